What follows belongs to an exercise in optimizing a design on an open flow for a short achievable clock period and few clock cycles; a production flow would make more cautious choices. Function was checked by simulation only, so behaviour that the tests miss may differ from the original. The runs stand in the order in which they began. Some may have run side by side, so a run need not build on the results above it, and the first need not be the original design. Some runs may be left out. An edit can pass the tests and still lose a function that they never use.

==> design/flow/design.v <==
module plio_enc (
    input  wire        clk,
    input  wire        rst,
    input  wire        go,
    input  wire [15:0] win_start,
    input  wire [15:0] win_count,
    input  wire [15:0] src_len,
    input  wire [15:0] dst_len,
    output reg         pm_re,      
    output reg  [15:0] pm_addr,
    input  wire [31:0] pm_rdata,
    output reg         lm_we,
    output reg  [15:0] lm_addr,
    output reg  [15:0] lm_wdata,
    output wire        busy,
    output reg         done,
    output reg  [15:0] result,
    output reg  [3:0]  fcode,
    output reg  [31:0] finfo
);
    localparam [3:0] F_NONE        = 4'd0;
    localparam [3:0] F_SRC_BOUNDS  = 4'd2;
    localparam [3:0] F_DST_BOUNDS  = 4'd3;
    localparam [3:0] F_VALUE_RANGE = 4'd4;
    localparam [31:0] MAX_SH_VALUE = 32'd134217727;    
    localparam [3:0] S_IDLE  = 4'd0;
    localparam [3:0] S_CHECK = 4'd1;    
    localparam [3:0] S_HDR   = 4'd2;    
    localparam [3:0] S_READ0 = 4'd3;    
    localparam [3:0] S_WAIT0 = 4'd4;    
    localparam [3:0] S_SCAN  = 4'd5;    
    localparam [3:0] S_SWAIT = 4'd6;    
    localparam [3:0] S_FLUSH = 4'd7;    
    localparam [3:0] S_LVL   = 4'd8;    
    localparam [3:0] S_SH1   = 4'd9;    
    localparam [3:0] S_ZN    = 4'd10;   
    localparam [3:0] S_HN    = 4'd11;   
    localparam [3:0] S_ADV   = 4'd12;   
    localparam [3:0] S_FIN3  = 4'd13;   
    localparam [3:0] S_FIN4  = 4'd14;   
    localparam [3:0] S_FIN   = 4'd15;   
    reg [3:0] state;
    reg [15:0] c_start;
    reg [15:0] c_count;
    reg [15:0] c_src_len;
    reg [15:0] c_dst_len;
    reg [15:0] xe;         
    reg [15:0] ip;         
    reg [15:0] x1;         
    reg [15:0] iz;         
    reg [15:0] op;         
    reg [31:0] pv;         
    reg [31:0] nv;         
    reg [31:0] hi;         
    reg [2:0]  hidx;       
    reg [15:0] zn_left;    
    reg [15:0] hn_left;    
    assign busy = (state != S_IDLE);
    wire [31:0] rd_clamped = pm_rdata[31] ? 32'd0 : pm_rdata;
    wire signed [32:0] dv     = $signed({1'b0, pv}) - $signed({1'b0, hi});
    wire        [32:0] dv_abs = dv[32] ? -dv : dv;
    wire               dv_big = (dv_abs > 33'd4095);
    reg [15:0] hdr_addr;
    reg [15:0] hdr_word;
    always @(*) begin
        case (hidx)
        3'd0:    begin hdr_addr = 16'd0; hdr_word = 16'h0000; end
        3'd1:    begin hdr_addr = 16'd1; hdr_word = 16'h0007; end
        3'd2:    begin hdr_addr = 16'd2; hdr_word = 16'hff9c; end
        3'd3:    begin hdr_addr = 16'd5; hdr_word = 16'h0000; end
        default: begin hdr_addr = 16'd6; hdr_word = 16'h0000; end
        endcase
    end
    always @(*) begin
        pm_re   = 1'b0;
        pm_addr = 16'd0;
        case (state)
        S_READ0: begin
            pm_re   = 1'b1;
            pm_addr = c_start;
        end
        S_SCAN: begin
            pm_re   = (ip != xe);
            pm_addr = ip + 16'd1;
        end
        default: ;
        endcase
    end
    task emit;
        input [15:0] w;
        begin
            lm_we    <= 1'b1;
            lm_addr  <= op;
            lm_wdata <= w;
            op       <= op + 16'd1;
        end
    endtask
    task finish;
        input [15:0] res;
        begin
            state  <= S_IDLE;
            done   <= 1'b1;
            result <= res;
            fcode  <= F_NONE;
            finfo  <= 32'd0;
        end
    endtask
    task fault;
        input [3:0]  code;
        input [31:0] info;
        begin
            state  <= S_IDLE;
            done   <= 1'b1;
            result <= 16'd0;
            fcode  <= code;
            finfo  <= info;
        end
    endtask
    always @(posedge clk) begin
        if (rst) begin
            state    <= S_IDLE;
            done     <= 1'b0;
            result   <= 16'd0;
            fcode    <= F_NONE;
            finfo    <= 32'd0;
            lm_we    <= 1'b0;
            lm_addr  <= 16'd0;
            lm_wdata <= 16'd0;
        end else begin
            done  <= 1'b0;
            lm_we <= 1'b0;
            case (state)
            S_IDLE: begin
                if (go) begin
                    c_start   <= win_start;
                    c_count   <= win_count;
                    c_src_len <= src_len;
                    c_dst_len <= dst_len;
                    if (win_count == 16'd0)
                        finish(16'd0);
                    else
                        state <= S_CHECK;
                end
            end
            S_CHECK: begin
                if ({1'b0, c_start} + {1'b0, c_count} > {1'b0, c_src_len})
                    fault(F_SRC_BOUNDS, {16'd0, (c_start > c_src_len) ? c_start : c_src_len});
                else if (c_dst_len < 16'd7)
                    fault(F_DST_BOUNDS, {16'd0, c_dst_len});
                else begin
                    hidx  <= 3'd0;
                    xe    <= c_start + c_count - 16'd1;
                    state <= S_HDR;
                end
            end
            S_HDR: begin
                lm_we    <= 1'b1;
                lm_addr  <= hdr_addr;
                lm_wdata <= hdr_word;
                hidx     <= hidx + 3'd1;
                if (hidx == 3'd4)
                    state <= S_READ0;
            end
            S_READ0: state <= S_WAIT0;
            S_WAIT0: begin
                pv    <= rd_clamped;
                nv    <= 32'd0;
                x1    <= c_start;
                iz    <= c_start;
                hi    <= 32'd1;
                ip    <= c_start;
                op    <= 16'd7;
                state <= S_SCAN;
            end
            S_SCAN: begin
                if (ip != xe) begin
                    state <= S_SWAIT;
                end else begin
                    if (pv == 32'd0)
                        x1 <= xe + 16'd1;
                    state <= S_FLUSH;
                end
            end
            S_SWAIT: begin
                nv <= rd_clamped;
                if (rd_clamped == pv) begin
                    ip    <= ip + 16'd1;
                    state <= S_SCAN;
                end else if (pv == 32'd0) begin
                    pv    <= rd_clamped;
                    x1    <= ip + 16'd1;
                    ip    <= ip + 16'd1;
                    state <= S_SCAN;
                end else begin
                    state <= S_FLUSH;
                end
            end
            S_FLUSH: begin
                hn_left <= ip - x1 + 16'd1;
                zn_left <= x1 - iz;
                state   <= S_LVL;
            end
            S_LVL: begin
                if (pv != 32'd0 && dv != 33'sd0) begin
                    if (dv_big) begin
                        if (pv > MAX_SH_VALUE)
                            fault(F_VALUE_RANGE, {16'd0, x1});
                        else if (op >= c_dst_len)
                            fault(F_DST_BOUNDS, {16'd0, op});
                        else begin
                            emit({4'd1, pv[11:0]});
                            state <= S_SH1;
                        end
                    end else if (op >= c_dst_len) begin
                        fault(F_DST_BOUNDS, {16'd0, op});
                    end else begin
                        hi <= pv;
                        if (hn_left == 16'd1 && zn_left == 16'd0) begin
                            emit({dv[32] ? 4'd7 : 4'd6, dv_abs[11:0]});
                            state <= S_ADV;
                        end else begin
                            emit({dv[32] ? 4'd3 : 4'd2, dv_abs[11:0]});
                            state <= S_ZN;
                        end
                    end
                end else begin
                    state <= S_ZN;
                end
            end
            S_SH1: begin
                if (op >= c_dst_len)
                    fault(F_DST_BOUNDS, {16'd0, op});
                else begin
                    hi <= pv;
                    emit(pv[27:12]);
                    state <= S_ZN;
                end
            end
            S_ZN: begin
                if (zn_left == 16'd0) begin
                    state <= S_HN;
                end else if (op >= c_dst_len) begin
                    fault(F_DST_BOUNDS, {16'd0, op});
                end else if (zn_left > 16'd4094) begin
                    emit({4'd0, 12'd4094});
                    zn_left <= zn_left - 16'd4094;
                end else if (hn_left == 16'd1 && pv != 32'd0) begin
                    emit({4'd5, zn_left[11:0] + 12'd1});
                    zn_left <= 16'd0;
                    state   <= S_ADV;
                end else begin
                    emit({4'd0, zn_left[11:0]});
                    zn_left <= 16'd0;
                    state   <= S_HN;
                end
            end
            S_HN: begin
                if (hn_left == 16'd0) begin
                    state <= S_ADV;
                end else if (op >= c_dst_len) begin
                    fault(F_DST_BOUNDS, {16'd0, op});
                end else if (hn_left > 16'd4095) begin
                    emit({4'd4, 12'd4095});
                    hn_left <= hn_left - 16'd4095;
                end else begin
                    emit({4'd4, hn_left[11:0]});
                    hn_left <= 16'd0;
                    state   <= S_ADV;
                end
            end
            S_ADV: begin
                x1 <= ip + 16'd1;
                iz <= ip + 16'd1;
                pv <= nv;
                ip <= ip + 16'd1;
                if (ip == xe)
                    state <= S_FIN3;
                else
                    state <= S_SCAN;
            end
            S_FIN3: begin
                lm_we    <= 1'b1;
                lm_addr  <= 16'd3;
                lm_wdata <= {1'b0, op[14:0]};
                state    <= S_FIN4;
            end
            S_FIN4: begin
                lm_we    <= 1'b1;
                lm_addr  <= 16'd4;
                lm_wdata <= {15'd0, op[15]};
                state    <= S_FIN;
            end
            S_FIN: finish(op);
            default: state <= S_IDLE;
            endcase
        end
    end
endmodule
==> design/flow/run.sh <==
#!/bin/bash
# synth_recipe.tcl (not shown) runs the flow's synth.tcl, then flattens the netlist and writes it again
# the make line also repeats each setting of config.mk as NAME=value (left out here)
make -C /OpenROAD-flow-scripts/flow DESIGN_CONFIG=/design/flow/config.mk WORK_HOME=/design/flow/orfs CLKGATE_MAP_FILE= SYNTH_SCRIPT=/design/flow/synth_recipe.tcl finish
==> design/flow/config.mk <==
export PLATFORM = sky130hd
export DESIGN_NAME = plio_enc
export DESIGN_NICKNAME = plio_enc
export VERILOG_FILES = /design/flow/design.v
export SDC_FILE = /design/flow/constraint.sdc
export NUM_CORES = 4
export LEC_CHECK = 0
export CAP_MARGIN = 20
export CORE_MARGIN = 2
export CORE_UTILIZATION = 40
export SLEW_MARGIN = 20
==> design/flow/constraint.sdc <==
create_clock -name core_clock -period 10.0 [get_ports {clk}]
set_input_delay 2.0000 -clock core_clock [delete_from_list [all_inputs] [get_ports {clk}]]
set_output_delay 2.0000 -clock core_clock [all_outputs]
set_load 0.01 [all_outputs]
==> results of run 1 <==
==> registers in the layout (all words and copies together) (netlist names), 31 cells and up <==
| name | count |
|---|---|
| finfo | 32 |
| hi | 32 |
| nv | 31 |
| pv | 31 |
==> per-layer routing <==
metal	track usage	wire length [um]
met4	0.109	3720
met1	0.323	36300
met5	0	11
met3	0.0303	4750
met2	0.465	43900
==> cell usage after synthesis, types with 15 or more instances <==
master     count
a211oi_1      30
a21o_1        34
a21oi_1      186
a221oi_1      21
a22o_1        33
a31oi_1       24
and2_1        65
and3_1        25
buf_2         16
clkbuf_1     107
dfxtp_1       90
edfxtp_1     273
ha_1         184
inv_1        213
mux2i_1       29
nand2_1      205
nand2b_1      52
nand3_1       83
nand4_1       46
nor2_1       271
nor2b_1       20
nor3_1        44
nor4_1        30
nor4bb_1      15
o211ai_1      18
o21ai_0      186
o21bai_1      15
o221ai_1      19
o22ai_1       15
o2bb2ai_1     16
o32ai_1       21
or3_1         17
xnor2_1      115
xor2_1        59
==> worst register-to-register path, cell delays in order (launching register included) <==
cell and delay, ns:
edfxtp_1 0.66, inv_1 0.11, ha_1 0.40, inv_1 0.12, nor2_1 0.06, nor2_1 0.18
o21bai_1 0.09, a21oi_1 0.25, o21bai_1 0.11, a21oi_1 0.27, o21bai_1 0.10, a21oi_1 0.26
o21bai_1 0.11, a21oi_1 0.31, o21bai_1 0.11, a21oi_1 0.18, xnor2_1 0.11, ha_1 0.30
and3_1 0.15, nand3_1 0.13, nor4_1 0.46, a21oi_1 0.08, a221o_1 0.35, buf_4 0.25
or2_2 0.41, a31oi_4 0.48, buf_4 0.42, a22o_1 0.22
==> layout make-up <==
cell class / instances / area (um^2)
clock buffers: 60 / 1200
clock inverters: 16 / 190
fillers: 5995 / 33300
inverters: 215 / 807
multi-input cells: 2091 / 14300
flip-flops and latches: 363 / 10000
well taps: 846 / 1060
repair buffers: 241 / 2310
==> cell families (layout without fill, tap and decap cells) <==
family / count (synthesis) / count (layout)
mux: 35 / 35
simple gates: 928 / 928
compound gates: 765 / 765
flops: 363 / 363
buf+inv: 358 / 532
fa+ha+maj: 189 / 189
xor+xnor: 174 / 174
==> worst min-delay path by stage <==
stage	cells after the start	endpoint	slack [ns]
final	1	fcode[3]	0.46
after global routing	1	finfo[16]	0.47
after CTS	1	finfo[18]	0.46
after detailed placement	1	finfo[28]	0.44
after global placement	1	finfo[31]	0.44
after floorplan	1	finfo[0]	0.49
==> through the flow <==
stage          instance area (um^2)  cells  utilization
6_report                      29900   3832        0.473
5_1_grt                       29900   3832        0.473
4_1_cts                       29900   3831        0.473
3_5_place_dp                  28500   3755        0.451
3_3_place_gp                  28500   3755        0.451
2_1_floorplan                 25600   2812            -
==> flow_metrics.tcl, run 1 <==
set metrics [dict create \
    status "timing/DRC/antenna clean" \
    start_util 0.405 \
    rsz0062_at_grt "false" \
    synth_edf_count 273 \
    clock_skew_ns 0.0366 \
    antenna_left 0 \
    cts-root-buf "clkbuf_16" \
    synth_area_leaders "edfxtp_1, ha_1, dfxtp_1, nor2_1, xnor2_1" \
    routed_via_density 5.85 \
    finalSetupViolations 0 \
    crit_start "c_start[2]" \
    final_layout_size_suffix_gt1_frac 0.0589 \
    postSynthAreaPerCell_um2 9.10 \
    synthSimpleGateAreaFrac 0.184 \
    path_depth 27 \
    finalCriticalPeriod_ns 6.73 \
    cp_common_cell "a21oi_1" \
    critPathBufInv 4 \
    max_slew_margin 0.288 \
    cts-resized-gates 0 \
    rows 92 \
    hold-worst-slack_ns 0.457 \
    cts_tree "built" \
    synth_comb_area_leader "compound AO/OA/AOI/OAI gates" \
    routed_wirelength_um 88700 \
    synth_seq_cells 363 \
    dr.pass1.iters 6 \
    min_from "fcode[3]" \
    final_nets 3243 \
    synth_compound_area_frac 0.202 \
    antenna_found_initial 1 \
    grtUsageTotal 0.263 \
    cap_viol_max_count 0 \
    clkLatencyLatePin_ns 0.59 \
    gp_congestion 1.01 \
    synthMuxAreaShare 0.0140 \
    synth_cells 2812 \
    cp_data_arrival_time_ns 7.23 \
    cts-hold-fix-buffers 0 \
    critPathMaxStageDelay_ns 0.66 \
    cts_buffers 43 \
    regToRegSetupSlack_ns 3.27 \
    clk_pin_slew_ns 0.05 \
    grt_pass1_vias 21900 \
    grt_max_degree 78 \
    drt_iter0_drc 2022 \
    netlist_area_um2 25600 \
    fp.dieW_um 257 \
    vias 22400 \
    synth_adder_area_share 0.0939 \
    layout_common_cells "edfxtp_1, nor2_1, inv_1" \
    synthArstFlopShare 0 \
    io_pins 203 \
    synth_cell_types 107 \
    worst_slew_pin_slew_ns 1.06 \
    yosys.area.top_type "edfxtp_1" \
    crit_slowest_cell "edfxtp_1" \
    synth-xor-area-share 0.0596 \
    drc 0 \
    wl_per_cell_um 23.1 \
    endpoint "result[10]" \
    end_kind "flop" \
    timing.final.ws_setup_ns 3.27 \
    timing.final.crit_share 0.673 \
    slew_violations 0 \
    cts_sinks 363 \
    r2r_cells 27 \
    antenna_cells 0 \
    cts_buffer_depth 3 \
    cp_max_fo 35 \
    worst_setup_path_start_kind "flop" \
    hold_viol 0 \
    dieArea_um2 66000 \
    final_common_cell "edfxtp_1" \
    yosys_warnings 1 \
    cp_data_required_time_ns 10.50 \
    worstSetupPathType "reg2reg" \
    synth-seq-area-share 0.391 \
    synth_top_area_share 0.320 \
    die_h_um 257 \
    io_buffers 202 \
    dp_worst_setup_slack_ns 3.33 \
    htree_num_levels 2 \
    setup_tns_ns 0 \
    hold_class "reg2reg" \
    area_growth_pct 16.8 \
    core_um2 63200 \
    timing.rr.end "result[10]" \
    overflow 0 \
    max_freq_mhz 148 \
    ys.flop_type "edfxtp_1" \
    critical_path.top_delay_family "compound AO/OA/AOI/OAI gates" \
    cts_setup_buffers 0 \
    grt_pass1_wl_um 134000 \
    r2r-start "c_start[2]" \
    dp_hpwl_um 68600 \
]
Testbench counts, summed over its fixed seeds: cycles 849,097.
Power of run 1 is not shown: the default activity estimate is doubtful for this run.
==> inputs of run 2 (changes only) <==
==> design/flow/design.v (replaced) <==
module plio_enc (
    input  wire        clk,
    input  wire        rst,
    input  wire        go,
    input  wire [15:0] win_start,
    input  wire [15:0] win_count,
    input  wire [15:0] src_len,
    input  wire [15:0] dst_len,
    output reg         pm_re,
    output reg  [15:0] pm_addr,
    input  wire [31:0] pm_rdata,
    output reg         lm_we,
    output reg  [15:0] lm_addr,
    output reg  [15:0] lm_wdata,
    output wire        busy,
    output reg         done,
    output reg  [15:0] result,
    output reg  [3:0]  fcode,
    output reg  [31:0] finfo
);
    localparam [3:0] F_NONE        = 4'd0;
    localparam [3:0] F_SRC_BOUNDS  = 4'd2;
    localparam [3:0] F_DST_BOUNDS  = 4'd3;
    localparam [3:0] F_VALUE_RANGE = 4'd4;
    localparam [2:0] S_IDLE  = 3'd0;
    localparam [2:0] S_CHECK = 3'd1;
    localparam [2:0] S_RUN   = 3'd2;
    localparam [2:0] S_E3    = 3'd3;
    localparam [2:0] S_E4    = 3'd4;
    localparam [2:0] S_FIN   = 3'd5;
    localparam QD = 8;           
    localparam QA = 3;
    reg  [2:0]  state;
    reg         busy_r;
    assign busy = busy_r;
    reg [15:0] c_start, c_count, c_src, c_dst;
    reg [15:0] rd_rem;       
    reg        rd_first;     
    reg        r_v, r_first, r_last;    
    reg        R_full, firstR, lastR, nzR, eqR;
    reg [30:0] vR, HR;       
    reg        C_full, firstC, lastC, nzC, eqpC, eqhiC;
    reg [30:0] vC;
    reg [31:0] dvC;          
    reg [15:0] idxC;
    reg [15:0] nzcnt;        
    reg        nzc_nz;
    reg [15:0] npcnt;        
    reg        q_l1  [0:QD-1];
    reg        q_l2  [0:QD-1];
    reg        q_vr  [0:QD-1];
    reg        q_pn  [0:QD-1];
    reg        q_last[0:QD-1];
    reg [15:0] q_w1  [0:QD-1];
    reg [15:0] q_w2  [0:QD-1];
    reg [15:0] q_zn  [0:QD-1];
    reg [15:0] q_hn  [0:QD-1];
    reg [15:0] q_x1  [0:QD-1];
    reg [QA-1:0] q_wp, q_rp;
    reg [QA:0]   q_cnt;
    reg [2:0]  hdr_cnt;
    reg [15:0] op;
    reg [15:0] room;         
    reg        full;         
    wire        rd_neg   = pm_rdata[31];
    wire [30:0] rd_clamp = rd_neg ? 31'd0 : pm_rdata[30:0];
    wire        rd_nz    = ~rd_neg & (|pm_rdata[30:0]);
    wire        rd_eq    = rd_neg ? ~nzR : (pm_rdata[30:0] == vR);
    wire running   = (state == S_CHECK) || (state == S_RUN);
    wire capture   = r_v && running;
    wire step   = C_full && (R_full || lastC);
    wire move   = R_full && (!C_full || step);
    wire eqn    = eqR;
    wire start  = firstC || !eqpC;
    wire endr   = lastC || !eqn;
    wire r_full = nzC && start && endr;       
    wire r_head = nzC && start && !endr;      
    wire r_tail = nzC && !start && endr;      
    wire r_zero = !nzC && lastC;              
    wire        sign  = dvC[31];
    wire        big   = sign ? (~(&dvC[31:12]) | (dvC[11:0] == 12'd0)) : (|dvC[31:12]);
    wire [11:0] abs12 = sign ? (12'd0 - dvC[11:0]) : dvC[11:0];
    wire        tbig  = |vC[30:27];
    wire        chg   = !eqhiC;
    wire        is_single = r_full && !nzc_nz;
    wire        p_l1  = chg && (r_full || r_head);
    wire        p_l2  = p_l1 && big;
    wire        p_vr  = p_l2 && tbig;
    wire [15:0] p_w1  = big ? {4'd1, vC[11:0]}
                            : {is_single ? (sign ? 4'd7 : 4'd6) : (sign ? 4'd3 : 4'd2), abs12};
    wire [15:0] p_w2  = vC[27:12];
    wire [15:0] p_zn  = r_zero ? nzcnt + 16'd1 : (nzC && start) ? nzcnt : 16'd0;
    wire        p_pn  = r_full;
    wire [15:0] p_hn  = r_tail ? npcnt + 16'd1 :
                        (r_full && !nzc_nz && !(chg && !big)) ? 16'd1 : 16'd0;
    wire        p_push = step && (r_zero || r_full || r_tail || (r_head && (chg || nzc_nz)));
    wire        h_have = (q_cnt != 0);
    wire        h_l1   = q_l1[q_rp];
    wire        h_l2   = q_l2[q_rp];
    wire        h_vr   = q_vr[q_rp];
    wire        h_pn   = q_pn[q_rp];
    wire        h_last = q_last[q_rp];
    wire [15:0] h_w1   = q_w1[q_rp];
    wire [15:0] h_w2   = q_w2[q_rp];
    wire [15:0] h_zn   = q_zn[q_rp];
    wire [15:0] h_hn   = q_hn[q_rp];
    wire [15:0] h_x1   = q_x1[q_rp];
    wire        znz    = |h_zn;
    wire        zbig   = (h_zn > 16'd4094);
    wire        hnz    = |h_hn;
    wire        hbig   = (h_hn > 16'd4095);
    reg [15:0] h_word;
    reg        h_rest;
    always @(*) begin
        if (h_l1) begin
            h_word = h_w1;
            h_rest = h_l2 | znz | hnz;
        end else if (h_l2) begin
            h_word = h_w2;
            h_rest = znz | hnz;
        end else if (znz) begin
            h_word = zbig ? {4'd0, 12'd4094}
                          : (h_pn ? {4'd5, h_zn[11:0] + 12'd1} : {4'd0, h_zn[11:0]});
            h_rest = zbig | hnz;
        end else begin
            h_word = hbig ? {4'd4, 12'd4095} : {4'd4, h_hn[11:0]};
            h_rest = hbig;
        end
    end
    reg [15:0] hdr_addr, hdr_word;
    always @(*) begin
        case (hdr_cnt)
        3'd0:    begin hdr_addr = 16'd0; hdr_word = 16'h0000; end
        3'd1:    begin hdr_addr = 16'd1; hdr_word = 16'h0007; end
        3'd2:    begin hdr_addr = 16'd2; hdr_word = 16'hff9c; end
        3'd3:    begin hdr_addr = 16'd5; hdr_word = 16'h0000; end
        default: begin hdr_addr = 16'd6; hdr_word = 16'h0000; end
        endcase
    end
    wire hdr_busy = (hdr_cnt != 3'd5);
    wire w_try    = (state == S_RUN) && !hdr_busy && h_have;
    wire w_vr     = w_try && h_vr;
    wire w_dst    = w_try && !h_vr && full;
    wire w_emit   = w_try && !h_vr && !full;
    wire w_pop    = w_emit && !h_rest;
    wire src_bad  = ({1'b0, c_start} + {1'b0, c_count}) > {1'b0, c_src};
    integer k;
    always @(posedge clk) begin
        if (rst) begin
            state   <= S_IDLE;
            busy_r  <= 1'b0;
            done    <= 1'b0;
            pm_re   <= 1'b0;
            lm_we   <= 1'b0;
            r_v     <= 1'b0;
            R_full  <= 1'b0;
            C_full  <= 1'b0;
            q_cnt   <= 0;
            q_wp    <= 0;
            q_rp    <= 0;
            hdr_cnt <= 3'd5;
        end else begin
            done  <= 1'b0;
            lm_we <= 1'b0;
            r_v     <= pm_re;
            r_first <= rd_first;
            r_last  <= (rd_rem == 16'd1);
            if (pm_re) begin
                rd_first <= 1'b0;
                pm_addr  <= pm_addr + 16'd1;
                rd_rem   <= rd_rem - 16'd1;
                pm_re    <= (rd_rem != 16'd1) && (q_cnt <= QD - 4);
            end else begin
                pm_re    <= (rd_rem != 16'd0) && (q_cnt <= QD - 4) && running;
            end
            if (capture) begin
                vR     <= rd_clamp;
                nzR    <= rd_nz;
                eqR    <= rd_eq;
                HR     <= r_first ? 31'd1 : (nzR ? vR : HR);
                firstR <= r_first;
                lastR  <= r_last;
            end
            R_full <= capture || (R_full && !move);
            if (move) begin
                vC     <= vR;
                nzC    <= nzR;
                eqpC   <= eqR;
                firstC <= firstR;
                lastC  <= lastR;
                dvC    <= {1'b0, vR} - {1'b0, HR};
                eqhiC  <= (vR == HR);
                idxC   <= firstR ? c_start : idxC + 16'd1;
            end
            C_full <= move || (C_full && !step);
            if (step) begin
                if (!nzC) begin
                    nzcnt  <= nzcnt + 16'd1;
                    nzc_nz <= 1'b1;
                end else begin
                    nzcnt  <= 16'd0;
                    nzc_nz <= 1'b0;
                    npcnt  <= start ? 16'd1 : npcnt + 16'd1;
                end
            end
            if (p_push) begin
                q_l1[q_wp]   <= p_l1;
                q_l2[q_wp]   <= p_l2;
                q_vr[q_wp]   <= p_vr;
                q_pn[q_wp]   <= p_pn;
                q_last[q_wp] <= lastC;
                q_w1[q_wp]   <= p_w1;
                q_w2[q_wp]   <= p_w2;
                q_zn[q_wp]   <= p_zn;
                q_hn[q_wp]   <= p_hn;
                q_x1[q_wp]   <= idxC;
                q_wp         <= q_wp + 1'b1;
            end
            if (w_emit) begin
                lm_we    <= 1'b1;
                lm_addr  <= op;
                lm_wdata <= h_word;
                op       <= op + 16'd1;
                room     <= room - 16'd1;
                full     <= (room == 16'd1);
                if (h_l1)
                    q_l1[q_rp] <= 1'b0;
                else if (h_l2)
                    q_l2[q_rp] <= 1'b0;
                else if (znz)
                    q_zn[q_rp] <= zbig ? h_zn - 16'd4094 : 16'd0;
                else
                    q_hn[q_rp] <= hbig ? h_hn - 16'd4095 : 16'd0;
                if (w_pop) begin
                    q_rp <= q_rp + 1'b1;
                    if (h_last)
                        state <= S_E3;
                end
            end
            q_cnt <= q_cnt + (p_push ? 1'b1 : 1'b0) - (w_pop ? 1'b1 : 1'b0);
            if (state == S_RUN && hdr_busy) begin
                lm_we    <= 1'b1;
                lm_addr  <= hdr_addr;
                lm_wdata <= hdr_word;
                hdr_cnt  <= hdr_cnt + 3'd1;
            end
            case (state)
            S_IDLE: begin
                if (go) begin
                    c_start  <= win_start;
                    c_count  <= win_count;
                    c_src    <= src_len;
                    c_dst    <= dst_len;
                    pm_addr  <= win_start;
                    pm_re    <= 1'b1;
                    rd_rem   <= win_count;
                    rd_first <= 1'b1;
                    busy_r   <= 1'b1;
                    state    <= S_CHECK;
                end
            end
            S_CHECK: begin
                op      <= 16'd7;
                room    <= c_dst - 16'd7;
                full    <= (c_dst == 16'd7);
                hdr_cnt <= 3'd0;
                nzcnt   <= 16'd0;
                nzc_nz  <= 1'b0;
                if (c_count == 16'd0) begin
                    state  <= S_IDLE;
                    busy_r <= 1'b0;
                    done   <= 1'b1;
                    result <= 16'd0;
                    fcode  <= F_NONE;
                    finfo  <= 32'd0;
                end else if (src_bad) begin
                    state  <= S_IDLE;
                    busy_r <= 1'b0;
                    done   <= 1'b1;
                    result <= 16'd0;
                    fcode  <= F_SRC_BOUNDS;
                    finfo  <= {16'd0, (c_start > c_src) ? c_start : c_src};
                end else if (c_dst < 16'd7) begin
                    state  <= S_IDLE;
                    busy_r <= 1'b0;
                    done   <= 1'b1;
                    result <= 16'd0;
                    fcode  <= F_DST_BOUNDS;
                    finfo  <= {16'd0, c_dst};
                end else begin
                    state <= S_RUN;
                end
            end
            S_RUN: begin
                if (w_vr || w_dst) begin
                    state  <= S_IDLE;
                    busy_r <= 1'b0;
                    done   <= 1'b1;
                    result <= 16'd0;
                    fcode  <= w_vr ? F_VALUE_RANGE : F_DST_BOUNDS;
                    finfo  <= {16'd0, w_vr ? h_x1 : op};
                end
            end
            S_E3: begin
                lm_we    <= 1'b1;
                lm_addr  <= 16'd3;
                lm_wdata <= {1'b0, op[14:0]};
                state    <= S_E4;
            end
            S_E4: begin
                lm_we    <= 1'b1;
                lm_addr  <= 16'd4;
                lm_wdata <= {15'd0, op[15]};
                state    <= S_FIN;
            end
            S_FIN: begin
                state  <= S_IDLE;
                busy_r <= 1'b0;
                done   <= 1'b1;
                result <= op;
                fcode  <= F_NONE;
                finfo  <= 32'd0;
            end
            default: state <= S_IDLE;
            endcase
            if ((state == S_CHECK && (c_count == 16'd0 || src_bad || c_dst < 16'd7)) ||
                (state == S_RUN && (w_vr || w_dst)) || state == S_FIN) begin
                pm_re  <= 1'b0;
                R_full <= 1'b0;
                C_full <= 1'b0;
                q_cnt  <= 0;
                q_wp   <= 0;
                q_rp   <= 0;
            end
        end
    end
endmodule
==> run 2 against run 1 <==
  * Still clean on timing, DRC and antenna
  * Die area grew 100%
  * First-iteration DRC count grew 55%
  * Hold slack lost 0.0064 ns
  * Critical path depth shrank 19
  * Cell area grew 99%
  * Non-clock buffer count grew 5
  * Utilization shrank 1.3 points
  * Sequential share of layout area grew 20 points
  * Highest routed layer is now met4
==> flow_metrics.tcl, run 2 <==
set metrics [dict create \
    hold_depth 0 \
    dieArea_um2 132000 \
    synth_top_area_share 0.602 \
    final_common_cell "edfxtp_1" \
    max_slew_margin 0.229 \
    core_um2 129000 \
    netlist_area_um2 51800 \
    drt_iter0_drc 3138 \
    hold_class "reg2reg" \
    synth_seq_cells 1080 \
    worst_setup_path_start_kind "flop" \
    finalSetupViolations 0 \
    dr.pass1.iters 6 \
    max_freq_mhz 169 \
    finalCriticalPeriod_ns 5.90 \
    slew_violations 0 \
    synth_cell_types 86 \
    status "timing/DRC/antenna clean" \
    final_layout_size_suffix_gt1_frac 0.120 \
    io_pins 203 \
    top_layer_used "met4" \
    routed_via_density 5.61 \
    cts-root-buf "clkbuf_16" \
    synth_most_common_cell "edfxtp_1" \
    ys.flop_type "edfxtp_1" \
    worstSetupPathType "reg2reg" \
    routed_wirelength_um 141000 \
    cts-hold-fix-buffers 0 \
    synth_area_leaders "edfxtp_1, mux4_2, ha_1, nor2_1, nand2_1" \
    synth_edf_count 1038 \
    critPathMaxStageDelay_ns 0.97 \
    dp_hpwl_um 93100 \
    vias 33000 \
    cap_viol_max_count 0 \
    grt_max_degree 147 \
    cp_max_fo 36 \
    route.met3.wl_um 10400 \
    r2r_cells 8 \
    grt_pass1_vias 31500 \
    clk_pin_slew_ns 0.06 \
    layout_common_cells "edfxtp_1, nor2_1, nand2_1" \
    cp_data_arrival_time_ns 6.23 \
    grt_pass1_wl_um 207000 \
    postSynthAreaPerCell_um2 13.4 \
    yosys.area.top_type "edfxtp_1" \
    area_growth_pct 14.6 \
    fp.dieW_um 364 \
    synth_cells 3876 \
    clock_skew_ns 0.0427 \
    antenna_left 0 \
    wl_per_cell_um 23.9 \
    drc 0 \
    worst_slew_pin_slew_ns 1.15 \
    rsz0062_at_grt "false" \
    antenna_found_initial 6 \
    clkLatencyLatePin_ns 0.72 \
    cp_cell_sequence "buf_4, mux4_2, mux2i_1, nand4_1, nor4_4, and2_1, nand2_1, nand2b_1" \
    critPathBufInv 1 \
    end_kind "flop" \
    overflow 0 \
    cts-resized-gates 0 \
    timing.final.crit_share 0.590 \
    htree_num_levels 3 \
    start_util 0.402 \
    final_nets 4261 \
    min_from "lastR" \
    regToRegSetupSlack_ns 4.10 \
    antenna_cells 0 \
    met2_length_um 64100 \
    synth_commonest_cells "edfxtp_1, nor2_1, nand2_1" \
    wl_met1_um 63000 \
    critical_path.top_delay_family "simple AND/OR/NAND/NOR gates" \
    cts_tree "built" \
    gp_congestion 0.881 \
    hold_viol 0 \
    timing.rr.end "q_hn[0][14]" \
    crit_slowest_cell "nand2b_1" \
    die_h_um 364 \
    grtUsageTotal 0.209 \
    cts_buffer_depth 3 \
    cts_setup_buffers 0 \
    yosys_warnings 1 \
    synthArstFlopShare 0 \
    cts_buffers 115 \
    io_buffers 185 \
    cp_data_required_time_ns 10.33 \
    synth-seq-area-share 0.618 \
    hold-path-endpoint "lastC" \
    rows 132 \
    cts_sinks 1080 \
    setup_tns_ns 0 \
]
run 2: metal layers:
layer	vias up	GRT usage
li1	15000	-
met1	16500	0.309
met2	1302	0.326
met3	189	0.0308
met4	0	0.0477
met5	-	0
run 2: through the flow:
stage	cells	hold slack (ns)	worst slack [ns]	area, um^2	util
floorplan	3892	0.400	1.05	51900	-
global placement	5674	0.401	4.14	55400	0.430
detailed placement	5675	0.439	4.06	55400	0.430
CTS	5886	0.465	4.01	59300	0.460
global route	5887	0.478	3.63	59400	0.460
finish	5887	0.451	4.10	59400	0.460
run 2: cells by family after synthesis:
kind of cell	synth area share
flip-flops	0.618
adder cells (fa/ha/maj)	0.0273
AND/OR/NAND/NOR	0.110
buffers and inverters	0.0300
AO/OA/AOI/OAI	0.0771
other	0.0000724
XOR/XNOR	0.0374
multiplexers	0.101
run 2: area by class of cell:
class                      count  area [um^2]
fill                       11400        69600
timing repair buffer         246         2330
multi-input combinational   2492        18500
clock buffer                 136         3010
inverter                     116          435
tap                         1742         2180
sequential                  1080        32000
clock inverter                75          881
run 2: worst max-delay path by stage:
stage | end | depth (start not counted)
after floorplan | c_count[0] | 2
after global placement | q_hn[2][12] | 8
after detailed placement | q_hn[1][15] | 9
after CTS | q_hn[1][1] | 9
after global routing | q_hn[4][14] | 9
final | q_hn[0][14] | 8
Testbench counts for the RTL of run 2, summed over its fixed seeds: cycles 374,714.
Power of run 2 is not shown: the default activity estimate is doubtful for this run.
==> inputs of run 3 (changes only) <==
==> design/flow/design.v (replaced) <==
module plio_enc (
    input  wire        clk,
    input  wire        rst,
    input  wire        go,
    input  wire [15:0] win_start,
    input  wire [15:0] win_count,
    input  wire [15:0] src_len,
    input  wire [15:0] dst_len,
    output reg         pm_re,
    output reg  [15:0] pm_addr,
    input  wire [31:0] pm_rdata,
    output reg         lm_we,
    output reg  [15:0] lm_addr,
    output reg  [15:0] lm_wdata,
    output wire        busy,
    output reg         done,
    output reg  [15:0] result,
    output reg  [3:0]  fcode,
    output reg  [31:0] finfo
);
    localparam [3:0] F_NONE        = 4'd0;
    localparam [3:0] F_SRC_BOUNDS  = 4'd2;
    localparam [3:0] F_DST_BOUNDS  = 4'd3;
    localparam [3:0] F_VALUE_RANGE = 4'd4;
    localparam [2:0] S_IDLE  = 3'd0;
    localparam [2:0] S_CHK1  = 3'd1;    
    localparam [2:0] S_CHK2  = 3'd2;    
    localparam [2:0] S_CHK3  = 3'd3;    
    localparam [2:0] S_RUN   = 3'd4;
    localparam [2:0] S_E3    = 3'd5;    
    localparam [2:0] S_E4    = 3'd6;    
    localparam [2:0] S_FIN   = 3'd7;    
    localparam QD = 8;           
    localparam QA = 3;
    localparam RW = 55;          
    localparam B_LAST = 54;      
    localparam B_VR   = 53;      
    localparam B_L1   = 52;      
    localparam B_L2   = 51;      
    localparam B_PN   = 50;      
    localparam B_ISH  = 49;      
    localparam B_CNZ  = 48;      
    reg  [2:0]  state;
    reg         busy_r;
    assign busy = busy_r;
    reg [15:0] c_start, c_count, c_src, c_dst;
    reg [16:0] ck_sum;
    reg [17:0] ck_lim;       
    reg        ck_safe;      
    reg        tb_any;       
    reg        all_cap;      
    reg        lm4_done;     
    reg        ck_zero, ck_src, ck_dst;
    reg [15:0] ck_info;
    wire       chk_end = ck_zero || ck_src || ck_dst;
    reg [15:0] rd_rem;       
    reg        rd_first;     
    reg        r_v, r_first, r_last;    
    reg        R_full, firstR, lastR, nzR, eqR;
    reg [30:0] vR, HR;       
    reg        C_full, firstC, lastC, nzC, eqpC, eqhiC;
    reg [30:0] vC;
    reg        signC, bigC;  
    reg [11:0] abs12C;       
    reg [15:0] idxC;
    reg [15:0] nzcnt;        
    reg        nzc_nz;
    reg [15:0] npcnt;        
    reg [RW-1:0] q_mem [0:QD-1];
    reg [QA-1:0] q_wp, q_rp;
    reg [QA:0]   q_cnt;
    reg          q_have;     
    reg          hv;
    reg [RW-1:0] H;
    reg [2:0]  hdr_cnt;
    reg [15:0] op;
    reg [15:0] room;         
    reg        full;         
    wire        rd_neg   = pm_rdata[31];
    wire [30:0] rd_clamp = rd_neg ? 31'd0 : pm_rdata[30:0];
    wire        rd_nz    = ~rd_neg & (|pm_rdata[30:0]);
    wire        rd_eq    = rd_neg ? ~nzR : (pm_rdata[30:0] == vR);
    wire running   = (state == S_CHK1) || (state == S_CHK2) || (state == S_CHK3) || (state == S_RUN);
    wire capture   = r_v && running;
    wire [31:0] dvR    = {1'b0, vR} - {1'b0, HR};
    wire [11:0] ndvR   = HR[11:0] - vR[11:0];
    wire        signR  = dvR[31];
    wire        bigR   = signR ? (~(&dvR[31:12]) | (dvR[11:0] == 12'd0)) : (|dvR[31:12]);
    wire step   = C_full && (R_full || lastC);
    wire eqn    = eqR;
    wire start  = firstC || !eqpC;
    wire fast   = C_full && R_full && lastR && eqR && !lastC && (!nzC || !start);
    wire lastE  = lastC || fast;
    wire move   = R_full && !fast && (!C_full || step);
    wire endr   = lastE || !eqn;
    wire r_full = nzC && start && endr;       
    wire r_head = nzC && start && !endr;      
    wire r_tail = nzC && !start && endr;      
    wire r_zero = !nzC && lastE;              
    wire        tbig  = |vC[30:27];
    wire        chg   = !eqhiC;
    wire        lvl_small = chg && !bigC;
    wire        is_single = r_full && !nzc_nz;
    wire        p_l1  = chg && (r_full || r_head);
    wire        p_l2  = p_l1 && bigC;
    wire        p_vr  = p_l2 && tbig;
    wire [15:0] p_w1  = bigC ? {4'd1, vC[11:0]}
                             : {is_single ? (signC ? 4'd7 : 4'd6) : (signC ? 4'd3 : 4'd2), abs12C};
    wire [15:0] p_w2  = p_vr ? idxC : vC[27:12];
    wire        p_ish = r_tail || (r_full && !nzc_nz);
    wire [15:0] p_cnt = r_zero ? nzcnt + {14'd0, fast, !fast} :
                        r_tail ? npcnt + {14'd0, fast, !fast} :
                        nzc_nz ? nzcnt :
                        r_full ? {15'd0, !lvl_small} : 16'd0;
    wire        p_cnz = r_zero || r_tail || nzc_nz || (r_full && !lvl_small);
    wire        p_pn  = r_full;
    wire        p_push = step && (r_zero || r_full || r_tail || (r_head && (chg || nzc_nz)));
    wire [RW-1:0] p_rec = {lastE, p_vr, p_l1, p_l2, p_pn, p_ish, p_cnz, p_w1, p_w2, p_cnt};
    wire        h_l1   = H[B_L1];
    wire        h_l2   = H[B_L2];
    wire        h_vr   = H[B_VR];
    wire        h_pn   = H[B_PN];
    wire        h_ish  = H[B_ISH];
    wire        h_cnz  = H[B_CNZ];
    wire        h_last = H[B_LAST];
    wire [15:0] h_w1   = H[47:32];
    wire [15:0] h_w2   = H[31:16];
    wire [15:0] h_cnt  = H[15:0];
    wire        cbig   = (|h_cnt[15:12]) || (!h_ish && (&h_cnt[11:0]));
    reg [15:0] h_word;
    reg        h_rest;
    always @(*) begin
        if (h_l1) begin
            h_word = h_w1;
            h_rest = h_l2 | h_cnz;
        end else if (h_l2) begin
            h_word = h_w2;
            h_rest = h_cnz;
        end else if (h_ish) begin
            h_word = cbig ? {4'd4, 12'd4095} : {4'd4, h_cnt[11:0]};
            h_rest = cbig;
        end else begin
            h_word = cbig ? {4'd0, 12'd4094}
                          : (h_pn ? {4'd5, h_cnt[11:0] + 12'd1} : {4'd0, h_cnt[11:0]});
            h_rest = cbig;
        end
    end
    reg [15:0] hdr_addr, hdr_word;
    always @(*) begin
        case (hdr_cnt)
        3'd0:    begin hdr_addr = 16'd0; hdr_word = 16'h0000; end
        3'd1:    begin hdr_addr = 16'd1; hdr_word = 16'h0007; end
        3'd2:    begin hdr_addr = 16'd2; hdr_word = 16'hff9c; end
        3'd3:    begin hdr_addr = 16'd5; hdr_word = 16'h0000; end
        default: begin hdr_addr = 16'd6; hdr_word = 16'h0000; end
        endcase
    end
    wire hdr_busy = (hdr_cnt != 3'd5);
    wire w_try    = (state == S_RUN) && !hdr_busy && hv;
    wire w_vr     = w_try && h_vr;
    wire w_dst    = w_try && !h_vr && full;
    wire w_emit   = w_try && !h_vr && !full;
    wire w_pop    = w_emit && !h_rest;
    wire h_free   = !hv || w_pop;
    wire ld_fifo  = h_free && q_have;
    wire ld_byp   = h_free && !q_have && p_push;
    wire q_push   = p_push && !ld_byp;
    wire [QA:0] q_cnt_nx = q_cnt + (q_push ? 1'b1 : 1'b0) - (ld_fifo ? 1'b1 : 1'b0);
    wire go_start  = (state == S_IDLE) && go;
    wire chk_fail  = (state == S_CHK3) && chk_end;
    wire fault_end = (state == S_RUN) && (w_vr || w_dst);
    wire ending    = chk_fail || fault_end || (state == S_FIN);
    wire hdr_wr    = (state == S_RUN) && hdr_busy;
    wire lm4_wr    = (state == S_RUN) && !hdr_busy && !hv && ck_safe && all_cap && !tb_any && !lm4_done;
    always @(posedge clk) begin
        if (rst) begin
            state   <= S_IDLE;
            busy_r  <= 1'b0;
            done    <= 1'b0;
            pm_re   <= 1'b0;
            lm_we   <= 1'b0;
            hdr_cnt <= 3'd5;
        end else begin
            done   <= ending;
            busy_r <= go_start || (busy_r && !ending);
            lm_we  <= w_emit || hdr_wr || lm4_wr || (state == S_E3) || (state == S_E4);
            if (go_start)
                pm_re <= 1'b1;
            else if (ending)
                pm_re <= 1'b0;
            else if (pm_re)
                pm_re <= (rd_rem != 16'd1) && (q_cnt <= QD - 4);
            else
                pm_re <= (rd_rem != 16'd0) && (q_cnt <= QD - 4) && running;
            if (state == S_CHK3)
                hdr_cnt <= 3'd0;
            else if (hdr_wr)
                hdr_cnt <= hdr_cnt + 3'd1;
            case (state)
            S_IDLE:  if (go) state <= S_CHK1;
            S_CHK1:  state <= S_CHK2;
            S_CHK2:  state <= S_CHK3;
            S_CHK3:  state <= chk_end ? S_IDLE : S_RUN;
            S_RUN:   if (w_vr || w_dst) state <= S_IDLE;
                     else if (w_pop && h_last) state <= S_E3;
            S_E3:    state <= lm4_done ? S_FIN : S_E4;
            S_E4:    state <= S_FIN;
            default: state <= S_IDLE;
            endcase
        end
    end
    always @(posedge clk) begin
        if (state == S_IDLE) begin
            c_start  <= win_start;
            c_count  <= win_count;
            c_src    <= src_len;
            c_dst    <= dst_len;
            pm_addr  <= win_start;
            rd_rem   <= win_count;
            rd_first <= 1'b1;
        end else if (pm_re) begin
            rd_first <= 1'b0;
            pm_addr  <= pm_addr + 16'd1;
            rd_rem   <= rd_rem - 16'd1;
        end
        r_v     <= pm_re;
        r_first <= rd_first;
        r_last  <= (rd_rem == 16'd1);
        if (state == S_CHK1) begin
            ck_sum  <= {1'b0, c_start} + {1'b0, c_count};
            ck_zero <= (c_count == 16'd0);
            ck_dst  <= (c_dst < 16'd7);
            ck_info <= ((c_start > c_src) ? c_start : c_src);
            ck_lim  <= {2'd0, c_count} + {1'd0, c_count, 1'b0} + 18'd7;
        end
        if (state == S_CHK2) begin
            ck_src  <= ck_sum > {1'b0, c_src};
            ck_safe <= (ck_lim <= {2'd0, c_dst}) && (ck_lim < 18'd32768);
        end
        if (state == S_CHK1) begin
            tb_any   <= 1'b0;
            all_cap  <= 1'b0;
            lm4_done <= 1'b0;
        end else begin
            if (capture && !rd_neg && (|pm_rdata[30:27]))
                tb_any <= 1'b1;
            if (capture && r_last)
                all_cap <= 1'b1;
            if (lm4_wr)
                lm4_done <= 1'b1;
        end
        if (state == S_CHK1) begin
            op   <= 16'd7;
            room <= c_dst - 16'd7;
            full <= (c_dst == 16'd7);
        end else if (w_emit) begin
            op   <= op + 16'd1;
            room <= room - 16'd1;
            full <= (room == 16'd1);
        end
        if (w_emit) begin
            lm_addr  <= op;
            lm_wdata <= h_word;
        end else if (hdr_wr) begin
            lm_addr  <= hdr_addr;
            lm_wdata <= hdr_word;
        end else if (state == S_E3) begin
            lm_addr  <= 16'd3;
            lm_wdata <= {1'b0, op[14:0]};
        end else begin
            lm_addr  <= 16'd4;
            lm_wdata <= {15'd0, op[15]};
        end
        if (chk_fail) begin
            result <= 16'd0;
            if (ck_zero) begin
                fcode <= F_NONE;
                finfo <= 32'd0;
            end else if (ck_src) begin
                fcode <= F_SRC_BOUNDS;
                finfo <= {16'd0, ck_info};
            end else begin
                fcode <= F_DST_BOUNDS;
                finfo <= {16'd0, c_dst};
            end
        end else if (fault_end) begin
            result <= 16'd0;
            fcode  <= w_vr ? F_VALUE_RANGE : F_DST_BOUNDS;
            finfo  <= {16'd0, w_vr ? h_w2 : op};
        end else if (state == S_FIN) begin
            result <= op;
            fcode  <= F_NONE;
            finfo  <= 32'd0;
        end
    end
    wire clear = (state == S_IDLE) || (state == S_CHK1);
    always @(posedge clk) begin
        if (capture) begin
            vR     <= rd_clamp;
            nzR    <= rd_nz;
            eqR    <= rd_eq;
            HR     <= r_first ? 31'd1 : (nzR ? vR : HR);
            firstR <= r_first;
            lastR  <= r_last;
        end
        R_full <= !clear && (capture || (R_full && !move && !fast));
        if (move) begin
            vC     <= vR;
            nzC    <= nzR;
            eqpC   <= eqR;
            firstC <= firstR;
            lastC  <= lastR;
            signC  <= signR;
            bigC   <= bigR;
            abs12C <= signR ? ndvR : dvR[11:0];
            eqhiC  <= (vR == HR);
            idxC   <= firstR ? c_start : idxC + 16'd1;
        end
        C_full <= !clear && (move || (C_full && !step));
        if (clear) begin
            nzcnt  <= 16'd0;
            nzc_nz <= 1'b0;
        end else if (step) begin
            if (!nzC) begin
                nzcnt  <= nzcnt + 16'd1;
                nzc_nz <= 1'b1;
            end else begin
                nzcnt  <= 16'd0;
                nzc_nz <= 1'b0;
                npcnt  <= start ? 16'd1 : npcnt + 16'd1;
            end
        end
        if (q_push)
            q_mem[q_wp] <= p_rec;
        if (clear) begin
            q_wp   <= 0;
            q_rp   <= 0;
            q_cnt  <= 0;
            q_have <= 1'b0;
        end else begin
            if (q_push)
                q_wp <= q_wp + 1'b1;
            if (ld_fifo)
                q_rp <= q_rp + 1'b1;
            q_cnt  <= q_cnt_nx;
            q_have <= q_push || (q_cnt[QA:1] != 0) || (q_have && !ld_fifo);
        end
        if (h_free)
            H <= q_have ? q_mem[q_rp] : p_rec;
        else if (w_emit) begin
            if (h_l1)
                H[B_L1] <= 1'b0;
            else if (h_l2)
                H[B_L2] <= 1'b0;
            else
                H[15:0] <= h_cnt - (h_ish ? 16'd4095 : 16'd4094);
        end
        if (clear)
            hv <= 1'b0;
        else if (h_free)
            hv <= q_have || p_push;
    end
endmodule
==> design/flow/flow/run.sh (new file) <==
#!/bin/bash
# The standard layout (standard.sh, unchanged synthesis and steps),
# with timing repair aimed below the clock period: repair_timing works on
# every path with less than 7 ns of slack at the design's 10 ns clock.
set -euo pipefail
bash standard.sh SETUP_SLACK_MARGIN=7 finish > standard_flow.log 2>&1
==> design/flow/standard.sh (new file) <==
#!/bin/bash
# synth_recipe.tcl (not shown) runs the flow's synth.tcl, then flattens the netlist and writes it again
# the make line also repeats each setting of config.mk as NAME=value (left out here)
make -C /OpenROAD-flow-scripts/flow DESIGN_CONFIG=/design/flow/config.mk WORK_HOME=/design/flow/orfs CLKGATE_MAP_FILE= SYNTH_SCRIPT=/design/flow/synth_recipe.tcl "${@:-finish}"
--- a/design/flow/config.mk
+++ b/design/flow/config.mk
@@ -6,4 +6,5 @@
 export NUM_CORES = 4
 export LEC_CHECK = 0
+export ABC_CLOCK_PERIOD_IN_PS = 3000
 export CAP_MARGIN = 20
 export CORE_MARGIN = 2
removed: design/flow/run.sh
==> run 3 against run 2 <==
  * Via count shrank 11%
  * Worst setup slack gained 2.5 ns
  * Sequential cell count shrank 144
  * Non-clock buffer count grew 257
  * Critical endpoint is now q_mem[4][46]
  * Largest cell class unchanged
==> flow_metrics.tcl, run 3 <==
set metrics [dict create \
    status "timing/DRC/antenna clean" \
    cts-root-buf "clkbuf_16" \
    cp_data_arrival_time_ns 3.84 \
    cts_buffer_depth 3 \
    worst_slew_pin_slew_ns 0.951 \
    finalSetupViolations 0 \
    grt_max_degree 91 \
    fp.dieW_um 337 \
    cp_cell_sequence "and3_4, and3_4, a311o_1, mux2_4, nor2_4, o21ai_2, and2_4, buf_6, o21a_4, buf_6, buf_6, nand2_8, buf_6, nor3_4, buf_12, buf_12, buf_16" \
    cts_tree "built" \
    slew_violations 0 \
    io_buffers 185 \
    overflow 0 \
    clock_skew_ns 0.0408 \
    synth_cell_types 90 \
    drt_iter0_drc 2944 \
    synth_area_leaders "edfxtp_1, mux4_2, dfxtp_1, ha_1, xnor2_1" \
    route.met3.wl_um 8780 \
    max_freq_mhz 296 \
    routed_wirelength_um 129000 \
    synth_most_common_cell "edfxtp_1" \
    wl_per_cell_um 23.8 \
    grt_pass1_wl_um 183000 \
    dr.pass1.iters 6 \
    worstSetupPathType "reg2reg" \
    worst_setup_path_start_kind "flop" \
    final_nets 4118 \
    htree_num_levels 3 \
    final_layout_size_suffix_gt1_frac 0.247 \
    cp_common_cell "buf_6" \
    crit_slowest_cell "edfxtp_1" \
    gp_congestion 0.882 \
    synth_cells 3379 \
    setup_tns_ns 0 \
    grtUsageTotal 0.218 \
    synth_top_area_share 0.557 \
    synth-seq-area-share 0.609 \
    max_slew_margin 0.366 \
    clk_pin_slew_ns 0.06 \
    netlist_area_um2 44300 \
    vias 29500 \
    end_kind "flop" \
    top_layer_used "met5" \
    critPathMaxStageDelay_ns 0.40 \
    die_h_um 337 \
    wl_met1_um 55000 \
    area_growth_pct 26.6 \
    dieArea_um2 113000 \
    postSynthAreaPerCell_um2 13.1 \
    layout_common_cells "edfxtp_1, nor2_1, nand2_1" \
    grt_pass1_vias 27900 \
    cts-hold-fix-buffers 0 \
    antenna_left 0 \
    rows 122 \
    met2_length_um 61900 \
    reg_top3 "q_mem x432, H x54" \
    hold_depth 0 \
    yosys.area.top_type "edfxtp_1" \
    timing.final.crit_share 0.337 \
    final_common_cell "edfxtp_1" \
    largest-register "q_mem" \
    synth_commonest_cells "edfxtp_1, nor2_1, nand2_1" \
    core_um2 110000 \
    hold_class "reg2reg" \
    start_util 0.402 \
    hold_viol 0 \
    io_pins 203 \
    r2r_cells 17 \
    antenna_cells 0 \
    synthArstFlopShare 0 \
    cts_buffers 99 \
    synth_seq_cells 936 \
    largest_reg_flops 432 \
    routed_via_density 5.44 \
    synth_edf_count 821 \
    drc 0 \
    antenna_found_initial 3 \
    finalCriticalPeriod_ns 3.37 \
    ys.flop_type "edfxtp_1" \
    rsz0062_at_grt "true" \
    yosys_warnings 1 \
    clkLatencyLatePin_ns 0.70 \
    cts_sinks 936 \
    cp_data_required_time_ns 10.47 \
    cap_viol_max_count 0 \
    cp_max_fo 7 \
    dp_hpwl_um 80800 \
]
run 3: cell types whose count changed in the layout (fill, tap and decap cells not counted), sizes merged, moves of 39 or more:
cell           delta
nand2            -73
buf             +327
nor2            -100
ha               +66
a21oi            -40
clkdlybuf4s50    -88
o21ai            -94
mux4             -61
inv              +39
dfxtp            +73
edfxtp          -217
run 3: routing by layer:
layer / global-route usage / vias up
met1: 0.305 / 14700
met3: 0.0342 / 184
li1: - / 13500
met5: 0 / -
met2: 0.355 / 1037
met4: 0.0538 / 4
run 3: timing repair:
action	CTS	global route
gates cloned	40	19
setup endpoints to repair	896	657
gates resized for setup	709	161
setup buffers	152	65
pin swaps	72	80
hold endpoints to repair	0	0
run 3: final cells by class:
class	count	area, um^2
sequential	936	27100
multi-input combinational	2141	17200
clock inverter	53	571
tap	1488	1860
fill	9357	54200
timing repair buffer	503	6010
clock buffer	132	2690
inverter	158	633
run 3: worst paths after layout:
check	start	endpoint	slack (ns)
worst max-delay path	H[7]	q_mem[4][46]	6.63
worst min register to register	rd_first	r_first	0.35
worst min-delay path	rd_first	r_first	0.35
worst max register to register	H[7]	q_mem[4][46]	6.63
run 3: critical path: cells and delay by family, from the launching register on:
family	cells	cell delay, ns
AO/OA/AOI/OAI	3	0.70
buffers and inverters	7	1.00
flip-flops	1	0.40
multiplexers	1	0.29
AND/OR/NAND/NOR	6	0.75
run 3: logic make-up (layout without fill, tap and decap cells):
logic type,after synthesis,in the layout,synth area share
flops,936,936,0.609
buf+inv,319,846,0.0296
mux,239,239,0.0859
other cells,1,17,0.0000847
simple gates,924,924,0.101
fa+ha+maj,181,181,0.0521
compound gates,552,553,0.0776
xor+xnor,227,227,0.0449
run 3: stage by stage:
step	util	std cells	worst slack, ns	cell area [um^2]	hold WS (ns)
after floorplan	-	3395	5.73	44600	0.331
final	0.509	5411	6.63	56100	0.353
after CTS	0.494	5326	6.62	54500	0.355
after detailed placement	0.435	4949	5.68	47900	0.343
after global routing	0.509	5411	6.53	56100	0.362
after global placement	0.435	4949	5.75	47900	0.337
Testbench counts for the RTL of run 3, summed over its fixed seeds: cycles 371,917.
Power of run 3 is not shown: the default activity estimate is doubtful for this run.
==> inputs of run 4 (changes only) <==
--- a/design/flow/design.v
+++ b/design/flow/design.v
@@ -59,4 +59,7 @@
     reg        R_full, firstR, lastR, nzR, eqR;
     reg [30:0] vR, HR;       
+    reg [31:0] HRp;          
+    reg [30:0] HRm;          
+    reg        HRge;         
     reg        C_full, firstC, lastC, nzC, eqpC, eqhiC;
     reg [30:0] vC;
@@ -66,5 +69,6 @@
     reg [15:0] nzcnt;        
     reg        nzc_nz;
-    reg [15:0] npcnt;        
+    reg [15:0] nz1, nz2;     
+    reg [15:0] np1, np2;     
     reg [RW-1:0] q_mem [0:QD-1];
     reg [QA-1:0] q_wp, q_rp;
@@ -83,8 +87,8 @@
     wire running   = (state == S_CHK1) || (state == S_CHK2) || (state == S_CHK3) || (state == S_RUN);
     wire capture   = r_v && running;
-    wire [31:0] dvR    = {1'b0, vR} - {1'b0, HR};
+    wire [11:0] dvR    = vR[11:0] - HR[11:0];
     wire [11:0] ndvR   = HR[11:0] - vR[11:0];
-    wire        signR  = dvR[31];
-    wire        bigR   = signR ? (~(&dvR[31:12]) | (dvR[11:0] == 12'd0)) : (|dvR[31:12]);
+    wire        signR  = (vR < HR);
+    wire        bigR   = signR ? (HRge && (HRm >= vR)) : ({1'b0, vR} >= HRp);
     wire step   = C_full && (R_full || lastC);
     wire eqn    = eqR;
@@ -109,6 +113,6 @@
     wire [15:0] p_w2  = p_vr ? idxC : vC[27:12];
     wire        p_ish = r_tail || (r_full && !nzc_nz);
-    wire [15:0] p_cnt = r_zero ? nzcnt + {14'd0, fast, !fast} :
-                        r_tail ? npcnt + {14'd0, fast, !fast} :
+    wire [15:0] p_cnt = r_zero ? (fast ? nz2 : nz1) :
+                        r_tail ? (fast ? np2 : np1) :
                         nzc_nz ? nzcnt :
                         r_full ? {15'd0, !lvl_small} : 16'd0;
@@ -211,4 +215,5 @@
     end
     always @(posedge clk) begin
+        pm_addr <= (state == S_IDLE) ? win_start : pm_addr + {15'd0, pm_re};
         if (state == S_IDLE) begin
             c_start  <= win_start;
@@ -216,10 +221,8 @@
             c_src    <= src_len;
             c_dst    <= dst_len;
-            pm_addr  <= win_start;
             rd_rem   <= win_count;
             rd_first <= 1'b1;
         end else if (pm_re) begin
             rd_first <= 1'b0;
-            pm_addr  <= pm_addr + 16'd1;
             rd_rem   <= rd_rem - 16'd1;
         end
@@ -272,24 +275,14 @@
             lm_wdata <= {15'd0, op[15]};
         end
-        if (chk_fail) begin
-            result <= 16'd0;
-            if (ck_zero) begin
-                fcode <= F_NONE;
-                finfo <= 32'd0;
-            end else if (ck_src) begin
-                fcode <= F_SRC_BOUNDS;
-                finfo <= {16'd0, ck_info};
-            end else begin
-                fcode <= F_DST_BOUNDS;
-                finfo <= {16'd0, c_dst};
-            end
-        end else if (fault_end) begin
-            result <= 16'd0;
-            fcode  <= w_vr ? F_VALUE_RANGE : F_DST_BOUNDS;
-            finfo  <= {16'd0, w_vr ? h_w2 : op};
-        end else if (state == S_FIN) begin
-            result <= op;
-            fcode  <= F_NONE;
-            finfo  <= 32'd0;
+        result <= (state == S_FIN) ? op : 16'd0;
+        if (state == S_CHK3) begin
+            fcode <= ck_zero ? F_NONE : ck_src ? F_SRC_BOUNDS : F_DST_BOUNDS;
+            finfo <= ck_zero ? 32'd0 : {16'd0, ck_src ? ck_info : c_dst};
+        end else if (state == S_RUN) begin
+            fcode <= w_vr ? F_VALUE_RANGE : F_DST_BOUNDS;
+            finfo <= {16'd0, w_vr ? h_w2 : op};
+        end else begin
+            fcode <= F_NONE;
+            finfo <= 32'd0;
         end
     end
@@ -300,5 +293,14 @@
             nzR    <= rd_nz;
             eqR    <= rd_eq;
-            HR     <= r_first ? 31'd1 : (nzR ? vR : HR);
+            if (r_first) begin
+                HR   <= 31'd1;
+                HRp  <= 32'd4097;
+                HRge <= 1'b0;
+            end else if (nzR) begin
+                HR   <= vR;
+                HRp  <= {1'b0, vR} + 32'd4096;
+                HRm  <= vR - 31'd4096;
+                HRge <= |vR[30:12];
+            end
             firstR <= r_first;
             lastR  <= r_last;
@@ -313,23 +315,25 @@
             signC  <= signR;
             bigC   <= bigR;
-            abs12C <= signR ? ndvR : dvR[11:0];
+            abs12C <= signR ? ndvR : dvR;
             eqhiC  <= (vR == HR);
             idxC   <= firstR ? c_start : idxC + 16'd1;
         end
         C_full <= !clear && (move || (C_full && !step));
-        if (clear) begin
+        if (clear || (step && nzC)) begin
             nzcnt  <= 16'd0;
+            nz1    <= 16'd1;
+            nz2    <= 16'd2;
             nzc_nz <= 1'b0;
         end else if (step) begin
-            if (!nzC) begin
-                nzcnt  <= nzcnt + 16'd1;
-                nzc_nz <= 1'b1;
-            end else begin
-                nzcnt  <= 16'd0;
-                nzc_nz <= 1'b0;
-                npcnt  <= start ? 16'd1 : npcnt + 16'd1;
-            end
+            nzcnt  <= nz1;
+            nz1    <= nz2;
+            nz2    <= nz2 + 16'd1;
+            nzc_nz <= 1'b1;
+        end
+        if (step && nzC) begin
+            np1 <= start ? 16'd2 : np2;
+            np2 <= start ? 16'd3 : np2 + 16'd1;
         end
-        if (q_push)
+        if (!q_cnt[QA])
             q_mem[q_wp] <= p_rec;
         if (clear) begin
==> design/flow/flow/run.sh (replaced) <==
#!/bin/bash
# The standard layout (standard.sh, unchanged synthesis and steps),
# with timing repair aimed below the clock period: repair_timing works on
# every path with less than 7.5 ns of slack at the design's 10 ns clock.
set -euo pipefail
bash standard.sh SETUP_SLACK_MARGIN=7.5 finish > standard_flow.log 2>&1
==> run 4 against run 3 <==
  * Cell count increased by 6.9%
  * Synthesized area increased by 8.1%
  * Wire length decreased by 2.7%
  * Global-route usage decreased by 1.9 points
  * Hold slack got worse by 0.0067 ns
  * Die area increased by 8.0%
  * Utilization decreased by 0.86 points
  * Maximum frequency increased by 4.2%
  * Register-to-register slack improved by 0.29 ns
  * Count of clock-buffer cells in the layout increased by 16
==> flow_metrics.tcl, run 4 <==
set metrics [dict create \
    netlist_area_um2 47800 \
    placed_area_um2 51700 \
    yosys.area.top_type "edfxtp_1" \
    timing.final.ws_setup_ns 6.76 \
    rows 126 \
    cts-root-buf "clkbuf_16" \
    cts_tree "built" \
    rsz0062_at_grt "true" \
    slew_violations 0 \
    vias 30700 \
    synthMuxAreaShare 0.0897 \
    end_kind "primary output" \
    grt_pass1_vias 29900 \
    cp_cell_sequence "buf_6" \
    cp_data_required_time_ns 8.00 \
    fp.dieW_um 350 \
    synth_compound_area_frac 0.0686 \
    synth_commonest_cells "edfxtp_1, nor2_1, nand2_1" \
    routed_wirelength_um 125000 \
    dieArea_um2 122000 \
    synth_cells 3634 \
    dp.cells 5299 \
    synth_seq_cells 1036 \
    gp_congestion 0.848 \
    worstSetupPathType "reg2out" \
    crit_start "pm_re" \
    clkLatencyLatePin_ns 0.71 \
    antenna_cells 0 \
    antenna_found_initial 5 \
    dp_worst_setup_slack_ns 5.64 \
    nFillCells 10100 \
    area_growth_pct 23.8 \
    postSynthAreaPerCell_um2 13.2 \
    synth_top_area_share 0.536 \
    cp_max_fo 2 \
    cap_viol_max_count 0 \
    cts_buffer_depth 3 \
    cts_sinks 1036 \
    cp_data_arrival_time_ns 1.24 \
    final_common_cell "edfxtp_1" \
    clock_skew_ns 0.0354 \
    grt_max_degree 104 \
    io_buffers 185 \
    hold_viol 0 \
    finalSetupViolations 0 \
    setup_tns_ns 0 \
    core_um2 118000 \
    final_nets 4421 \
    synth_comb_area_leader "simple AND/OR/NAND/NOR gates" \
    hold_class "reg2reg" \
    synthArstFlopShare 0 \
    critical_path.top_delay_family "flip-flops" \
    synthSimpleGateAreaFrac 0.0965 \
    ys.flop_type "edfxtp_1" \
    layout_common_cells "edfxtp_1, nand2_1, nor2_1" \
    drt_iter0_drc 2543 \
    finalInstanceArea_um2 59200 \
    worst_slew_pin_slew_ns 1.02 \
    largest-register "q_mem" \
    final_layout_size_suffix_gt1_frac 0.253 \
    critPathMaxStageDelay_ns 0.40 \
    dp_hpwl_um 77000 \
    crit_slowest_cell "dfxtp_4" \
    io_pins 203 \
    yosys_warnings 1 \
    stdcell_count 5786 \
    grt_pass1_wl_um 185000 \
    htree_num_levels 3 \
    synth_edf_count 854 \
    status "timing/DRC/antenna clean" \
    synth-xor-area-share 0.0421 \
    timing.final.crit_share 0.324 \
    synth_adder_area_share 0.0605 \
    start_util 0.404 \
    routed_via_density 5.31 \
    critPathBufInv 1 \
    antenna_left 0 \
    grtUsageTotal 0.199 \
    synth_most_common_cell "edfxtp_1" \
    largest_reg_flops 432 \
    drc 0 \
    wl_per_cell_um 21.7 \
    dr.pass1.iters 5 \
    max_slew_margin 0.320 \
    synth_area_leaders "edfxtp_1, dfxtp_1, ha_1, mux4_2, mux2i_1" \
    synth-seq-area-share 0.612 \
    die_h_um 350 \
    worst_setup_path_start_kind "flop" \
    min_from "rd_first" \
    cts_buffers 111 \
    r2r-start "H[0]" \
    max_freq_mhz 309 \
    clk_pin_slew_ns 0.06 \
    finalCriticalPeriod_ns 3.24 \
    overflow 0 \
    synth_cell_types 84 \
    reg_top3 "q_mem x432, H x54" \
]
==> run 4: changes by cell type after synthesis, sizes merged, moves of 17 or more <==
cell,before,now
dfxtp,115,182
nand4,37,57
nor2b,79,59
ha,174,224
o21ai,173,148
mux2i,83,134
inv,154,182
a221o,22,5
edfxtp,821,854
and2,23,56
==> run 4: worst paths after layout <==
check	slack (ns)	depth (start not counted)	end
setup / recovery	6.76	1	pm_re
hold reg to reg	0.35	0	r_first
hold / removal	0.35	0	r_first
setup reg to reg	6.92	18	q_cnt[2]
==> run 4: metrics by stage <==
step / util / hold slack, ns
3_5_place_dp: 0.436 / 0.340
4_1_cts: 0.484 / 0.345
3_3_place_gp: 0.436 / 0.334
2_1_floorplan: - / 0.331
5_1_grt: 0.500 / 0.358
6_report: 0.500 / 0.346
==> run 4: logic make-up (layout without fill, tap and decap cells) <==
group                    Yosys count  in the layout
flip-flops                      1036           1036
AND/OR/NAND/NOR                  951            955
AO/OA/AOI/OAI                    541            541
buffers and inverters            358            890
multiplexers                     288            288
XOR/XNOR                         230            230
adder cells (fa/ha/maj)          229            229
other                              1             17
==> run 4: what timing repair did <==
item,CTS,global route
gates cloned,7,8
pin swaps,99,110
endpoints found under the setup margin,1217,551
resized for setup,677,272
endpoints found under the hold margin,0,0
hold buffers,0,0
setup buffers,157,110
==> run 4: metal layers <==
metal | up-vias | track usage | share of wire
li1 | 14400 | - | -
met1 | 15300 | 0.283 | 0.45
met2 | 897 | 0.322 | 0.47
met3 | 191 | 0.0268 | 0.054
met4 | 0 | 0.0510 | 0.023
met5 | - | 0 | 0
==> run 4: layout make-up <==
cell class | count | area, um^2 | area share
repair inverters | 5 | 98.8 | 0.00167
clock inverters | 57 | 529 | 0.00894
well taps | 1600 | 2000 | 0.0338
clock buffers | 148 | 3030 | 0.0512
flip-flops and latches | 1036 | 29400 | 0.497
inverters | 186 | 741 | 0.0125
repair buffers | 494 | 4670 | 0.0788
multi-input cells | 2260 | 18700 | 0.316
Testbench counts for the RTL of run 4, summed over its fixed seeds: cycles 371,917.
Power of run 4 is not shown: the default activity estimate is doubtful for this run.
==> inputs of run 5 (changes only) <==
--- a/design/flow/design.v
+++ b/design/flow/design.v
@@ -168,6 +168,7 @@
     wire h_free   = !hv || w_pop;
     wire ld_fifo  = h_free && q_have;
-    wire ld_byp   = h_free && !q_have && p_push;
-    wire q_push   = p_push && !ld_byp;
+    wire p_pushq  = p_push && !direct;
+    wire ld_byp   = h_free && !q_have && p_pushq;
+    wire q_push   = p_pushq && !ld_byp;
     wire [QA:0] q_cnt_nx = q_cnt + (q_push ? 1'b1 : 1'b0) - (ld_fifo ? 1'b1 : 1'b0);
     wire go_start  = (state == S_IDLE) && go;
@@ -176,5 +177,10 @@
     wire ending    = chk_fail || fault_end || (state == S_FIN);
     wire hdr_wr    = (state == S_RUN) && hdr_busy;
-    wire lm4_wr    = (state == S_RUN) && !hdr_busy && !hv && ck_safe && all_cap && !tb_any && !lm4_done;
+    wire rd_tb     = !pm_rdata[31] && (|pm_rdata[30:27]);
+    wire lm4_wr    = (state == S_RUN) && !hdr_busy && !hv && ck_safe && !tb_any && !lm4_done &&
+                     (all_cap || (capture && r_last && !rd_tb));
+    wire [15:0] d_cnt = nzC ? np2 : nz2;
+    wire d_small   = nzC ? (np2[15:12] == 4'd0) : ((nz2[15:12] == 4'd0) && !(&nz2[11:0]));
+    wire direct    = fast && (state == S_RUN) && !hdr_busy && !hv && !q_have && lm4_done && !full && d_small;
     always @(posedge clk) begin
         if (rst) begin
@@ -188,5 +194,5 @@
             done   <= ending;
             busy_r <= go_start || (busy_r && !ending);
-            lm_we  <= w_emit || hdr_wr || lm4_wr || (state == S_E3) || (state == S_E4);
+            lm_we  <= w_emit || direct || hdr_wr || lm4_wr || (state == S_E3) || (state == S_E4);
             if (go_start)
                 pm_re <= 1'b1;
@@ -207,5 +213,5 @@
             S_CHK3:  state <= chk_end ? S_IDLE : S_RUN;
             S_RUN:   if (w_vr || w_dst) state <= S_IDLE;
-                     else if (w_pop && h_last) state <= S_E3;
+                     else if ((w_pop && h_last) || direct) state <= S_E3;
             S_E3:    state <= lm4_done ? S_FIN : S_E4;
             S_E4:    state <= S_FIN;
@@ -257,5 +263,5 @@
             room <= c_dst - 16'd7;
             full <= (c_dst == 16'd7);
-        end else if (w_emit) begin
+        end else if (w_emit || direct) begin
             op   <= op + 16'd1;
             room <= room - 16'd1;
@@ -265,4 +271,7 @@
             lm_addr  <= op;
             lm_wdata <= h_word;
+        end else if (direct) begin
+            lm_addr  <= op;
+            lm_wdata <= {nzC ? 4'd4 : 4'd0, d_cnt[11:0]};
         end else if (hdr_wr) begin
             lm_addr  <= hdr_addr;
@@ -363,5 +372,5 @@
             hv <= 1'b0;
         else if (h_free)
-            hv <= q_have || p_push;
+            hv <= q_have || p_pushq;
     end
 endmodule
==> run 5 against run 4 <==
  * Still clean
  * First-iteration DRC count is 6.4% higher
  * Global-route usage is 1.2 points higher
  * Hold slack hardly changed
  * Die area is 0.68% higher
  * Wire length is 6.4% higher
  * Highest routed layer is now met5
==> flow_metrics.tcl, run 5 <==
set metrics [dict create \
    dp_hpwl_um 85400 \
    antenna_found_initial 3 \
    netlist_area_um2 48200 \
    synthArstFlopShare 0 \
    dr.pass1.iters 5 \
    end_kind "primary output" \
    cts_sinks 1036 \
    synth_seq_cells 1036 \
    fp.dieW_um 351 \
    worst_slew_pin_slew_ns 1.05 \
    clock_skew_ns 0.0295 \
    antenna_left 0 \
    synth-seq-area-share 0.608 \
    core_um2 120000 \
    largest_reg_flops 432 \
    cp_data_required_time_ns 8.00 \
    yosys_warnings 1 \
    grt_pass1_vias 30600 \
    finalSetupViolations 0 \
    vias 31400 \
    routed_via_density 5.39 \
    io_buffers 185 \
    max_slew_margin 0.299 \
    largest-register "q_mem" \
    cp_cell_sequence "buf_6" \
    final_common_cell "edfxtp_1" \
    drt_iter0_drc 2707 \
    io_pins 203 \
    rsz0062_at_grt "true" \
    ys.flop_type "edfxtp_1" \
    synth_edf_count 854 \
    die_h_um 351 \
    grtUsageTotal 0.212 \
    worst_setup_path_start_kind "flop" \
    hold_viol 0 \
    start_util 0.403 \
    clkLatencyLatePin_ns 0.70 \
    cts_buffer_depth 3 \
    status "timing/DRC/antenna clean" \
    synth_most_common_cell "edfxtp_1" \
    cts-hold-fix-buffers 0 \
    cp_max_fo 2 \
    critical_path.top_delay_family "flip-flops" \
    wl_per_cell_um 22.9 \
    critPathMaxStageDelay_ns 0.41 \
    routed_wirelength_um 133000 \
    crit_slowest_cell "dfxtp_4" \
    overflow 0 \
    synth_top_area_share 0.532 \
    layout_common_cells "edfxtp_1, nand2_1, nor2_1" \
    synth_cells 3699 \
    grt_pass1_wl_um 196000 \
    cap_viol_max_count 0 \
    clk_pin_slew_ns 0.06 \
    htree_num_levels 3 \
    yosys.area.top_type "edfxtp_1" \
    worstSetupPathType "reg2out" \
    final_nets 4456 \
    setup_tns_ns 0 \
    cts_tree "built" \
    dieArea_um2 123000 \
    grt_max_degree 89 \
    max_freq_mhz 310 \
    hold_class "reg2reg" \
    slew_violations 0 \
    reg_top3 "q_mem x432, H x54" \
    critPathBufInv 1 \
    synth_cell_types 90 \
    rows 127 \
    postSynthAreaPerCell_um2 13.0 \
    gp_congestion 0.866 \
    cp_data_arrival_time_ns 1.23 \
    cts_buffers 107 \
    final_layout_size_suffix_gt1_frac 0.257 \
    timing.final.crit_share 0.323 \
    synth_area_leaders "edfxtp_1, dfxtp_1, ha_1, mux4_2, mux2i_1" \
    synth_commonest_cells "edfxtp_1, nand2_1, nor2_1" \
    finalCriticalPeriod_ns 3.23 \
    cts-root-buf "clkbuf_16" \
    area_growth_pct 24.1 \
    drc 0 \
]
## run 5: cell count changes in the layout (fill, tap and decap cells not counted), moves of 13 or more
cell     delta
xor2_1     -20
buf_6      -13
mux2_4     +14
nand2_1    +23
and3_1     -14
## run 5: kinds of logic (layout without fill, tap and decap cells)
family          after synthesis  count (layout)  synth area share
compound gates              571             575            0.0731
other cells                   1              18         0.0000779
buf+inv                     369             863            0.0304
mux                         288             288            0.0892
flops                      1036            1036             0.608
simple gates                974             980            0.0971
xor+xnor                    232             232            0.0422
fa+ha+maj                   228             228            0.0598
## run 5: worst reg2reg max path, stage by stage (launching register included)
cell      delay [ns]
edfxtp_1        0.50
ha_4            0.34
nand3_4         0.08
or3_4           0.38
or4_4           0.46
o21ba_4         0.32
nor2_4          0.08
buf_6           0.14
buf_6           0.12
a211oi_2        0.16
a21oi_2         0.05
xor2_1          0.14
## run 5: repair_timing
| item | in CTS | in global routing |
|---|---|---|
| setup endpoints to repair | 975 | 554 |
| setup buffers | 156 | 75 |
| gates cloned | 14 | 11 |
| resized for setup | 828 | 202 |
| pin swaps | 103 | 69 |
## run 5: final timing paths
path / slack, ns / cells past startpoint / startpoint / to
max: 6.77 / 1 / busy_r / busy
min reg2reg: 0.35 / 0 / rd_first / r_first
min: 0.35 / 0 / rd_first / r_first
max reg2reg: 6.98 / 11 / vR[29] / abs12C[3]
## run 5: per-layer routing
| layer | GRT usage | vias to the layer above | wire [um] |
|---|---|---|---|
| li1 | - | 14600 | - |
| met1 | 0.296 | 15700 | 59800 |
| met3 | 0.0300 | 238 | 6450 |
| met4 | 0.0656 | 2 | 4370 |
| met2 | 0.341 | 890 | 62800 |
| met5 | 0 | - | 11 |
## run 5: per-stage QoR
step           setup WS [ns]  cells  utilization  area [um^2]  hold WS (ns)
2_1_floorplan           6.66   3715            -        48600         0.331
3_3_place_gp            5.81   5377        0.435        52100         0.337
3_5_place_dp            5.81   5377        0.436        52100         0.337
4_1_cts                 6.74   5745        0.487        58300         0.345
5_1_grt                 6.74   5831        0.500        59800         0.359
6_report                6.77   5832        0.500        59800         0.347
## run 5: final cells by class
class	instances	area, um^2
flip-flops and latches	1036	29400
clock buffers	132	2860
inverters	189	741
clock inverters	66	686
repair inverters	1	5.00
multi-input cells	2320	19400
fillers	10200	59900
well taps	1612	2020
repair buffers	475	4610
diodes	1	2.50
Testbench counts for the RTL of run 5, summed over its fixed seeds: cycles 370,595.
Power of run 5 is not shown: the default activity estimate is doubtful for this run.
==> inputs of run 6 (changes only) <==
--- a/design/flow/design.v
+++ b/design/flow/design.v
@@ -171,5 +171,7 @@
     wire ld_byp   = h_free && !q_have && p_pushq;
     wire q_push   = p_pushq && !ld_byp;
-    wire [QA:0] q_cnt_nx = q_cnt + (q_push ? 1'b1 : 1'b0) - (ld_fifo ? 1'b1 : 1'b0);
+    wire [QA:0] q_cnt_up = q_cnt + 1'b1;
+    wire [QA:0] q_cnt_dn = q_cnt - 1'b1;
+    wire [QA:0] q_cnt_nx = (q_push == ld_fifo) ? q_cnt : q_push ? q_cnt_up : q_cnt_dn;
     wire go_start  = (state == S_IDLE) && go;
     wire chk_fail  = (state == S_CHK3) && chk_end;
--- a/design/flow/config.mk
+++ b/design/flow/config.mk
@@ -9,4 +9,4 @@
 export CAP_MARGIN = 20
 export CORE_MARGIN = 2
-export CORE_UTILIZATION = 40
+export CORE_UTILIZATION = 65
 export SLEW_MARGIN = 20
==> run 6 against run 5 <==
  * Die area fell by 38%
  * Sequential share of layout area rose by 0.75 points
  * Worst setup slack barely moved
  * Synthesized area fell by 0.20%
  * Maximum frequency barely moved
  * Hold slack improved by 0.0076 ns
  * Critical path type unchanged
  * Wire length rose by 0.80%
  * Critical endpoint is now pm_re
==> flow_metrics.tcl, run 6 <==
set metrics [dict create \
    reg_top3 "q_mem x432, H x54" \
    clk_pin_slew_ns 0.06 \
    htree_num_levels 3 \
    hold_class "reg2reg" \
    dr.pass1.iters 17 \
    worstSetupPathType "reg2out" \
    clock_skew_ns 0.0230 \
    synth_commonest_cells "edfxtp_1, nor2_1, nand2_1" \
    r2r_cells 11 \
    core_um2 73100 \
    nFillCells 4007 \
    final_layout_size_suffix_gt1_frac 0.259 \
    dp_worst_setup_slack_ns 6.00 \
    clkLatencyLatePin_ns 0.68 \
    status "timing/DRC/antenna clean" \
    wl_per_cell_um 26.0 \
    max_freq_mhz 310 \
    hold_viol 0 \
    gp_congestion 0.932 \
    r2r-start "vR[25]" \
    timing.final.crit_share 0.323 \
    crit_start "pm_re" \
    synth_area_leaders "edfxtp_1, dfxtp_1, ha_1, mux4_2, mux2i_1" \
    slew_violations 0 \
    synth_edf_count 854 \
    worst_slew_pin_slew_ns 1.05 \
    cp_cell_sequence "buf_6, buf_6" \
    cp_max_fo 2 \
    regToRegSetupSlack_ns 7.08 \
    cts_buffers 104 \
    layout_common_cells "edfxtp_1, nor2_1, nand2_1" \
    synth_seq_cells 1036 \
    routed_via_density 6.39 \
    postSynthAreaPerCell_um2 13.0 \
    synth_most_common_cell "edfxtp_1" \
    antenna_cells 0 \
    grt_pass1_vias 32500 \
    grt_max_degree 83 \
    cap_viol_max_count 0 \
    final_nets 4445 \
    dieArea_um2 76100 \
    final_util 0.806 \
    rows 99 \
    cts_tree "built" \
    grtUsageTotal 0.346 \
    antenna_left 0 \
    area_growth_pct 22.5 \
    timing.rr.end "abs12C[10]" \
    vias 33100 \
    cts-root-buf "clkbuf_16" \
    io_pins 203 \
    final_common_cell "edfxtp_1" \
    end_kind "primary output" \
    finalCriticalPeriod_ns 3.23 \
    overflow 0 \
    drt_iter0_drc 3563 \
    timing.final.ws_setup_ns 6.77 \
    fp.dieW_um 276 \
    synth_cells 3686 \
    die_h_um 276 \
    start_util 0.658 \
    setup_tns_ns 0 \
    cts-hold-fix-buffers 0 \
    ys.flop_type "edfxtp_1" \
    dp_hpwl_um 82100 \
    finalSetupViolations 0 \
    max_slew_margin 0.297 \
    ff_latch_area_um2 29400 \
    cts_sinks 1036 \
    endpoint "pm_re" \
    rsz0062_at_grt "true" \
    antenna_found_initial 1 \
    yosys.area.top_type "edfxtp_1" \
    yosys_warnings 1 \
    cp_data_arrival_time_ns 1.23 \
    drc 0 \
    synth_cell_types 70 \
    grt_pass1_wl_um 196000 \
    io_buffers 185 \
    netlist_area_um2 48100 \
    cp_data_required_time_ns 8.00 \
    routed_wirelength_um 135000 \
    critPathMaxStageDelay_ns 0.32 \
    multi_input_area_um2 19400 \
    cts_buffer_depth 3 \
    synth-seq-area-share 0.609 \
    synthArstFlopShare 0 \
    hold_depth 0 \
    worst_setup_path_start_kind "flop" \
    crit_slowest_cell "dfxtp_2" \
    synth_top_area_share 0.533 \
    cp_common_cell "buf_6" \
    largest_reg_flops 432 \
    largest-register "q_mem" \
]
run 6: cells by family (layout without fill, tap and decap cells):
| family | Yosys count | count (layout) | synth area share |
|---|---|---|---|
| adder cells (fa/ha/maj) | 224 | 224 | 0.0589 |
| XOR/XNOR | 236 | 236 | 0.0430 |
| other | 1 | 17 | 0.0000780 |
| buffers and inverters | 368 | 870 | 0.0305 |
| flip-flops | 1036 | 1036 | 0.609 |
| multiplexers | 298 | 298 | 0.0914 |
| AND/OR/NAND/NOR | 965 | 967 | 0.0962 |
| AO/OA/AOI/OAI | 558 | 565 | 0.0706 |
run 6: stage by stage:
| step | instance area, um^2 | hold slack, ns | instances |
|---|---|---|---|
| final | 58900 | 0.354 | 5172 |
| after global placement | 51000 | 0.337 | 4703 |
| after CTS | 57100 | 0.353 | 5077 |
| after detailed placement | 51000 | 0.343 | 4703 |
| after floorplan | 48400 | 0.331 | 3702 |
| after global routing | 58900 | 0.359 | 5172 |
run 6: timing repair:
action / CTS / global route
gates cloned: 15 / 2
pin swaps: 95 / 106
gates resized for setup: 808 / 249
setup buffers: 163 / 93
endpoints found under the setup margin: 977 / 713
run 6: cell type report:
type                    count  share of cell area
multi-input cells        2307               0.329
inverters                 189              0.0127
repair buffers            483              0.0775
clock buffers             131              0.0478
repair inverters            2            0.000297
flip-flops and latches   1036               0.500
well taps                 959              0.0204
clock inverters            65              0.0129
run 6: layer usage:
metal | global-route usage | part of all wire
met1 | 0.449 | 0.38
met2 | 0.574 | 0.49
met3 | 0.0566 | 0.076
met4 | 0.165 | 0.053
met5 | 0 | 0
run 6: how the worst min path moves through the flow:
stage,from,slack (ns),endpoint
4_1_cts,rd_first,0.35,r_first
6_report,rd_first,0.35,r_first
3_3_place_gp,rd_first,0.34,r_first
3_5_place_dp,rd_first,0.34,r_first
5_1_grt,rd_first,0.36,r_first
2_1_floorplan,rd_first,0.33,r_first
run 6: critical path, delay by kind of cell, from the launching register on:
family,cells,cell delay [ns]
buf+inv,2,0.25
flops,1,0.32
Testbench counts for the RTL of run 6, summed over its fixed seeds: cycles 370,595.
Power of run 6 is not shown: the default activity estimate is doubtful for this run.
==> inputs of run 7 (changes only) <==
--- a/design/flow/design.v
+++ b/design/flow/design.v
@@ -46,5 +46,5 @@
     reg [15:0] c_start, c_count, c_src, c_dst;
     reg [16:0] ck_sum;
-    reg [17:0] ck_lim;       
+    reg [17:0] ck_3n;        
     reg        ck_safe;      
     reg        tb_any;       
@@ -55,5 +55,6 @@
     wire       chk_end = ck_zero || ck_src || ck_dst;
     reg [15:0] rd_rem;       
-    reg        rd_first;     
+    reg [15:0] na;           
+    reg        iss_first, iss_last;     
     reg        r_v, r_first, r_last;    
     reg        R_full, firstR, lastR, nzR, eqR;
@@ -179,4 +180,5 @@
     wire ending    = chk_fail || fault_end || (state == S_FIN);
     wire hdr_wr    = (state == S_RUN) && hdr_busy;
+    wire issue     = running && !ending && (rd_rem != 16'd0) && (q_cnt <= QD - 4);
     wire rd_tb     = !pm_rdata[31] && (|pm_rdata[30:27]);
     wire lm4_wr    = (state == S_RUN) && !hdr_busy && !hv && ck_safe && !tb_any && !lm4_done &&
@@ -197,12 +199,5 @@
             busy_r <= go_start || (busy_r && !ending);
             lm_we  <= w_emit || direct || hdr_wr || lm4_wr || (state == S_E3) || (state == S_E4);
-            if (go_start)
-                pm_re <= 1'b1;
-            else if (ending)
-                pm_re <= 1'b0;
-            else if (pm_re)
-                pm_re <= (rd_rem != 16'd1) && (q_cnt <= QD - 4);
-            else
-                pm_re <= (rd_rem != 16'd0) && (q_cnt <= QD - 4) && running;
+            pm_re <= go_start || issue;
             if (state == S_CHK3)
                 hdr_cnt <= 3'd0;
@@ -223,19 +218,23 @@
     end
     always @(posedge clk) begin
-        pm_addr <= (state == S_IDLE) ? win_start : pm_addr + {15'd0, pm_re};
+        pm_addr <= (state == S_IDLE) ? win_start : na;
         if (state == S_IDLE) begin
-            c_start  <= win_start;
-            c_count  <= win_count;
-            c_src    <= src_len;
-            c_dst    <= dst_len;
-            rd_rem   <= win_count;
-            rd_first <= 1'b1;
-        end else if (pm_re) begin
-            rd_first <= 1'b0;
-            rd_rem   <= rd_rem - 16'd1;
+            c_start   <= win_start;
+            c_count   <= win_count;
+            c_src     <= src_len;
+            c_dst     <= dst_len;
+            na        <= win_start + 16'd1;
+            rd_rem    <= win_count - 16'd1;
+            iss_first <= 1'b1;
+            iss_last  <= (win_count == 16'd1);
+        end else if (issue) begin
+            na        <= na + 16'd1;
+            rd_rem    <= rd_rem - 16'd1;
+            iss_first <= 1'b0;
+            iss_last  <= (rd_rem == 16'd1);
         end
         r_v     <= pm_re;
-        r_first <= rd_first;
-        r_last  <= (rd_rem == 16'd1);
+        r_first <= iss_first;
+        r_last  <= iss_last;
         if (state == S_CHK1) begin
             ck_sum  <= {1'b0, c_start} + {1'b0, c_count};
@@ -243,9 +242,9 @@
             ck_dst  <= (c_dst < 16'd7);
             ck_info <= ((c_start > c_src) ? c_start : c_src);
-            ck_lim  <= {2'd0, c_count} + {1'd0, c_count, 1'b0} + 18'd7;
+            ck_3n   <= {2'd0, c_count} + {1'd0, c_count, 1'b0};
         end
         if (state == S_CHK2) begin
             ck_src  <= ck_sum > {1'b0, c_src};
-            ck_safe <= (ck_lim <= {2'd0, c_dst}) && (ck_lim < 18'd32768);
+            ck_safe <= (ck_3n <= {2'd0, room}) && (ck_3n < 18'd32761);
         end
         if (state == S_CHK1) begin
==> run 7 against run 6 <==
  * Still clean on timing, DRC and antenna
  * Critical path depth shrank 1
  * Worst setup slack better by 0.055 ns
  * Synthesized area grew 1.7%
  * Synthesized cell count is 1.4% higher
  * Non-clock buffer count up 66
  * Hold slack is essentially flat
  * Utilization rose by 1.0 points
  * Count of clock-buffer cells in the layout grew 2
==> flow_metrics.tcl, run 7 <==
set metrics [dict create \
    worst_slew_pin_slew_ns 1.13 \
    vias 33500 \
    max_slew_margin 0.244 \
    final_common_cell "edfxtp_1" \
    dp_hpwl_um 81500 \
    antenna_found_initial 1 \
    start_util 0.656 \
    synth_edf_count 871 \
    synth_cells 3738 \
    antenna_left 0 \
    fp.dieW_um 278 \
    netlist_area_um2 48900 \
    clk_pin_slew_ns 0.06 \
    gp_congestion 0.932 \
    grtUsageTotal 0.343 \
    critPathMaxStageDelay_ns 0.36 \
    synthArstFlopShare 0 \
    cp_cell_sequence "buf_6" \
    final_layout_size_suffix_gt1_frac 0.291 \
    cts_buffers 104 \
    multi_input_area_um2 20300 \
    wl_per_cell_um 25.8 \
    grt_pass1_vias 33200 \
    cts-root-buf "clkbuf_16" \
    die_h_um 278 \
    cts_tree "built" \
    cts_sinks 1053 \
    max_freq_mhz 315 \
    htree_num_levels 3 \
    core_um2 74400 \
    rows 100 \
    dieArea_um2 77400 \
    hold_viol 0 \
    drc 0 \
    largest-register "q_mem" \
    grt_pass1_wl_um 200000 \
    end_kind "primary output" \
    antenna_cells 0 \
    routed_via_density 6.33 \
    rsz0062_at_grt "true" \
    grt_max_degree 80 \
    worst_setup_path_start_kind "flop" \
    routed_wirelength_um 136000 \
    r2r_cells 12 \
    reg_top3 "q_mem x432, H x54" \
    io_pins 203 \
    critical_path.top_delay_family "flip-flops" \
    setup_tns_ns 0 \
    slew_violations 0 \
    synth_seq_cells 1053 \
    finalSetupViolations 0 \
    synth_most_common_cell "edfxtp_1" \
    area_growth_pct 24.3 \
    postSynthAreaPerCell_um2 13.1 \
    drt_iter0_drc 3530 \
    synth_commonest_cells "edfxtp_1, nor2_1, nand2_1" \
    status "timing/DRC/antenna clean" \
    layout_common_cells "edfxtp_1, nand2_1, buf_4" \
    hold_class "reg2reg" \
    synth_top_area_share 0.535 \
    cp_data_arrival_time_ns 1.17 \
    clock_skew_ns 0.0331 \
    timing.final.crit_share 0.317 \
    synth_cell_types 85 \
    yosys.area.top_type "edfxtp_1" \
    clkLatencyLatePin_ns 0.69 \
    cp_data_required_time_ns 8.00 \
    nFillCells 3928 \
    overflow 0 \
    dr.pass1.iters 7 \
    io_buffers 185 \
    cap_viol_max_count 0 \
    ff_latch_area_um2 29900 \
    synth-seq-area-share 0.610 \
    cts_buffer_depth 3 \
    worstSetupPathType "reg2out" \
    crit_slowest_cell "dfxtp_4" \
    largest_reg_flops 432 \
    yosys_warnings 1 \
    final_nets 4554 \
    finalCriticalPeriod_ns 3.17 \
    path_depth 1 \
    synth_area_leaders "edfxtp_1, dfxtp_1, ha_1, mux4_2, mux2i_1" \
    ys.flop_type "edfxtp_1" \
    critPathBufInv 1 \
    hold-worst-slack_ns 0.354 \
    hold_depth 0 \
    cp_max_fo 1 \
]
-- run 7: cell count changes in the layout (fill, tap and decap cells not counted), sizes merged, moves of 10 or more --
cell / delta
xnor2: +14
nor3: +10
edfxtp: +17
clkdlybuf4s50: -24
o21ai: -29
ha: -11
a31oi: +15
nand2: +25
nand3: -14
a21oi: -12
a21o: +11
buf: +78
-- run 7: what timing repair did --
| action | in CTS | in global routing |
|---|---|---|
| setup buffers | 202 | 117 |
| endpoints found under the setup margin | 1098 | 754 |
| pin swaps | 144 | 133 |
| hold buffers | 0 | 0 |
| gates cloned | 16 | 2 |
| gates resized for setup | 989 | 305 |
-- run 7: per-layer routing --
metal | vias up | part of all wire | global-route usage
met3 | 403 | 0.079 | 0.0492
met1 | 16600 | 0.38 | 0.450
met4 | 0 | 0.057 | 0.174
met5 | - | 0 | 0
met2 | 1718 | 0.49 | 0.564
li1 | 14800 | - | -
-- run 7: through the flow --
stage               cells   util  cell area [um^2]  setup slack [ns]
global route         5295  0.816             60800              6.83
finish               5295  0.816             60800              6.83
floorplan            3754      -             49500              6.62
global placement     4768  0.698             52000              5.77
detailed placement   4768  0.698             52000              5.80
CTS                  5176  0.788             58700              6.81
-- run 7: final cells by class --
type | instances | area share
clock buffers | 133 | 0.0463
clock inverters | 57 | 0.00869
inverters | 193 | 0.0133
multi-input cells | 2339 | 0.333
flip-flops and latches | 1053 | 0.492
well taps | 969 | 0.0200
repair buffers | 549 | 0.0853
repair inverters | 2 | 0.000762
-- run 7: kinds of logic (layout without fill, tap and decap cells) --
| group | count (synthesis) | in the layout | share of synthesized area |
|---|---|---|---|
| fa+ha+maj | 214 | 214 | 0.0555 |
| other cells | 1 | 17 | 0.0000767 |
| compound gates | 534 | 536 | 0.0676 |
| mux | 302 | 302 | 0.0912 |
| buf+inv | 369 | 934 | 0.0308 |
| simple gates | 1022 | 1027 | 0.102 |
| flops | 1053 | 1053 | 0.610 |
| xor+xnor | 243 | 243 | 0.0436 |
-- run 7: final timing paths --
kind	from	slack (ns)	endpoint
hold / removal	iss_first	0.35	r_first
setup / recovery	lm_we	6.83	lm_we
hold reg to reg	iss_first	0.35	r_first
setup reg to reg	np2[14]	6.91	q_cnt[3]
Testbench counts for the RTL of run 7, summed over its fixed seeds: cycles 370,595.
Power of run 7 is not shown: the default activity estimate is doubtful for this run.
==> inputs of run 8 (changes only) <==
--- a/design/flow/design.v
+++ b/design/flow/design.v
@@ -72,4 +72,6 @@
     reg [15:0] nz1, nz2;     
     reg [15:0] np1, np2;     
+    reg        nz2_sm;       
+    reg        np2_sm;       
     reg [RW-1:0] q_mem [0:QD-1];
     reg [QA-1:0] q_wp, q_rp;
@@ -185,5 +187,5 @@
                      (all_cap || (capture && r_last && !rd_tb));
     wire [15:0] d_cnt = nzC ? np2 : nz2;
-    wire d_small   = nzC ? (np2[15:12] == 4'd0) : ((nz2[15:12] == 4'd0) && !(&nz2[11:0]));
+    wire d_small   = nzC ? np2_sm : nz2_sm;
     wire direct    = fast && (state == S_RUN) && !hdr_busy && !hv && !q_have && lm4_done && !full && d_small;
     always @(posedge clk) begin
@@ -334,4 +336,5 @@
             nz1    <= 16'd1;
             nz2    <= 16'd2;
+            nz2_sm <= 1'b1;
             nzc_nz <= 1'b0;
         end else if (step) begin
@@ -339,4 +342,5 @@
             nz1    <= nz2;
             nz2    <= nz2 + 16'd1;
+            nz2_sm <= (nz2 < 16'd4094);
             nzc_nz <= 1'b1;
         end
@@ -344,4 +348,5 @@
             np1 <= start ? 16'd2 : np2;
             np2 <= start ? 16'd3 : np2 + 16'd1;
+            np2_sm <= start || (np2 < 16'd4095);
         end
         if (!q_cnt[QA])
==> run 8 against run 7 <==
  * Global-route usage grew 0.23 points
  * Synthesized area grew 0.21%
  * Worst setup slack gained 0.00051 ns
  * Count of clock-buffer cells in the layout shrank 9
  * Via count grew 2.1%
  * Non-clock buffer count shrank 35
  * Die area grew 0.21%
  * Cell area shrank 0.55%
  * Register-to-register slack lost 0.06 ns
  * Critical endpoint unchanged
  * Utilization shrank 0.59 points
  * Hold slack lost 0.0079 ns
  * Clock skew grew 0.0036 ns
==> flow_metrics.tcl, run 8 <==
set metrics [dict create \
    critical_path.top_delay_family "flip-flops" \
    min_from "iss_first" \
    routed_wirelength_um 140000 \
    dr.pass1.iters 7 \
    cts_buffer_depth 3 \
    synthMuxAreaShare 0.0926 \
    synth_comb_area_leader "simple AND/OR/NAND/NOR gates" \
    r2r-start "state[0]" \
    cap_viol_max_count 0 \
    grt_max_degree 81 \
    largest_reg_flops 432 \
    cp_cell_sequence "buf_6" \
    cts_sinks 1055 \
    clkLatencyLatePin_ns 0.69 \
    synthSimpleGateAreaFrac 0.0993 \
    critPathBufInv 1 \
    synth_seq_cells 1055 \
    routed_via_density 6.49 \
    cts_buffers 105 \
    max_freq_mhz 316 \
    r2r_cells 14 \
    vias 34200 \
    slew_violations 0 \
    synth-xor-area-share 0.0413 \
    cts_tree "built" \
    worstSetupPathType "reg2out" \
    regToRegSetupSlack_ns 6.85 \
    antenna_found_initial 6 \
    worst_slew_pin_slew_ns 1.07 \
    drc 0 \
    ys.flop_type "edfxtp_1" \
    synth_adder_area_share 0.0549 \
    reg_top3 "q_mem x432, H x54" \
    cts-hold-fix-buffers 0 \
    grtUsageTotal 0.345 \
    setup_tns_ns 0 \
    status "timing/DRC/antenna clean" \
    cp_data_arrival_time_ns 1.17 \
    synth_commonest_cells "edfxtp_1, nand2_1, nor2_1" \
    final_layout_size_suffix_gt1_frac 0.277 \
    critPathMaxStageDelay_ns 0.37 \
    finalCriticalPeriod_ns 3.17 \
    rsz0062_at_grt "true" \
    dieArea_um2 77600 \
    largest-register "q_mem" \
    synth_area_leaders "edfxtp_1, dfxtp_1, ha_1, mux4_2, mux2i_1" \
    hold_depth 0 \
    synth_cell_types 79 \
    final_nets 4526 \
    fp.dieW_um 278 \
    synth_most_common_cell "edfxtp_1" \
    area_growth_pct 23.4 \
    io_buffers 185 \
    overflow 0 \
    clk_pin_slew_ns 0.07 \
    synthArstFlopShare 0 \
    core_um2 74600 \
    cp_max_fo 1 \
    layout_common_cells "edfxtp_1, buf_4, nand2_1" \
    synth_edf_count 872 \
    rows 100 \
    cts-root-buf "clkbuf_16" \
    postSynthAreaPerCell_um2 13.1 \
    clock_skew_ns 0.0367 \
    gp_congestion 0.946 \
    start_util 0.657 \
    antenna_left 0 \
    end_kind "primary output" \
    final_common_cell "edfxtp_1" \
    synth_cells 3743 \
    dp_hpwl_um 80800 \
    io_pins 203 \
    yosys.area.top_type "edfxtp_1" \
    dp.cells 4771 \
    synth_top_area_share 0.535 \
    stdcell_count 5276 \
    timing.rr.end "q_cnt[3]" \
    netlist_area_um2 49000 \
    timing.final.crit_share 0.317 \
    crit_start "lm_we" \
    grt_pass1_wl_um 201000 \
    hold_class "reg2reg" \
    cp_data_required_time_ns 8.00 \
    drt_iter0_drc 3886 \
    crit_slowest_cell "dfxtp_2" \
    die_h_um 278 \
    wl_per_cell_um 26.5 \
    yosys_warnings 1 \
    finalSetupViolations 0 \
    max_slew_margin 0.289 \
    synth_compound_area_frac 0.0716 \
    synth-seq-area-share 0.610 \
    grt_pass1_vias 33100 \
    htree_num_levels 3 \
    hold-path-endpoint "r_first" \
    worst_setup_path_start_kind "flop" \
    hold_viol 0 \
]
run 8: changes by cell type after synthesis, moves of 12 or more:
cell      previous run  this run
a21boi_0             5        21
a21o_1              47        20
a311oi_1            21         0
a31oi_1             28        16
mux2i_1            143       155
nand2_1            279       258
nand3_1             71        91
nor2_1             280       249
nor3_1              55        67
o211ai_1            22        45
o21a_1              20        34
o21ai_0            107       123
xnor2_1            131       109
run 8: layout make-up:
cell class                 instances  area, um^2
fill                            3990       14100
clock inverter                    73         668
sequential                      1055       30000
multi-input combinational       2341       20000
antenna                            2        5.00
clock buffer                     124        2780
timing repair inverter             2        17.5
tap                              969        1210
timing repair buffer             514        4980
inverter                         196         805
run 8: worst max path at each step:
stage	end	slack, ns	cells after the start
finish	lm_we	6.83	1
CTS	pm_re	6.82	1
floorplan	rd_rem[15]	6.48	6
global placement	rd_rem[15]	5.79	7
detailed placement	q_cnt[3]	5.80	11
global route	q_cnt[3]	6.80	14
run 8: layer usage:
metal | GRT usage | part of all wire | vias to the layer above
met2 | 0.582 | 0.50 | 1928
li1 | - | - | 14900
met3 | 0.0530 | 0.079 | 473
met1 | 0.449 | 0.37 | 16900
met5 | 0 | 0.00026 | -
met4 | 0.150 | 0.057 | 6
run 8: per-stage QoR:
step	hold slack (ns)	setup slack (ns)	utilization	area (um^2)
after CTS	0.348	6.82	0.783	58400
final	0.347	6.83	0.810	60400
after floorplan	0.323	6.48	-	49500
after global routing	0.357	6.80	0.810	60400
after global placement	0.335	5.79	0.699	52100
after detailed placement	0.338	5.80	0.699	52100
run 8: what timing repair did:
action                                  in CTS  in global routing
setup buffers                              185                 93
endpoints found under the setup margin     982                458
resized for setup                          933                320
pin swaps                                  103                137
cloned                                      21                  7
run 8: kinds of logic after synthesis:
| kind of cell | Yosys count |
|---|---|
| muxes | 312 |
| xor gates and xnor gates | 231 |
| other | 1 |
| buffers and inverters | 377 |
| adders and majority gates | 212 |
| DFF | 1055 |
| AOI/OAI and AO/OA | 560 |
| and+or+nand+nor | 995 |
run 8: worst register-to-register path: cells and delay by family (launching register included):
kind	cells	cell delay, ns
simple gates	7	1.46
flops	1	0.35
fa+ha+maj	1	0.25
compound gates	4	0.62
buf+inv	2	0.35
Testbench counts for the RTL of run 8, summed over its fixed seeds: cycles 370,595.
Power of run 8 is not shown: the default activity estimate is doubtful for this run.
==> inputs of run 9 (changes only) <==
--- a/design/flow/design.v
+++ b/design/flow/design.v
@@ -42,4 +42,6 @@
     localparam B_CNZ  = 48;      
     reg  [2:0]  state;
+    reg  [2:0]  state_nx;
+    reg         st_idle, st_run, st_running, st_clear;
     reg         busy_r;
     assign busy = busy_r;
@@ -76,6 +78,6 @@
     reg [RW-1:0] q_mem [0:QD-1];
     reg [QA-1:0] q_wp, q_rp;
-    reg [QA:0]   q_cnt;
-    reg          q_have;     
+    reg [QD-1:0] q_th;       
+    wire         q_have = q_th[0];
     reg          hv;
     reg [RW-1:0] H;
@@ -88,5 +90,5 @@
     wire        rd_nz    = ~rd_neg & (|pm_rdata[30:0]);
     wire        rd_eq    = rd_neg ? ~nzR : (pm_rdata[30:0] == vR);
-    wire running   = (state == S_CHK1) || (state == S_CHK2) || (state == S_CHK3) || (state == S_RUN);
+    wire running   = st_running;
     wire capture   = r_v && running;
     wire [11:0] dvR    = vR[11:0] - HR[11:0];
@@ -164,5 +166,5 @@
     end
     wire hdr_busy = (hdr_cnt != 3'd5);
-    wire w_try    = (state == S_RUN) && !hdr_busy && hv;
+    wire w_try    = st_run && !hdr_busy && hv;
     wire w_vr     = w_try && h_vr;
     wire w_dst    = w_try && !h_vr && full;
@@ -174,22 +176,39 @@
     wire ld_byp   = h_free && !q_have && p_pushq;
     wire q_push   = p_pushq && !ld_byp;
-    wire [QA:0] q_cnt_up = q_cnt + 1'b1;
-    wire [QA:0] q_cnt_dn = q_cnt - 1'b1;
-    wire [QA:0] q_cnt_nx = (q_push == ld_fifo) ? q_cnt : q_push ? q_cnt_up : q_cnt_dn;
-    wire go_start  = (state == S_IDLE) && go;
+    wire q_up = q_push && !ld_fifo;
+    wire q_dn = ld_fifo && !q_push;
+    wire go_start  = st_idle && go;
     wire chk_fail  = (state == S_CHK3) && chk_end;
-    wire fault_end = (state == S_RUN) && (w_vr || w_dst);
+    wire fault_end = st_run && (w_vr || w_dst);
     wire ending    = chk_fail || fault_end || (state == S_FIN);
-    wire hdr_wr    = (state == S_RUN) && hdr_busy;
-    wire issue     = running && !ending && (rd_rem != 16'd0) && (q_cnt <= QD - 4);
+    wire hdr_wr    = st_run && hdr_busy;
+    wire issue     = running && !ending && (rd_rem != 16'd0) && !q_th[QD - 4];
     wire rd_tb     = !pm_rdata[31] && (|pm_rdata[30:27]);
-    wire lm4_wr    = (state == S_RUN) && !hdr_busy && !hv && ck_safe && !tb_any && !lm4_done &&
+    wire lm4_wr    = st_run && !hdr_busy && !hv && ck_safe && !tb_any && !lm4_done &&
                      (all_cap || (capture && r_last && !rd_tb));
     wire [15:0] d_cnt = nzC ? np2 : nz2;
     wire d_small   = nzC ? np2_sm : nz2_sm;
-    wire direct    = fast && (state == S_RUN) && !hdr_busy && !hv && !q_have && lm4_done && !full && d_small;
+    wire direct    = fast && st_run && !hdr_busy && !hv && !q_have && lm4_done && !full && d_small;
+    always @(*) begin
+        state_nx = state;
+        case (state)
+        S_IDLE:  if (go) state_nx = S_CHK1;
+        S_CHK1:  state_nx = S_CHK2;
+        S_CHK2:  state_nx = S_CHK3;
+        S_CHK3:  state_nx = chk_end ? S_IDLE : S_RUN;
+        S_RUN:   if (w_vr || w_dst) state_nx = S_IDLE;
+                 else if ((w_pop && h_last) || direct) state_nx = S_E3;
+        S_E3:    state_nx = lm4_done ? S_FIN : S_E4;
+        S_E4:    state_nx = S_FIN;
+        default: state_nx = S_IDLE;
+        endcase
+    end
     always @(posedge clk) begin
         if (rst) begin
-            state   <= S_IDLE;
+            state      <= S_IDLE;
+            st_idle    <= 1'b1;
+            st_run     <= 1'b0;
+            st_running <= 1'b0;
+            st_clear   <= 1'b1;
             busy_r  <= 1'b0;
             done    <= 1'b0;
@@ -206,20 +225,15 @@
             else if (hdr_wr)
                 hdr_cnt <= hdr_cnt + 3'd1;
-            case (state)
-            S_IDLE:  if (go) state <= S_CHK1;
-            S_CHK1:  state <= S_CHK2;
-            S_CHK2:  state <= S_CHK3;
-            S_CHK3:  state <= chk_end ? S_IDLE : S_RUN;
-            S_RUN:   if (w_vr || w_dst) state <= S_IDLE;
-                     else if ((w_pop && h_last) || direct) state <= S_E3;
-            S_E3:    state <= lm4_done ? S_FIN : S_E4;
-            S_E4:    state <= S_FIN;
-            default: state <= S_IDLE;
-            endcase
+            state      <= state_nx;
+            st_idle    <= (state_nx == S_IDLE);
+            st_run     <= (state_nx == S_RUN);
+            st_running <= (state_nx == S_CHK1) || (state_nx == S_CHK2) ||
+                          (state_nx == S_CHK3) || (state_nx == S_RUN);
+            st_clear   <= (state_nx == S_IDLE) || (state_nx == S_CHK1);
         end
     end
     always @(posedge clk) begin
-        pm_addr <= (state == S_IDLE) ? win_start : na;
-        if (state == S_IDLE) begin
+        pm_addr <= st_idle ? win_start : na;
+        if (st_idle) begin
             c_start   <= win_start;
             c_count   <= win_count;
@@ -291,5 +305,5 @@
             fcode <= ck_zero ? F_NONE : ck_src ? F_SRC_BOUNDS : F_DST_BOUNDS;
             finfo <= ck_zero ? 32'd0 : {16'd0, ck_src ? ck_info : c_dst};
-        end else if (state == S_RUN) begin
+        end else if (st_run) begin
             fcode <= w_vr ? F_VALUE_RANGE : F_DST_BOUNDS;
             finfo <= {16'd0, w_vr ? h_w2 : op};
@@ -299,5 +313,5 @@
         end
     end
-    wire clear = (state == S_IDLE) || (state == S_CHK1);
+    wire clear = st_clear;
     always @(posedge clk) begin
         if (capture) begin
@@ -350,11 +364,10 @@
             np2_sm <= start || (np2 < 16'd4095);
         end
-        if (!q_cnt[QA])
+        if (!q_th[QD - 1])
             q_mem[q_wp] <= p_rec;
         if (clear) begin
             q_wp   <= 0;
             q_rp   <= 0;
-            q_cnt  <= 0;
-            q_have <= 1'b0;
+            q_th   <= {QD{1'b0}};
         end else begin
             if (q_push)
@@ -362,6 +375,8 @@
             if (ld_fifo)
                 q_rp <= q_rp + 1'b1;
-            q_cnt  <= q_cnt_nx;
-            q_have <= q_push || (q_cnt[QA:1] != 0) || (q_have && !ld_fifo);
+            if (q_up)
+                q_th <= {q_th[QD-2:0], 1'b1};
+            else if (q_dn)
+                q_th <= {1'b0, q_th[QD-1:1]};
         end
         if (h_free)
==> run 9 against run 8 <==
  * Hold slack better by 0.00096 ns
  * Cell count is 1.4% higher
  * Cell area is 0.82% higher
  * Critical path depth is 7 higher
  * Count of clock-buffer cells in the layout is 20 higher
  * Register-to-register slack better by 0.37 ns
  * Synthesized cell count is 2.2% higher
  * Sequential share of layout area is 0.23 points lower
  * Largest cell class unchanged
==> flow_metrics.tcl, run 9 <==
set metrics [dict create \
    status "timing/DRC/antenna clean" \
    netlist_area_um2 49400 \
    yosys_warnings 1 \
    crit_slowest_cell "or4_4" \
    synth_area_leaders "edfxtp_1, dfxtp_1, ha_1, mux4_2, mux2i_1" \
    antenna_found_initial 4 \
    io_pins 203 \
    worst_slew_pin_slew_ns 1.08 \
    finalCriticalPeriod_ns 3.30 \
    synth_commonest_cells "edfxtp_1, nor2_1, nand2_1" \
    worst_setup_path_start_kind "input pin" \
    drc 0 \
    io_buffers 185 \
    slew_violations 0 \
    largest_reg_flops 432 \
    ff_latch_area_um2 30100 \
    area_growth_pct 23.3 \
    core_um2 75600 \
    cap_viol_max_count 0 \
    start_util 0.654 \
    max_freq_mhz 303 \
    yosys.area.top_type "edfxtp_1" \
    layout_common_cells "edfxtp_1, nor2_1, buf_4" \
    cp_data_required_time_ns 10.40 \
    wl_per_cell_um 25.8 \
    grtUsageTotal 0.338 \
    final_common_cell "edfxtp_1" \
    grt_pass1_wl_um 199000 \
    antenna_left 0 \
    cts_buffers 106 \
    nFillCells 4130 \
    largest-register "q_mem" \
    die_h_um 280 \
    clk_pin_slew_ns 0.06 \
    synth_seq_cells 1062 \
    routed_via_density 6.37 \
    dp_hpwl_um 83000 \
    fp.dieW_um 280 \
    grt_max_degree 81 \
    dr.pass1.iters 6 \
    cts_buffer_depth 3 \
    htree_num_levels 3 \
    synth_most_common_cell "edfxtp_1" \
    cp_max_fo 4 \
    cp_data_arrival_time_ns 3.70 \
    gp_congestion 0.957 \
    clock_skew_ns 0.0264 \
    critPathBufInv 1 \
    crit_start "win_count[6]" \
    final_nets 4593 \
    synth_edf_count 872 \
    end_kind "flop" \
    reg_top3 "q_mem x432, H x54" \
    cp_cell_sequence "buf_8, or4_4, nor4_4, nand2b_1, or4_4, nor2_4, xnor2_1, a21oi_1" \
    cts-hold-fix-buffers 0 \
    final_layout_size_suffix_gt1_frac 0.279 \
    endpoint "rd_rem[15]" \
    cts_tree "built" \
    hold_depth 0 \
    critical_path.top_delay_family "simple AND/OR/NAND/NOR gates" \
    synthArstFlopShare 0 \
    worstSetupPathType "in2reg" \
    clkLatencyLatePin_ns 0.68 \
    postSynthAreaPerCell_um2 12.9 \
    grt_pass1_vias 33200 \
    routed_wirelength_um 138000 \
    r2r-start "c_count[1]" \
    synth_top_area_share 0.530 \
    critPathMaxStageDelay_ns 0.55 \
    hold_viol 0 \
    timing.final.crit_share 0.330 \
    path_depth 8 \
    finalSetupViolations 0 \
    ys.flop_type "edfxtp_1" \
    max_slew_margin 0.280 \
    r2r_cells 10 \
    cp_common_cell "or4_4" \
    setup_tns_ns 0 \
    rsz0062_at_grt "true" \
    multi_input_area_um2 20700 \
    cts-root-buf "clkbuf_16" \
    timing.rr.end "ck_sum[15]" \
    dieArea_um2 78200 \
    cts_sinks 1062 \
    synth_cells 3827 \
    vias 34100 \
    drt_iter0_drc 3783 \
    regToRegSetupSlack_ns 7.22 \
    synth_cell_types 87 \
    synth-seq-area-share 0.607 \
    overflow 0 \
    rows 101 \
    hold_class "reg2reg" \
]
==> run 9: changes by cell type in the layout (fill, tap and decap cells not counted), moves of 22 or more <==
| cell | delta |
|---|---|
| a21o_1 | +32 |
| mux2i_1 | -39 |
| nor2_1 | +50 |
| dfxtp_1 | +28 |
| nand3_1 | -29 |
| a21oi_1 | +28 |
| xor2_1 | -22 |
| o22ai_1 | -23 |
==> run 9: final cells by class <==
type | instances | share of cell area
flip-flops and latches | 1062 | 0.494
clock inverters | 51 | 0.00955
diodes | 1 | 0.0000411
well taps | 978 | 0.0201
inverters | 187 | 0.0123
clock buffers | 144 | 0.0485
multi-input cells | 2416 | 0.339
repair buffers | 511 | 0.0768
==> run 9: worst min path at each step <==
| stage | from | endpoint | slack (ns) |
|---|---|---|---|
| after CTS | iss_first | r_first | 0.35 |
| after global placement | iss_first | r_first | 0.34 |
| final | iss_first | r_first | 0.35 |
| after floorplan | iss_last | r_last | 0.32 |
| after detailed placement | iss_first | r_first | 0.34 |
| after global routing | iss_first | r_first | 0.35 |
==> run 9: logic make-up after synthesis <==
group	synth area share
flip-flops	0.607
buffers and inverters	0.0309
AO/OA/AOI/OAI	0.0781
adder cells (fa/ha/maj)	0.0538
XOR/XNOR	0.0402
multiplexers	0.0871
AND/OR/NAND/NOR	0.103
other	0.0000759
==> run 9: per-layer routing <==
metal,wire (um),global-route usage,up-vias
li1,-,-,15100
met1,53000,0.448,16900
met2,67200,0.554,1702
met3,10700,0.0540,391
met4,7290,0.157,6
met5,40,0,-
==> run 9: repair_timing <==
action,CTS,global route
gates cloned,13,7
setup endpoints to repair,822,549
resized for setup,906,275
pin swaps,167,151
setup buffers,182,98
==> run 9: worst register-to-register path: cells and delay by family, from the launching register on <==
| family | cells | cell delay (ns) |
|---|---|---|
| flops | 1 | 0.46 |
| fa+ha+maj | 1 | 0.21 |
| buf+inv | 1 | 0.18 |
| xor+xnor | 1 | 0.16 |
| simple gates | 1 | 0.07 |
| compound gates | 6 | 1.46 |
==> run 9: through the flow <==
step | std cells | utilization | hold slack, ns | instance area (um^2) | setup WS [ns]
after global placement | 4854 | 0.696 | 0.337 | 52600 | 5.41
after global routing | 5349 | 0.806 | 0.349 | 60900 | 6.69
after detailed placement | 4854 | 0.696 | 0.337 | 52600 | 5.43
after floorplan | 3843 | - | 0.323 | 50100 | 6.18
after CTS | 5244 | 0.782 | 0.346 | 59100 | 6.60
final | 5350 | 0.806 | 0.348 | 60900 | 6.70
Testbench counts for the RTL of run 9, summed over its fixed seeds: cycles 370,595.
Power of run 9 is not shown: the default activity estimate is doubtful for this run.
==> inputs of run 10 (changes only) <==
--- a/design/flow/design.v
+++ b/design/flow/design.v
@@ -56,5 +56,5 @@
     reg [15:0] ck_info;
     wire       chk_end = ck_zero || ck_src || ck_dst;
-    reg [15:0] rd_rem;       
+    reg [15:0] rd_cnt;       
     reg [15:0] na;           
     reg        iss_first, iss_last;     
@@ -183,5 +183,6 @@
     wire ending    = chk_fail || fault_end || (state == S_FIN);
     wire hdr_wr    = st_run && hdr_busy;
-    wire issue     = running && !ending && (rd_rem != 16'd0) && !q_th[QD - 4];
+    wire issue     = running && !ending && (rd_cnt != c_count) && !q_th[QD - 4];
+    wire [15:0] c_cm1 = c_count - 16'd1;
     wire rd_tb     = !pm_rdata[31] && (|pm_rdata[30:27]);
     wire lm4_wr    = st_run && !hdr_busy && !hv && ck_safe && !tb_any && !lm4_done &&
@@ -234,5 +235,5 @@
     end
     always @(posedge clk) begin
-        pm_addr <= st_idle ? win_start : na;
+        pm_addr <= st_idle ? win_start : na + 16'd1;
         if (st_idle) begin
             c_start   <= win_start;
@@ -240,17 +241,16 @@
             c_src     <= src_len;
             c_dst     <= dst_len;
-            na        <= win_start + 16'd1;
-            rd_rem    <= win_count - 16'd1;
+            na        <= win_start;
+            rd_cnt    <= 16'd1;
             iss_first <= 1'b1;
-            iss_last  <= (win_count == 16'd1);
         end else if (issue) begin
             na        <= na + 16'd1;
-            rd_rem    <= rd_rem - 16'd1;
+            rd_cnt    <= rd_cnt + 16'd1;
             iss_first <= 1'b0;
-            iss_last  <= (rd_rem == 16'd1);
+            iss_last  <= (rd_cnt == c_cm1);
         end
         r_v     <= pm_re;
         r_first <= iss_first;
-        r_last  <= iss_last;
+        r_last  <= iss_first ? (c_count == 16'd1) : iss_last;
         if (state == S_CHK1) begin
             ck_sum  <= {1'b0, c_start} + {1'b0, c_count};
==> run 10 against run 9 <==
  * Die area rose by 0.68%
  * Global-route usage is 0.90 points higher
  * Cell count up 0.97%
  * Register-to-register slack worse by 0.09 ns
  * Sequential share of layout area is 0.36 points higher
  * Critical endpoint is now finfo[9]
  * Maximum frequency is 4.9% higher
  * Wire length up 2.1%
  * Still clean
  * Sequential cell count stayed put
  * Worst setup slack better by 0.15 ns
  * Highest routed layer unchanged
==> flow_metrics.tcl, run 10 <==
set metrics [dict create \
    status "timing/DRC/antenna clean" \
    io_buffers 185 \
    area_growth_pct 20.9 \
    worst_setup_path_start_kind "flop" \
    clk_pin_slew_ns 0.06 \
    hold_class "reg2reg" \
    start_util 0.656 \
    io_pins 203 \
    final_nets 4653 \
    routed_wirelength_um 141000 \
    reg_top3 "q_mem x432, H x54" \
    die_h_um 281 \
    synth_commonest_cells "edfxtp_1, nand2_1, nor2_1" \
    largest_reg_flops 432 \
    cts_buffer_depth 3 \
    worst_slew_pin_slew_ns 1.06 \
    netlist_area_um2 49800 \
    synth_compound_area_frac 0.0815 \
    postSynthAreaPerCell_um2 12.7 \
    synthArstFlopShare 0 \
    cts_buffers 107 \
    dr.pass1.iters 6 \
    drc 0 \
    r2r_cells 7 \
    rsz0062_at_grt "true" \
    vias 35000 \
    synth_cell_types 79 \
    cap_viol_max_count 0 \
    synth_adder_area_share 0.0562 \
    hold_viol 0 \
    grt_pass1_vias 34100 \
    ys.flop_type "edfxtp_1" \
    crit_start "finfo[9]" \
    synth_area_leaders "edfxtp_1, dfxtp_1, ha_1, mux4_2, mux2i_1" \
    synth_edf_count 856 \
    cp_cell_sequence "buf_6" \
    max_slew_margin 0.295 \
    worstSetupPathType "reg2out" \
    cts_tree "built" \
    end_kind "primary output" \
    antenna_left 0 \
    cts_sinks 1062 \
    final_layout_size_suffix_gt1_frac 0.245 \
    synthMuxAreaShare 0.0816 \
    synth-seq-area-share 0.599 \
    regToRegSetupSlack_ns 7.13 \
    clock_skew_ns 0.0285 \
    synth_cells 3925 \
    synth_seq_cells 1062 \
    grt_max_degree 86 \
    cp_max_fo 1 \
    endpoint "finfo[9]" \
    finalCriticalPeriod_ns 3.15 \
    r2r-start "vR[9]" \
    cp_data_required_time_ns 8.00 \
    fp.dieW_um 281 \
    yosys.area.top_type "edfxtp_1" \
    cts-root-buf "clkbuf_16" \
    antenna_found_initial 4 \
    grtUsageTotal 0.347 \
    timing.rr.end "abs12C[7]" \
    synth_most_common_cell "edfxtp_1" \
    yosys_warnings 1 \
    drt_iter0_drc 3936 \
    max_freq_mhz 318 \
    layout_common_cells "edfxtp_1, nand2_1, nor2_1" \
    critPathBufInv 1 \
    clkLatencyLatePin_ns 0.69 \
    final_common_cell "edfxtp_1" \
    hold-worst-slack_ns 0.433 \
    dieArea_um2 78800 \
    wl_per_cell_um 26.1 \
    htree_num_levels 3 \
    synth-xor-area-share 0.0414 \
    grt_pass1_wl_um 205000 \
    synth_top_area_share 0.517 \
    dp_hpwl_um 85000 \
    slew_violations 0 \
    multi_input_area_um2 20400 \
    nFillCells 4323 \
    setup_tns_ns 0 \
    gp_congestion 0.918 \
    synthSimpleGateAreaFrac 0.109 \
    rows 101 \
    overflow 0 \
    timing.final.crit_share 0.315 \
    critPathMaxStageDelay_ns 0.36 \
    synth_comb_area_leader "simple AND/OR/NAND/NOR gates" \
    finalSetupViolations 0 \
    stdcell_count 5402 \
    routed_via_density 6.48 \
    ff_latch_area_um2 29900 \
    path_depth 1 \
    largest-register "q_mem" \
    critical_path.top_delay_family "flip-flops" \
    cp_data_arrival_time_ns 1.15 \
    dp.cells 4943 \
    core_um2 75800 \
    crit_slowest_cell "dfxtp_2" \
]
[run 10: changes by cell type in the layout (fill, tap and decap cells not counted), moves of 16 or more]
cell,before,now
nand4_1,51,71
buf_4,252,225
a21o_1,52,33
o21ai_0,96,148
nand2_1,234,276
mux2i_4,17,1
o211a_1,0,16
o21a_1,17,37
nand3_1,52,84
xor2_1,88,110
o211ai_1,25,6
clkdlybuf4s50_1,41,64
edfxtp_1,872,856
[run 10: metrics by stage]
stage               utilization  area (um^2)  setup WS (ns)
finish                    0.794        60200           6.85
floorplan                     -        50300           6.61
global route              0.794        60200           6.83
detailed placement        0.696        52700           6.09
global placement          0.695        52700           6.13
CTS                       0.777        58900           6.84
[run 10: kinds of logic after synthesis]
family / after synthesis
AO/OA/AOI/OAI: 650
XOR/XNOR: 235
adder cells (fa/ha/maj): 221
buffers and inverters: 386
flip-flops: 1062
multiplexers: 265
other: 1
AND/OR/NAND/NOR: 1105
[run 10: what timing repair did]
item	CTS	global route
setup buffers	173	69
endpoints found under the setup margin	809	256
gates cloned	12	5
hold buffers	0	0
hold endpoints to repair	0	0
gates resized for setup	756	198
pin swaps	94	82
[run 10: layer usage]
metal	vias to the layer above	GRT usage	wire length (um)
met1	17300	0.443	52400
met4	6	0.168	8190
li1	15400	-	-
met3	460	0.0529	11300
met2	1901	0.585	69300
met5	-	0	60
[run 10: layout make-up]
| cell class | count | area share |
|---|---|---|
| clock inverters | 52 | 0.00909 |
| well taps | 978 | 0.0203 |
| diodes | 3 | 0.000125 |
| clock buffers | 145 | 0.0499 |
| inverters | 188 | 0.0125 |
| multi-input cells | 2500 | 0.338 |
| repair buffers | 472 | 0.0720 |
| repair inverters | 2 | 0.000291 |
| flip-flops and latches | 1062 | 0.497 |
[run 10: worst min path at each step]
stage              start      end  slack (ns)  cells past startpoint
3_3_place_gp       pm_re      r_v        0.42                      0
5_1_grt        iss_first  r_first        0.45                      0
4_1_cts        iss_first  r_first        0.45                      0
6_report       iss_first  r_first        0.43                      0
2_1_floorplan  iss_first  r_first        0.36                      0
3_5_place_dp       pm_re      r_v        0.42                      0
[run 10: worst reg2reg max path, stage by stage (launching register included)]
cell and delay [ns]:
edfxtp_1 0.44, inv_1 0.14, ha_1 0.47, a21o_1 0.22, a221o_2 0.45, a41o_4 0.27, or4_1 0.43, and3_1 0.18
Testbench counts for the RTL of run 10, summed over its fixed seeds: cycles 370,595.
Power of run 10 is not shown: the default activity estimate is doubtful for this run.
==> inputs of run 11 (changes only) <==
--- a/design/flow/config.mk
+++ b/design/flow/config.mk
@@ -9,4 +9,4 @@
 export CAP_MARGIN = 20
 export CORE_MARGIN = 2
-export CORE_UTILIZATION = 65
+export CORE_UTILIZATION = 55
 export SLEW_MARGIN = 20
==> run 11 against run 10 <==
  * Still clean
  * Die area grew 18%
  * Clock skew shrank 0.0031 ns
  * Register-to-register slack gained 0.03 ns
  * Synthesized cell count is the same
  * Non-clock buffer count grew 33
  * Cell count grew 4.4%
  * Sequential share of layout area shrank 0.63 points
  * Utilization shrank 11 points
  * Wire length grew 0.46%
  * Worst setup slack lost 0.047 ns
  * Highest routed layer is now met4
==> flow_metrics.tcl, run 11 <==
set metrics [dict create \
    finalCriticalPeriod_ns 3.19 \
    fp.dieW_um 305 \
    crit_slowest_cell "dfxtp_4" \
    hold_class "reg2reg" \
    finalInstanceArea_um2 61000 \
    synth_edf_count 856 \
    ys.flop_type "edfxtp_1" \
    area_growth_pct 22.6 \
    netlist_area_um2 49800 \
    end_kind "primary output" \
    status "timing/DRC/antenna clean" \
    max_slew_margin 0.349 \
    synth_area_leaders "edfxtp_1, dfxtp_1, ha_1, mux4_2, mux2i_1" \
    critical_path.top_delay_family "flip-flops" \
    io_buffers 185 \
    yosys.area.top_type "edfxtp_1" \
    layout_common_cells "edfxtp_1, nand2_1, nor2_1" \
    drt_iter0_drc 3340 \
    finalSetupViolations 0 \
    dp_hpwl_um 89200 \
    synth_most_common_cell "edfxtp_1" \
    cts_tree "built" \
    cp_data_required_time_ns 8.00 \
    die_h_um 305 \
    clock_skew_ns 0.0254 \
    start_util 0.554 \
    cp_data_arrival_time_ns 1.19 \
    synth_seq_cells 1062 \
    worst_slew_pin_slew_ns 0.976 \
    final_util 0.679 \
    yosys_warnings 1 \
    grtUsageTotal 0.298 \
    gp_congestion 0.918 \
    worstSetupPathType "reg2out" \
    dr.pass1.iters 5 \
    setup_tns_ns 0 \
    drc 0 \
    synth-seq-area-share 0.599 \
    synthArstFlopShare 0 \
    max_freq_mhz 313 \
    largest-register "q_mem" \
    overflow 0 \
    timing.final.crit_share 0.319 \
    hold-worst-slack_ns 0.401 \
    synth_cell_types 79 \
    cp_cell_sequence "buf_6" \
    postSynthAreaPerCell_um2 12.7 \
    htree_num_levels 3 \
    antenna_left 0 \
    routed_wirelength_um 142000 \
    synth_top_area_share 0.517 \
    antenna_found_initial 2 \
    cts_buffers 111 \
    clkLatencyLatePin_ns 0.70 \
    cap_viol_max_count 0 \
    grt_pass1_wl_um 209000 \
    rows 110 \
    grt_pass1_vias 33800 \
    worst_setup_path_start_kind "flop" \
    largest_reg_flops 432 \
    cts_sinks 1062 \
    synth_cells 3925 \
    reg_top3 "q_mem x432, H x54" \
    cts-root-buf "clkbuf_16" \
    cts_buffer_depth 3 \
    core_um2 89900 \
    critPathBufInv 1 \
    placed_area_um2 53000 \
    grt_max_degree 90 \
    regToRegSetupSlack_ns 7.16 \
    final_nets 4689 \
    hold_viol 0 \
    wl_per_cell_um 25.1 \
    slew_violations 0 \
    final_common_cell "edfxtp_1" \
    synth_commonest_cells "edfxtp_1, nand2_1, nor2_1" \
    critPathMaxStageDelay_ns 0.38 \
    final_layout_size_suffix_gt1_frac 0.247 \
    io_pins 203 \
    vias 34200 \
    cp_max_fo 1 \
    rsz0062_at_grt "true" \
    dieArea_um2 92900 \
    clk_pin_slew_ns 0.06 \
    routed_via_density 6.07 \
]
==> run 11: cell counts after synthesis <==
No cell type changed its count.
==> run 11: final cells by class <==
type,instances,area [um^2]
repair inverters,2,17.5
clock buffers,156,3210
inverters,188,743
flip-flops and latches,1062,30000
well taps,1176,1470
multi-input cells,2499,20300
diodes,1,2.50
repair buffers,505,4780
clock inverters,53,513
fillers,6409,28900
==> run 11: final timing paths <==
check	from	end	cells past startpoint
worst max-delay path	finfo[6]	finfo[6]	1
worst max register to register	vR[18]	abs12C[7]	9
worst min-delay path	pm_re	r_v	0
worst min register to register	pm_re	r_v	0
==> run 11: logic make-up (layout without fill, tap and decap cells) <==
group                    after synthesis  count (layout)  share of synthesized area
AND/OR/NAND/NOR                     1105            1109                      0.109
flip-flops                          1062            1062                      0.599
AO/OA/AOI/OAI                        650             652                     0.0815
buffers and inverters                386             904                     0.0311
multiplexers                         265             265                     0.0816
XOR/XNOR                             235             235                     0.0414
adder cells (fa/ha/maj)              221             221                     0.0562
other                                  1              18                  0.0000754
==> run 11: repair_timing <==
action	in CTS	in global routing
hold buffers	0	0
setup buffers	204	68
setup endpoints to repair	1034	399
resized for setup	771	186
cloned	10	7
pin swaps	89	78
==> run 11: stage by stage <==
stage                     setup slack [ns]  instances
after global routing                  6.77       5641
after detailed placement              6.02       5143
final                                 6.81       5642
after global placement                6.02       5143
after floorplan                       6.61       3941
after CTS                             6.78       5566
==> run 11: layer usage <==
layer / wire [um] / global-route usage
met3: 8690 / 0.0419
met2: 69100 / 0.501
met5: 0 / 0
met4: 5900 / 0.112
met1: 58200 / 0.396
Power of run 11 is not shown: the default activity estimate is doubtful for this run.
==> inputs of run 12 (changes only) <==
--- a/design/flow/config.mk
+++ b/design/flow/config.mk
@@ -9,4 +9,6 @@
 export CAP_MARGIN = 20
 export CORE_MARGIN = 2
-export CORE_UTILIZATION = 55
+export CORE_UTILIZATION = 65
+export CTS_CLUSTER_DIAMETER = 100
+export CTS_CLUSTER_SIZE = 20
 export SLEW_MARGIN = 20
==> run 12 against run 11 <==
  * Still clean on timing, DRC and antenna
  * Die area fell by 15%
  * Register-to-register slack worse by 0.03 ns
  * Worst setup slack improved by 0.040 ns
  * Wire length shrank 2.7%
  * Sequential share of layout area is 2.2 points higher
  * Critical path type unchanged
==> flow_metrics.tcl, run 12 <==
set metrics [dict create \
    synth_commonest_cells "edfxtp_1, nand2_1, nor2_1" \
    slew_violations 0 \
    dieArea_um2 78800 \
    setup_tns_ns 0 \
    synth-seq-area-share 0.599 \
    placed_area_um2 52700 \
    cts_sinks 1062 \
    finalInstanceArea_um2 58300 \
    cts-root-buf "clkbuf_16" \
    htree_num_levels 2 \
    clk_pin_slew_ns 0.09 \
    final_util 0.769 \
    io_buffers 185 \
    postSynthAreaPerCell_um2 12.7 \
    antenna_found_initial 2 \
    grtUsageTotal 0.339 \
    yosys.area.top_type "edfxtp_1" \
    cp_max_fo 1 \
    finalCriticalPeriod_ns 3.15 \
    dr.pass1.iters 6 \
    wl_per_cell_um 26.0 \
    hold_viol 0 \
    start_util 0.656 \
    cp_cell_sequence "buf_6" \
    synth_cell_types 79 \
    finalSetupViolations 0 \
    synth_edf_count 856 \
    dp_hpwl_um 85000 \
    cap_viol_max_count 0 \
    crit_slowest_cell "dfxtp_2" \
    fp.dieW_um 281 \
    critPathMaxStageDelay_ns 0.37 \
    max_slew_margin 0.303 \
    die_h_um 281 \
    drc 0 \
    final_nets 4603 \
    io_pins 203 \
    worst_slew_pin_slew_ns 1.05 \
    routed_wirelength_um 138000 \
    rsz0062_at_grt "true" \
    largest-register "q_mem" \
    synthArstFlopShare 0 \
    routed_via_density 6.50 \
    reg_top3 "q_mem x432, H x54" \
    hold_class "reg2reg" \
    final_common_cell "edfxtp_1" \
    netlist_area_um2 49800 \
    max_freq_mhz 317 \
    antenna_left 0 \
    nFillCells 4625 \
    grt_pass1_wl_um 201000 \
    overflow 0 \
    cts-hold-fix-buffers 0 \
    multi_input_area_um2 20400 \
    end_kind "primary output" \
    cts_buffer_depth 3 \
    grt_max_degree 86 \
    synth_top_area_share 0.517 \
    layout_common_cells "edfxtp_1, nand2_1, nor2_1" \
    yosys_warnings 1 \
    cts_buffers 59 \
    cp_data_required_time_ns 8.00 \
    synth_cells 3925 \
    cp_data_arrival_time_ns 1.15 \
    ff_latch_area_um2 29900 \
    drt_iter0_drc 3860 \
    timing.final.crit_share 0.315 \
    largest_reg_flops 432 \
    synth_area_leaders "edfxtp_1, dfxtp_1, ha_1, mux4_2, mux2i_1" \
    worst_setup_path_start_kind "flop" \
    area_growth_pct 17.2 \
    clock_skew_ns 0.0254 \
    worstSetupPathType "reg2out" \
    gp_congestion 0.918 \
    cts_tree "built" \
    clkLatencyLatePin_ns 0.69 \
    vias 34500 \
    synth_seq_cells 1062 \
    core_um2 75800 \
    grt_pass1_vias 33700 \
    critical_path.top_delay_family "flip-flops" \
    synth_most_common_cell "edfxtp_1" \
    ys.flop_type "edfxtp_1" \
    status "timing/DRC/antenna clean" \
    rows 101 \
    final_layout_size_suffix_gt1_frac 0.225 \
    critPathBufInv 1 \
]
## run 12: area by class of cell
class	instances	area share
flip-flops and latches	1062	0.513
multi-input cells	2501	0.349
repair buffers	469	0.0730
clock buffers	106	0.0287
well taps	978	0.0210
inverters	188	0.0129
clock inverters	4	0.00165
repair inverters	2	0.000300
diodes	1	0.0000429
## run 12: cells by family after synthesis
logic type	after synthesis	share of synthesized area
xor+xnor	235	0.0414
simple gates	1105	0.109
other cells	1	0.0000754
buf+inv	386	0.0311
compound gates	650	0.0815
mux	265	0.0816
flops	1062	0.599
fa+ha+maj	221	0.0562
## run 12: repair_timing
item | CTS | global route
setup endpoints to repair | 810 | 389
endpoints found under the hold margin | 0 | 0
pin swaps | 90 | 78
gates cloned | 11 | 8
setup buffers | 175 | 63
resized for setup | 763 | 192
## run 12: stage by stage
| stage | hold slack, ns | worst slack (ns) | cells |
|---|---|---|---|
| after CTS | 0.458 | 6.82 | 5239 |
| after global routing | 0.470 | 6.83 | 5310 |
| after global placement | 0.420 | 6.13 | 4942 |
| final | 0.446 | 6.85 | 5311 |
| after detailed placement | 0.421 | 6.09 | 4943 |
| after floorplan | 0.361 | 6.61 | 3941 |
## run 12: path summary, 6_finish.rpt
| check | from | to | slack (ns) | cells after the start |
|---|---|---|---|---|
| max | finfo[9] | finfo[9] | 6.85 | 1 |
| min | iss_first | r_first | 0.45 | 0 |
| max reg2reg | vR[16] | abs12C[7] | 7.13 | 9 |
| min reg2reg | iss_first | r_first | 0.45 | 0 |
## run 12: routing by layer
| metal | up-vias | track usage | part of all wire |
|---|---|---|---|
| met4 | 2 | 0.163 | 0.058 |
| met5 | - | 0 | 0.000094 |
| met2 | 1771 | 0.573 | 0.49 |
| li1 | 15200 | - | - |
| met3 | 449 | 0.0436 | 0.076 |
| met1 | 17100 | 0.438 | 0.38 |
Power of run 12 is not shown: the default activity estimate is doubtful for this run.

[separate check: timing with driven ports]
No port has a modelled driver above. Below, the same layouts with a new extraction and two added sets of constraints.
Step 1 sets driving cells, clkbuf_16 on the clock port and buf_2 on the other inputs (assumed; they add their load-dependent delay and slew).
Step 2 adds t to the input delays and takes it off the output delays; t is the mean of the earliest and latest rising clock arrival at the registers after step 1. Input paths then give back, and output paths get back, about the clock's delay inside the block.
Three values: ideal ports, drivers, drivers and shift; two values: the first two.
run	t (ns)	setup WS [ns]	latest minus earliest clock arrival (ns)	worst register clock-pin slew, ns
run 1	0.633	3.266 / 3.266 / 3.266	0.037 / 0.036	0.06 / 0.06
run 2	0.772	4.100 / 4.100 / 4.100	0.047 / 0.047	0.07 / 0.07
run 3	0.756	6.625 / 6.599 / 6.354	0.041 / 0.042	0.07 / 0.07
run 4	0.766	6.760 / 6.684 / 6.736	0.043 / 0.043	0.06 / 0.06
run 5	0.752	6.775 / 6.702 / 6.750	0.036 / 0.035	0.07 / 0.07
run 6	0.736	6.775 / 6.708 / 6.757	0.025 / 0.025	0.07 / 0.07
run 7	0.750	6.830 / 6.758 / 6.348	0.036 / 0.035	0.07 / 0.07
run 8	0.744	6.831 / 6.762 / 6.230	0.038 / 0.037	0.07 / 0.07
run 9	0.736	6.701 / 6.731 / 5.994	0.029 / 0.029	0.07 / 0.07
run 10	0.744	6.854 / 6.785 / 6.696	0.028 / 0.029	0.07 / 0.07
run 11	0.758	6.806 / 6.740 / 6.735	0.032 / 0.032	0.07 / 0.07
run 12	0.748	6.847 / 6.778 / 6.730	0.030 / 0.030	0.09 / 0.09
After both steps every run listed still meets setup and hold. The setup slack of run 9, which loses most, moves by +0.030 ns with the drivers and by -0.707 ns with both steps.
